What follows belongs to an exercise in optimizing a design on an open flow for small area, a short achievable clock period and few clock cycles; a production flow would make more cautious choices.
Where RTL was checked, it was by simulation tests only, not by an equivalence proof against the original.
Runs are listed by start time; runs that overlapped did not see each other's results, and the first one shown may already differ from the original design.
The series may have gaps, and a smaller design here may also do less where the tests do not look.
Only the layout flow was run in runs 2 and 4; the RTL was not checked for function there.

$ cat flow/design.v
module vrm_codec_map (
    input  wire [2:0] reg_i,
    input  wire [2:0] fld_i,
    output reg        reg_ok,    
    output reg        fld_ok,    
    output reg  [7:0] reg_w,     
    output reg  [7:0] tz,        
    output reg  [5:0] width,     
    output reg  [2:0] kind       
);
    localparam K_IDENT = 3'd0, K_GAIN = 3'd1, K_ILLUM = 3'd2, K_INDIC = 3'd3,
               K_SCALE = 3'd4, K_F32 = 3'd5, K_FWVER = 3'd6;
    reg [2:0] nfld;
    always @* begin
        reg_ok = 1'b1;
        tz     = 8'd0;
        width  = 6'd8;
        kind   = K_IDENT;
        case (reg_i)
            3'd0: begin reg_w = 8'd32;  nfld = 3'd3; end   
            3'd1: begin reg_w = 8'd8;   nfld = 3'd5; end   
            3'd2: begin reg_w = 8'd8;   nfld = 3'd1; end   
            3'd3: begin reg_w = 8'd8;   nfld = 3'd1; end   
            3'd4: begin reg_w = 8'd8;   nfld = 3'd4; end   
            3'd5: begin reg_w = 8'd96;  nfld = 3'd6; end   
            3'd6: begin reg_w = 8'd192; nfld = 3'd6; end   
            default: begin reg_w = 8'd8; nfld = 3'd0; reg_ok = 1'b0; end
        endcase
        fld_ok = (fld_i < nfld);
        case (reg_i)
            3'd0: case (fld_i)
                3'd0:    begin tz = 8'd24; width = 6'd8;  end
                3'd1:    begin tz = 8'd16; width = 6'd8;  end
                default: begin tz = 8'd0;  width = 6'd16; kind = K_FWVER; end
            endcase
            3'd1: case (fld_i)
                3'd0:    begin tz = 8'd7; width = 6'd1; end
                3'd1:    begin tz = 8'd6; width = 6'd1; end
                3'd2:    begin tz = 8'd4; width = 6'd2; kind = K_GAIN; end
                3'd3:    begin tz = 8'd2; width = 6'd2; end
                default: begin tz = 8'd1; width = 6'd1; end
            endcase
            3'd2: kind = K_SCALE;
            3'd3: ;
            3'd4: case (fld_i)
                3'd0:    begin tz = 8'd4; width = 6'd2; kind = K_ILLUM; end
                3'd1:    begin tz = 8'd3; width = 6'd1; end
                3'd2:    begin tz = 8'd1; width = 6'd2; kind = K_INDIC; end
                default: begin tz = 8'd0; width = 6'd1; end
            endcase
            3'd5: begin tz = 8'd80 - 8'd16 * fld_i; width = 6'd16; end
            3'd6: begin tz = 8'd160 - 8'd32 * fld_i; width = 6'd32; kind = K_F32; end
            default: ;
        endcase
    end
endmodule
module vrm_codec (
    input  wire         clk,
    input  wire         rst,           
    input  wire         cmd_valid,
    output wire         cmd_ready,
    input  wire [31:0]  cmd_word,
    input  wire [191:0] cmd_opd,
    input  wire [2:0]   cmd_opv_tag,
    input  wire [63:0]  cmd_opv,
    output reg          rsp_valid,
    output reg  [7:0]   rsp_stat,      
    output reg  [191:0] rsp_data,      
    output reg  [2:0]   rsp_val_tag,   
    output reg  [63:0]  rsp_val,       
    output reg  [15:0]  flog           
);
    localparam T_UNDEF = 3'd0, T_INT = 3'd1, T_F64 = 3'd2, T_F32 = 3'd3, T_VER = 3'd4;
    localparam K_IDENT = 3'd0, K_GAIN = 3'd1, K_ILLUM = 3'd2, K_INDIC = 3'd3,
               K_SCALE = 3'd4, K_F32 = 3'd5, K_FWVER = 3'd6;
    localparam ST_OK = 8'h00, ST_INVALID = 8'h02, ST_ILLEGAL = 8'h04,
               ST_NOREG = 8'h05, ST_NOFLD = 8'h06;
    localparam [52:0] K28 = 53'h16666666666666;
    localparam S_IDLE = 2'd0, S_EXEC = 2'd1, S_MUL = 2'd2, S_DIV = 2'd3;
    reg [1:0] state;
    reg [31:0]  c_word;
    reg [191:0] c_opd;
    reg [2:0]   c_tag;
    reg [63:0]  c_opv;
    assign cmd_ready = (state == S_IDLE);
    wire is_fdecr = (c_word & 32'hF81FFFFF) == 32'h30000000;
    wire is_fenc  = (c_word & 32'hF81FFFFF) == 32'h38000000;
    wire is_fins  = (c_word & 32'hF81FFFFF) == 32'h40000000;
    wire legal    = is_fdecr | is_fenc | is_fins;
    wire       reg_ok, fld_ok;
    wire [7:0] reg_w, tz;
    wire [5:0] fwidth;
    wire [2:0] kind;
    vrm_codec_map u_map (
        .reg_i(c_word[26:24]), .fld_i(c_word[23:21]),
        .reg_ok(reg_ok), .fld_ok(fld_ok), .reg_w(reg_w), .tz(tz),
        .width(fwidth), .kind(kind)
    );
    wire [191:0] reg_ones = ~(192'd0) >> (8'd192 - reg_w);
    wire [31:0]  fld_ones = ~(32'd0) >> (6'd32 - fwidth);
    wire [191:0] fmask    = {160'd0, fld_ones} << tz;
    wire [191:0] opd_w    = c_opd & reg_ones;
    wire [31:0]  masked   = (opd_w & fmask) >> tz;    
    wire        is_int = (c_tag == T_INT);
    wire        is_f64 = (c_tag == T_F64);
    wire        is_f32 = (c_tag == T_F32);
    wire        x_nan  = (c_opv[62:52] == 11'h7FF) && (c_opv[51:0] != 52'd0);
    wire        x_inf  = (c_opv[62:52] == 11'h7FF) && (c_opv[51:0] == 52'd0);
    wire        n_neg  = c_opv[63];
    wire [63:0] n_abs  = n_neg ? (~c_opv + 64'd1) : c_opv;
    reg  [6:0]  n_lz;
    integer     i;
    always @* begin
        n_lz = 7'd64;
        for (i = 0; i < 64; i = i + 1)
            if (n_abs[i]) n_lz = 7'd63 - i[6:0];
    end
    wire [63:0] n_norm = n_abs << n_lz[5:0];
    wire        n_g    = n_norm[10];
    wire        n_st   = |n_norm[9:0];
    wire [53:0] n_rnd  = {1'b0, n_norm[63:11]} + {53'd0, n_g & (n_st | n_norm[11])};
    wire [10:0] n_exp  = 11'd1023 + 11'd63 - {4'd0, n_lz} + {10'd0, n_rnd[53]};
    wire [51:0] n_frac = n_rnd[53] ? 52'd0 : n_rnd[51:0];
    wire [63:0] int_f64 = (n_abs == 64'd0) ? 64'd0 : {n_neg, n_exp, n_frac};
    wire [63:0] xf = is_int ? int_f64 : c_opv;
    wire        xf_nan = (xf[62:52] == 11'h7FF) && (xf[51:0] != 52'd0);
    wire        xf_inf = (xf[62:52] == 11'h7FF) && (xf[51:0] == 52'd0);
    reg [63:0] mid0, mid1, mid2;        
    reg signed [63:0] imid0, imid1, imid2;
    always @* begin
        case (kind)
            K_GAIN: begin
                mid0 = 64'h4002CCCCCCCCCCCD;   
                mid1 = 64'h4023B33333333333;   
                mid2 = 64'h4044000000000000;   
                imid0 = 64'sd2; imid1 = 64'sd9; imid2 = 64'sd40;
            end
            K_ILLUM: begin
                mid0 = 64'h4032C00000000000;   
                mid1 = 64'h4042C00000000000;   
                mid2 = 64'h4052C00000000000;   
                imid0 = 64'sd18; imid1 = 64'sd37; imid2 = 64'sd75;
            end
            default: begin
                mid0 = 64'h3FF8000000000000;   
                mid1 = 64'h4008000000000000;   
                mid2 = 64'h4018000000000000;   
                imid0 = 64'sd1; imid1 = 64'sd3; imid2 = 64'sd6;
            end
        endcase
    end
    wire le0 = c_opv[63] | (c_opv[62:0] <= mid0[62:0]);
    wire le1 = c_opv[63] | (c_opv[62:0] <= mid1[62:0]);
    wire le2 = c_opv[63] | (c_opv[62:0] <= mid2[62:0]);
    wire ile0 = $signed(c_opv) <= imid0;
    wire ile1 = $signed(c_opv) <= imid1;
    wire ile2 = $signed(c_opv) <= imid2;
    wire [1:0] lut_code_f = le0 ? 2'd0 : le1 ? 2'd1 : le2 ? 2'd2 : 2'd3;
    wire [1:0] lut_code_i = ile0 ? 2'd0 : ile1 ? 2'd1 : ile2 ? 2'd2 : 2'd3;
    wire        fs   = xf[63];
    wire [10:0] fe   = xf[62:52];
    wire [52:0] fm   = {1'b1, xf[51:0]};
    wire signed [12:0] fE = $signed({2'b00, fe}) - 13'sd1023;
    reg  [31:0] f32_pat;
    reg         f32_ovf;
    reg  [24:0] f_rnd;
    reg  [7:0]  f_exp;
    reg  [12:0] f_sh;
    reg  [52:0] f_k;
    reg         f_g, f_st;
    reg  [23:0] f_sub;
    always @* begin
        f32_ovf = 1'b0;
        f_rnd = 25'd0; f_exp = 8'd0; f_sh = 13'd0; f_k = 53'd0;
        f_g = 1'b0; f_st = 1'b0; f_sub = 24'd0;
        if (xf_nan) begin
            f32_pat = 32'h7FC00000;
        end else if (xf_inf) begin
            f32_pat = {fs, 31'h7F800000};
        end else if (fe == 11'd0) begin
            f32_pat = {fs, 31'd0};                         
        end else if (fE > 13'sd127) begin
            f32_pat = 32'd0;
            f32_ovf = 1'b1;
        end else if (fE >= -13'sd126) begin
            f_rnd = {1'b0, fm[52:29]} + {24'd0, fm[28] & ((|fm[27:0]) | fm[29])};
            f_exp = fE[7:0] + 8'd127 + {7'd0, f_rnd[24]};
            if (fE == 13'sd127 && f_rnd[24]) begin
                f32_pat = 32'd0;
                f32_ovf = 1'b1;
            end else begin
                f32_pat = {fs, f_exp, f_rnd[24] ? 23'd0 : f_rnd[22:0]};
            end
        end else begin
            f_sh = -fE - 13'd97;                           
            if (f_sh > 13'd53) begin
                f32_pat = {fs, 31'd0};
            end else begin
                f_k  = fm >> f_sh;
                f_g  = fm[f_sh - 13'd1];
                f_st = |(fm & ((53'd1 << (f_sh - 13'd1)) - 53'd1));
                f_sub = f_k[23:0] + {23'd0, f_g & (f_st | f_k[0])};
                f32_pat = {fs, 7'd0, f_sub};
            end
        end
    end
    reg        enc_bad;    
    reg [31:0] enc_val;
    reg        need_mul;   
    always @* begin
        enc_bad  = 1'b0;
        enc_val  = 32'd0;
        need_mul = 1'b0;
        case (kind)
            K_IDENT: begin
                enc_bad = !is_int;
                enc_val = c_opv[31:0];
            end
            K_GAIN, K_ILLUM, K_INDIC: begin
                if (is_int)
                    enc_val = {30'd0, lut_code_i};
                else if (is_f64 && !x_nan)
                    enc_val = {30'd0, lut_code_f};
                else
                    enc_bad = 1'b1;
            end
            K_SCALE: begin
                if ((is_int || is_f64) && !xf_nan && !xf_inf)
                    need_mul = 1'b1;
                else
                    enc_bad = 1'b1;
            end
            K_F32: begin
                if (is_f32)
                    enc_val = c_opv[31:0];
                else if (is_int || is_f64) begin
                    enc_val = f32_pat;
                    enc_bad = f32_ovf;
                end else
                    enc_bad = 1'b1;
            end
            default: enc_bad = 1'b1;                       
        endcase
    end
    reg  [31:0]  ins_val;
    wire [191:0] ins_bits = ({160'd0, ins_val} << tz) & fmask & reg_ones;
    wire [191:0] ins_reg  = (opd_w & ~fmask) | ins_bits;
    reg  [52:0]  mul_a;       
    reg  [105:0] mul_b;       
    reg  [105:0] mul_p;       
    reg  [5:0]   cnt;
    reg          m_s;
    reg  [10:0]  m_e;
    wire         p_hi   = mul_p[105];
    wire [52:0]  p_m    = p_hi ? mul_p[105:53] : mul_p[104:52];
    wire         p_g    = p_hi ? mul_p[52] : mul_p[51];
    wire         p_st   = p_hi ? (|mul_p[51:0]) : (|mul_p[50:0]);
    wire [53:0]  p_rnd  = {1'b0, p_m} + {53'd0, p_g & (p_st | p_m[0])};
    wire signed [13:0] p_sh = $signed({3'b000, m_e}) - (p_hi ? 14'sd1073 : 14'sd1074)
                              + (p_rnd[53] ? 14'sd1 : 14'sd0);
    wire [52:0]  p_mn   = p_rnd[53] ? 53'h10000000000000 : p_rnd[52:0];
    wire         p_ovf  = (m_e != 11'd0) && (p_sh >= 14'sd972);
    reg  [7:0]   p_int;   
    always @* begin
        if (m_e == 11'd0 || p_sh <= -14'sd53 || p_sh >= 14'sd8)
            p_int = 8'd0;
        else if (p_sh < 14'sd0)
            p_int = p_mn[52:0] >> (-p_sh);
        else
            p_int = p_mn[7:0] << p_sh;
    end
    wire [7:0]   scale_enc = m_s ? (~p_int + 8'd1) : p_int;
    reg  [53:0]  div_r;       
    reg  [54:0]  div_q;       
    reg  [2:0]   d_em;        
    wire [53:0]  div_t = div_r - {1'b0, K28};
    wire         div_ge = !div_t[53];
    reg  [2:0]   m_lz_pos;
    integer      j;
    always @* begin
        m_lz_pos = 3'd0;
        for (j = 0; j < 8; j = j + 1)
            if (masked[j]) m_lz_pos = j[2:0];
    end
    wire [52:0]  m_norm = {45'd0, masked[7:0]} << (6'd52 - {3'd0, m_lz_pos});
    wire         q_hi   = div_q[54];
    wire [52:0]  q_m    = q_hi ? div_q[54:2] : div_q[53:1];
    wire         q_g    = q_hi ? div_q[1] : div_q[0];
    wire         q_st   = (q_hi ? div_q[0] : 1'b0) | (div_r != 54'd0);
    wire [53:0]  q_rnd  = {1'b0, q_m} + {53'd0, q_g & (q_st | q_m[0])};
    wire [10:0]  q_exp  = 11'd1023 + {8'd0, d_em} - (q_hi ? 11'd1 : 11'd2) + {10'd0, q_rnd[53]};
    wire [63:0]  scale_dec = {1'b0, q_exp, q_rnd[53] ? 52'd0 : q_rnd[51:0]};
    reg  [2:0]   dec_tag;
    reg  [63:0]  dec_val;
    always @* begin
        case (kind)
            K_GAIN: begin
                dec_tag = T_F64;
                case (masked[1:0])
                    2'd0: dec_val = 64'h3FF0000000000000;    
                    2'd1: dec_val = 64'h400D99999999999A;    
                    2'd2: dec_val = 64'h4030000000000000;    
                    default: dec_val = 64'h4050000000000000;  
                endcase
            end
            K_ILLUM: begin
                dec_tag = T_F64;
                case (masked[1:0])
                    2'd0: dec_val = 64'h4029000000000000;    
                    2'd1: dec_val = 64'h4039000000000000;    
                    2'd2: dec_val = 64'h4049000000000000;    
                    default: dec_val = 64'h4059000000000000;  
                endcase
            end
            K_INDIC: begin
                dec_tag = T_F64;
                case (masked[1:0])
                    2'd0: dec_val = 64'h3FF0000000000000;    
                    2'd1: dec_val = 64'h4000000000000000;    
                    2'd2: dec_val = 64'h4010000000000000;    
                    default: dec_val = 64'h4020000000000000;  
                endcase
            end
            K_F32: begin
                dec_tag = T_F32;
                dec_val = {32'd0, masked};
            end
            K_FWVER: begin
                dec_tag = T_VER;
                dec_val = {44'd0, masked[7:4], 2'd0, masked[3:0], masked[15:14], 2'd0, masked[13:8]};
            end
            default: begin
                dec_tag = T_INT;
                dec_val = {32'd0, masked};
            end
        endcase
    end
    reg       fin;      
    reg [7:0] fin_st;   
    always @* begin
        ins_val = (state == S_MUL) ? {24'd0, scale_enc} : enc_val;
    end
    always @(posedge clk) begin
        if (rst) begin
            state       <= S_IDLE;
            rsp_valid   <= 1'b0;
            rsp_stat    <= 8'h00;
            rsp_data    <= 192'd0;
            rsp_val_tag <= T_UNDEF;
            rsp_val     <= 64'd0;
            flog        <= 16'd0;
        end else begin
            rsp_valid <= 1'b0;
            fin       = 1'b0;
            fin_st    = ST_OK;
            case (state)
                S_IDLE: begin
                    if (cmd_valid) begin
                        c_word <= cmd_word;
                        c_opd  <= cmd_opd;
                        c_tag  <= cmd_opv_tag;
                        c_opv  <= cmd_opv;
                        state  <= S_EXEC;
                    end
                end
                S_EXEC: begin
                    if (!legal)
                        begin fin = 1'b1; fin_st = ST_ILLEGAL; end
                    else if (!reg_ok)
                        begin fin = 1'b1; fin_st = ST_NOREG; end
                    else if (!fld_ok)
                        begin fin = 1'b1; fin_st = ST_NOFLD; end
                    else if (is_fdecr) begin
                        if (kind == K_SCALE && masked[7:0] != 8'd0) begin
                            div_r <= {1'b0, m_norm};
                            div_q <= 55'd0;
                            d_em  <= m_lz_pos;
                            cnt   <= 6'd0;
                            state <= S_DIV;
                        end else begin
                            rsp_val_tag <= (kind == K_SCALE) ? T_F64 : dec_tag;
                            rsp_val     <= (kind == K_SCALE) ? 64'd0 : dec_val;
                            begin fin = 1'b1; fin_st = ST_OK; end
                        end
                    end else if (enc_bad)
                        begin fin = 1'b1; fin_st = ST_INVALID; end
                    else if (need_mul) begin
                        mul_a <= (xf[62:52] == 11'd0) ? {1'b0, xf[51:0]} : {1'b1, xf[51:0]};
                        mul_b <= {53'd0, K28};
                        mul_p <= 106'd0;
                        m_s   <= xf[63];
                        m_e   <= xf[62:52];
                        cnt   <= 6'd0;
                        state <= S_MUL;
                    end else begin
                        rsp_data <= is_fins ? ins_reg : ins_bits;
                        begin fin = 1'b1; fin_st = ST_OK; end
                    end
                end
                S_MUL: begin
                    if (cnt == 6'd53) begin
                        if (p_ovf)
                            begin fin = 1'b1; fin_st = ST_INVALID; end
                        else begin
                            rsp_data <= is_fins ? ins_reg : ins_bits;
                            begin fin = 1'b1; fin_st = ST_OK; end
                        end
                    end else begin
                        if (mul_a[0]) mul_p <= mul_p + mul_b;
                        mul_a <= mul_a >> 1;
                        mul_b <= mul_b << 1;
                        cnt   <= cnt + 6'd1;
                    end
                end
                S_DIV: begin
                    if (cnt == 6'd55) begin
                        rsp_val_tag <= T_F64;
                        rsp_val     <= scale_dec;
                        begin fin = 1'b1; fin_st = ST_OK; end
                    end else begin
                        div_q <= {div_q[53:0], div_ge};
                        div_r <= div_ge ? {div_t[52:0], 1'b0} : {div_r[52:0], 1'b0};
                        cnt   <= cnt + 6'd1;
                    end
                end
            endcase
            if (fin) begin
                rsp_valid <= 1'b1;
                rsp_stat  <= fin_st;
                if (fin_st != ST_OK) flog[fin_st[3:0]] <= 1'b1;
                state     <= S_IDLE;
            end
        end
    end
endmodule
$ cat flow/run.sh
#!/bin/bash
# synth_recipe.tcl (not shown) runs the flow's synth.tcl, then flattens the netlist and writes it again
# the make line also repeats each setting of config.mk as NAME=value (left out here)
make -C /OpenROAD-flow-scripts/flow DESIGN_CONFIG=/design/flow/config.mk WORK_HOME=/design/flow/orfs CLKGATE_MAP_FILE= SYNTH_SCRIPT=/design/flow/synth_recipe.tcl finish
$ cat flow/constraint.sdc
create_clock -name core_clock -period 18.0 [get_ports {clk}]
set_input_delay 3.6000 -clock core_clock [delete_from_list [all_inputs] [get_ports {clk}]]
set_output_delay 3.6000 -clock core_clock [all_outputs]
set_load 0.01 [all_outputs]
$ cat flow/config.mk
export PLATFORM = sky130hd
export DESIGN_NAME = vrm_codec
export DESIGN_NICKNAME = vrm_codec
export VERILOG_FILES = /design/flow/design.v
export SDC_FILE = /design/flow/constraint.sdc
export NUM_CORES = 4
export LEC_CHECK = 0
export CAP_MARGIN = 20
export CORE_MARGIN = 2
export CORE_UTILIZATION = 40
export SLEW_MARGIN = 20
==> key figures, run 1 <==
Worst hold path
  – Worst hold path type: register to register

Yosys
  – Largest family of logic cells by synthesized area: compound AO/OA/AOI/OAI gates
  – XOR/XNOR share of the synthesized area: around 5%
  – Cell area after synthesis: roughly 0.081 mm²
  – Simple-gate share of the synthesized area: 23.6%
  – Asr flop ratio synth: 0%
  – Synthesized instance count: 10,028
  – Post-synth EDFFs: 680
  – Avg Cell Area, Syn: 8.09 µm²
  – Synth Flop Type: edfxtp_1
  – Mux cell area share after synthesis: 4.72%
  – Seq/Total Area, Yosys: approximately a third
  – Adder-Cell Fraction of Synth Area: 3.85%
  – Library cells used by synthesis: 138
  – Compound-Gate Fraction of Synth Area: 26.7%
  – Synth Warn #: 2
  – Synth Register Bits: 955

Timing
  – Final period utilization: a little over nine tenths
  – Least-Margin Pin Slew: 1360 ps
  – RSZ-0062 raised after global routing: false
  – Final setup violation count: 0
  – Setup Skew: 84.4 ps
  – Fin. Hold Viols: 0
  – Final setup TNS: 0 ps
  – Final hold slack: 463 ps
  – Slew Viols, Final: 0
  – Fmax: ~58 MHz
  – Max_slew headroom: under 10%
  – Tmin final: 17,140 ps

Critical path
  – CP arrival: 17,860 ps
  – Worst path required time: 18,710 ps
  – Critical Path End Type: register
  – Worst path bufs/invs: 12
  – Peak fanout along the critical path: 18
  – Slowest CP cell: edfxtp_1
  – CP peak stage delay: 810 ps
  – Critical path's most frequent cell: buf_4
  – Crit-path leading delay family: compound AO/OA/AOI/OAI gates
  – Setup Crit Path Kind: register to register
  – Startpoint class of the critical path: register

Final layout
  – Most common cell after layout, fill and taps aside: nor2_1
  – Fill cell count: 19,550
  – Most frequent cells in the layout: 1,062 x nor2_1, 1,057 x nand2_1, 937 x buf_4, 751 x a21oi_1, 680 x edfxtp_1
  – Multi-input logic area: 0.0522 mm²
  – Layout cell share with drive strength beyond 1: 13.3%
  – Fin area: between 0.09 and 0.1 mm²
  – Final nets: 11,510
  – Register area: 0.0259 mm²
  – Cell Count, Final, Fillers Out: ~14,000
  – Area Growth Syn to Fin: 21.7%

Floorplan
  – Die X: 454 µm
  – Boundary Pins: 579
  – CORE AREA: approximately 0.2 mm²
  – Initial Utilization: 40.2%
  – Row Count: 165
  – Chip height: around 450 µm
  – Die Area: 0.206 mm²

Routing
  – 1st-iter DRT viols: around 15,000
  – Ratio of routed vias to standard cells: 6.81
  – Pre-antenna DRT Iters: 12
  – Post-route ant nets: 0
  – Per-cell routed wire length: 33.9 µm
  – Drt drc: 0
  – Routed wire length: between 400,000 and 500,000 µm
  – Via count: between 90,000 and 100k

Run
  – Max_cap viols: 0

Place
  – Placement Cell Area: between 0.09 and 0.1 mm²
  – Number of port buffers: roughly 570
  – Gpl congestion: 1.13
  – DP Wirelength: 360,000 µm
  – Placed cells: 13,517

Outcome
  – Outcome: finished clean

Clocking
  – CTS buffer count: approximately 110
  – CTS tree: built
  – Clk pin slew, worst setup/hold paths: 70 ps
  – Worst skew pair latency: 840 ps
  – H-tree depth: 3
  – CTS Sinks: 955
  – Max clock buf depth: 3
  – Root Driver: clkbuf_16

Global route
  – Vias in the first global route: just under 90,000
  – GRT overflow: 0
  – Largest net degree at the start of global routing: between 100 and 150
  – Initial antenna violation count: 27
  – All-layer global routing usage: between 40% and 50%
  – First-pass GRT wire length: 647,000 µm
[worst min-delay path: cells and delay by family (launching register included)]
| kind | cells | cell delay (ps) |
|---|---|---|
| and+or+nand+nor | 1 | 50 |
| AOI/OAI and AO/OA | 1 | 50 |
| DFF | 1 | 310 |
[what timing repair did]
| action | CTS | global route |
|---|---|---|
| hold buffers | 0 | 0 |
| setup buffers | 0 | 12 |
| resized for setup | 0 | 8 |
| setup endpoints to repair | 0 | 131 |
[cells in the mapped netlist, drive strengths merged (53+ instances only)]
cell | number | area [µm²]
or2 | 56 | 350
mux2 | 93 | 1050
nor2 | 1080 | 4060
clkbuf | 515 | 1930
o211ai | 130 | 976
buf | 183 | 1060
o2111ai | 53 | 464
and2 | 177 | 1110
o21a | 74 | 556
nor3 | 294 | 1490
mux2i | 262 | 2640
nor4 | 140 | 967
nand4 | 141 | 922
and3 | 162 | 1020
ha | 243 | 3040
a32oi | 53 | 472
nor2b | 95 | 594
or3 | 71 | 449
xnor2 | 259 | 2270
a21o | 105 | 788
inv | 128 | 483
a221oi | 80 | 701
xor2 | 189 | 1660
o31ai | 102 | 837
o22ai | 86 | 538
a31oi | 196 | 1230
a21oi | 757 | 3800
nand3 | 417 | 2100
a211oi | 164 | 1260
edfxtp | 680 | 20400
nand2 | 1062 | 3990
nand2b | 106 | 663
dfxtp | 275 | 5510
a2111oi | 65 | 637
a311oi | 58 | 526
a22oi | 60 | 455
o21ai | 691 | 3460
[final timing paths]
kind | startpoint | endpoint | slack (ps) | depth (start not counted)
min reg2reg | rsp_val[37]$_SDFFE_PP0P_ | rsp_val[37]$_SDFFE_PP0P_ | 460 | 2
min | rsp_val[37]$_SDFFE_PP0P_ | rsp_val[37]$_SDFFE_PP0P_ | 460 | 2
max | c_opv[50]$_DFFE_PP_ | rsp_data[182]$_SDFFE_PP0P_ | 860 | 62
max reg2reg | c_opv[50]$_DFFE_PP_ | rsp_data[182]$_SDFFE_PP0P_ | 860 | 62
[state kept, by name, summed over array words and instances (netlist names), 6 cells and up]
signal / flops
c_opd: 192
c_opv: 64
c_word: 32
cnt: 6
div_q: 55
div_r: 50
flog: 16
m_e: 11
mul_a: 53
mul_b: 105
mul_p: 105
rsp_data: 192
rsp_val: 58
[area by class of cell]
class                   count  share of cell area, %
diodes                     20                 0.0507
clock buffers             147                   3.01
flip-flops and latches    955                   26.3
clock inverters            58                  0.703
repair buffers           1524                   13.2
well taps                2672                   3.39
multi-input cells        8246                   52.9
inverters                 134                  0.525
[logic make-up (layout without fill, tap and decap cells)]
family | after synthesis | count (layout)
and+or+nand+nor | 3969 | 3969
DFF | 955 | 955
AOI/OAI and AO/OA | 3212 | 3213
muxes | 361 | 361
buffers and inverters | 833 | 1863
other | 1 | 26
xor gates and xnor gates | 450 | 450
adders and majority gates | 247 | 247
[routing by layer]
layer / vias to the layer above / share of wire, % / global-route usage (%) / routed length [µm]
met4: 28 / 7.0 / 24.3 / 32600
met3: 1626 / 13 / 14.5 / 58400
met2: 6674 / 41 / 61.8 / 191000
met1: 45282 / 39 / 55.9 / 184000
li1: 40068 / - / - / -
met5: - / 0.054 / 0 / 250
[through the flow]
step	setup slack [ps]	util, %
finish	858	48.9
global route	48.5	48.9
CTS	920	48.8
detailed placement	1000	47.0
global placement	910	47.0
floorplan	409	-
Testbench counts, summed over its fixed seeds: cycles 10,444.
Power of run 1 is not shown: the default activity estimate is doubtful for this run.
==> inputs of run 2 (changes only) <==
==> flow/design.v (replaced) <==
module vrm_codec (
    input  wire         clk,
    input  wire         rst,           
    input  wire         cmd_valid,
    output wire         cmd_ready,
    input  wire [31:0]  cmd_word,
    input  wire [191:0] cmd_opd,
    input  wire [2:0]   cmd_opv_tag,
    input  wire [63:0]  cmd_opv,
    output reg          rsp_valid,
    output wire [7:0]   rsp_stat,      
    output reg  [191:0] rsp_data,      
    output reg  [2:0]   rsp_val_tag,   
    output reg  [63:0]  rsp_val,       
    output wire [15:0]  flog           
);
    wire [4:0] i_op  = cmd_word[31:27];
    wire       i_dec = (i_op == 5'd6);
    wire       i_ins = (i_op == 5'd8);
    wire       i_legal = (cmd_word[20:0] == 21'd0) & (i_dec | (i_op == 5'd7) | i_ins);
    wire       i_multi = !i_dec && ((cmd_word[26:24] == 3'd6 && cmd_opv_tag == 3'd1) ||
                                    (cmd_word[26:24] == 3'd2 && (cmd_opv_tag == 3'd1 || cmd_opv_tag == 3'd2)));
    reg         v_q;
    reg         legal, op_dec, op_ins, multi_q;
    reg [2:0]   rg, fd;
    reg [191:0] opd_q;
    reg [2:0]   tag_q;
    reg [63:0]  opv_q;
    wire        take;
    always @(posedge clk) begin
        if (take) begin
            legal   <= i_legal;
            op_dec  <= i_dec;
            op_ins  <= i_ins;
            multi_q <= i_multi;
            rg      <= cmd_word[26:24];
            fd      <= cmd_word[23:21];
            opd_q   <= cmd_opd;
            tag_q   <= cmd_opv_tag;
            opv_q   <= cmd_opv;
        end
    end
    wire       reg_ok = (rg != 3'd7);
    reg          fld_ok;
    reg          k_ident, k_gain, k_illum, k_indic, k_scale, k_f32, k_fw;
    reg  [31:0]  raw;
    reg  [31:0]  r;           
    reg  [191:0] keep;
    always @* begin
        fld_ok = 1'b0;
        {k_ident, k_gain, k_illum, k_indic, k_scale, k_f32, k_fw} = 7'd0;
        raw    = 32'd0;
        keep   = 192'd0;
        case (rg)
            3'd0: begin
                fld_ok = (fd < 3'd3);
                keep[31:0] = opd_q[31:0];
                case (fd)
                    3'd0: begin k_ident = 1'b1; raw[7:0]  = opd_q[31:24];  keep[31:24] = 8'd0;  end
                    3'd1: begin k_ident = 1'b1; raw[7:0]  = opd_q[23:16];  keep[23:16] = 8'd0;  end
                    default: begin k_fw = 1'b1; raw[15:0] = opd_q[15:0]; keep[15:0]  = 16'd0; end
                endcase
            end
            3'd1: begin
                fld_ok = (fd < 3'd5);
                keep[7:0] = opd_q[7:0];
                case (fd)
                    3'd0: begin k_ident = 1'b1; raw[0]   = opd_q[7];   keep[7]   = 1'b0; end
                    3'd1: begin k_ident = 1'b1; raw[0]   = opd_q[6];   keep[6]   = 1'b0; end
                    3'd2: begin k_gain  = 1'b1; raw[1:0] = opd_q[5:4]; keep[5:4] = 2'd0; end
                    3'd3: begin k_ident = 1'b1; raw[1:0] = opd_q[3:2]; keep[3:2] = 2'd0; end
                    default: begin k_ident = 1'b1; raw[0] = opd_q[1];   keep[1]   = 1'b0; end
                endcase
            end
            3'd2: begin
                fld_ok = (fd == 3'd0);
                k_scale = 1'b1; raw[7:0] = opd_q[7:0];
            end
            3'd3: begin
                fld_ok = (fd == 3'd0);
                k_ident = 1'b1; raw[7:0] = opd_q[7:0];
            end
            3'd4: begin
                fld_ok = (fd < 3'd4);
                keep[7:0] = opd_q[7:0];
                case (fd)
                    3'd0: begin k_illum = 1'b1; raw[1:0] = opd_q[5:4]; keep[5:4] = 2'd0; end
                    3'd1: begin k_ident = 1'b1; raw[0]   = opd_q[3];   keep[3]   = 1'b0; end
                    3'd2: begin k_indic = 1'b1; raw[1:0] = opd_q[2:1]; keep[2:1] = 2'd0; end
                    default: begin k_ident = 1'b1; raw[0] = opd_q[0];   keep[0]   = 1'b0; end
                endcase
            end
            3'd5: begin
                fld_ok = (fd < 3'd6);
                k_ident = 1'b1;
                keep[95:0] = opd_q[95:0];
                case (fd)
                    3'd0: begin raw[15:0] = opd_q[95:80]; keep[95:80] = 16'd0; end
                    3'd1: begin raw[15:0] = opd_q[79:64]; keep[79:64] = 16'd0; end
                    3'd2: begin raw[15:0] = opd_q[63:48]; keep[63:48] = 16'd0; end
                    3'd3: begin raw[15:0] = opd_q[47:32]; keep[47:32] = 16'd0; end
                    3'd4: begin raw[15:0] = opd_q[31:16]; keep[31:16] = 16'd0; end
                    default: begin raw[15:0] = opd_q[15:0]; keep[15:0] = 16'd0; end
                endcase
            end
            default: begin    
                fld_ok = (fd < 3'd6);
                k_f32 = 1'b1;
                keep = opd_q;
                case (fd)
                    3'd0: begin raw = opd_q[191:160]; keep[191:160] = 32'd0; end
                    3'd1: begin raw = opd_q[159:128]; keep[159:128] = 32'd0; end
                    3'd2: begin raw = opd_q[127:96]; keep[127:96]  = 32'd0; end
                    3'd3: begin raw = opd_q[95:64]; keep[95:64]   = 32'd0; end
                    3'd4: begin raw = opd_q[63:32]; keep[63:32]   = 32'd0; end
                    default: begin raw = opd_q[31:0]; keep[31:0]    = 32'd0; end
                endcase
            end
        endcase
    end
    wire is_int = (tag_q == 3'd1);
    wire is_f64 = (tag_q == 3'd2);
    wire is_f32 = (tag_q == 3'd3);
    wire x_nan  = (opv_q[62:52] == 11'h7FF) && (opv_q[51:0] != 52'd0);
    wire        n_neg  = opv_q[63];
    wire [63:0] n_abs  = n_neg ? (~opv_q + 64'd1) : opv_q;
    wire [63:0] n_s5 = (n_abs[63:32] == 32'd0) ? {n_abs[31:0], 32'd0} : n_abs;
    wire [63:0] n_s4 = (n_s5[63:48]  == 16'd0) ? {n_s5[47:0], 16'd0}  : n_s5;
    wire [63:0] n_s3 = (n_s4[63:56]  == 8'd0)  ? {n_s4[55:0], 8'd0}   : n_s4;
    wire [63:0] n_s2 = (n_s3[63:60]  == 4'd0)  ? {n_s3[59:0], 4'd0}   : n_s3;
    wire [63:0] n_s1 = (n_s2[63:62]  == 2'd0)  ? {n_s2[61:0], 2'd0}   : n_s2;
    wire [63:0] n_norm = n_s1[63] ? n_s1 : {n_s1[62:0], 1'b0};
    wire [5:0]  n_lz = {n_abs[63:32] == 32'd0, n_s5[63:48] == 16'd0, n_s4[63:56] == 8'd0,
                        n_s3[63:60] == 4'd0, n_s2[63:62] == 2'd0, !n_s1[63]};
    wire        n_g    = n_norm[10];
    wire        n_st   = |n_norm[9:0];
    wire [53:0] n_rnd  = {1'b0, n_norm[63:11]} + {53'd0, n_g & (n_st | n_norm[11])};
    wire [10:0] n_exp  = 11'd1023 + 11'd63 - {5'd0, n_lz} + {10'd0, n_rnd[53]};
    wire [51:0] n_frac = n_rnd[53] ? 52'd0 : n_rnd[51:0];
    wire [63:0] int_f64 = (n_abs == 64'd0) ? 64'd0 : {n_neg, n_exp, n_frac};
    reg  [63:0] xf_q;
    always @(posedge clk) xf_q <= int_f64;
    reg  [2:0]  mstep;      
    wire [63:0] xf     = (mstep == 3'd6) ? xf_q : opv_q;
    wire        xf_nan = (xf[62:52] == 11'h7FF) && (xf[51:0] != 52'd0);
    wire        xf_inf = (xf[62:52] == 11'h7FF) && (xf[51:0] == 52'd0);
    reg [62:0] mid0, mid1, mid2;
    reg [6:0]  imid0, imid1, imid2;
    always @* begin
        if (k_gain) begin
            mid0 = 63'h4002CCCCCCCCCCCD; mid1 = 63'h4023B33333333333; mid2 = 63'h4044000000000000;
            imid0 = 7'd2; imid1 = 7'd9; imid2 = 7'd40;
        end else if (k_illum) begin
            mid0 = 63'h4032C00000000000; mid1 = 63'h4042C00000000000; mid2 = 63'h4052C00000000000;
            imid0 = 7'd18; imid1 = 7'd37; imid2 = 7'd75;
        end else begin
            mid0 = 63'h3FF8000000000000; mid1 = 63'h4008000000000000; mid2 = 63'h4018000000000000;
            imid0 = 7'd1; imid1 = 7'd3; imid2 = 7'd6;
        end
    end
    wire le0 = opv_q[63] | (opv_q[62:0] <= mid0);
    wire le1 = opv_q[63] | (opv_q[62:0] <= mid1);
    wire le2 = opv_q[63] | (opv_q[62:0] <= mid2);
    wire n_small = (opv_q[62:7] == 56'd0);
    wire ile0 = opv_q[63] | (n_small & (opv_q[6:0] <= imid0));
    wire ile1 = opv_q[63] | (n_small & (opv_q[6:0] <= imid1));
    wire ile2 = opv_q[63] | (n_small & (opv_q[6:0] <= imid2));
    wire [1:0] lut_code_f = le0 ? 2'd0 : le1 ? 2'd1 : le2 ? 2'd2 : 2'd3;
    wire [1:0] lut_code_i = ile0 ? 2'd0 : ile1 ? 2'd1 : ile2 ? 2'd2 : 2'd3;
    wire        fs   = xf[63];
    wire [10:0] fe   = xf[62:52];
    wire [52:0] fm   = {1'b1, xf[51:0]};
    wire signed [12:0] fE = $signed({2'b00, fe}) - 13'sd1023;
    reg  [31:0] f32_pat;
    reg         f32_ovf;
    reg  [24:0] f_rnd;
    reg  [7:0]  f_exp;
    reg  [12:0] f_sh;
    reg  [47:0] f_w;
    reg  [22:0] f_k;
    reg         f_g, f_st;
    reg  [23:0] f_sub;
    always @* begin
        f32_ovf = 1'b0;
        f_rnd = 25'd0; f_exp = 8'd0; f_sh = 13'd0; f_w = 48'd0; f_k = 23'd0;
        f_g = 1'b0; f_st = 1'b0; f_sub = 24'd0;
        if (xf_nan) begin
            f32_pat = 32'h7FC00000;
        end else if (xf_inf) begin
            f32_pat = {fs, 31'h7F800000};
        end else if (fe == 11'd0) begin
            f32_pat = {fs, 31'd0};
        end else if (fE > 13'sd127) begin
            f32_pat = 32'd0;
            f32_ovf = 1'b1;
        end else if (fE >= -13'sd126) begin
            f_rnd = {1'b0, fm[52:29]} + {24'd0, fm[28] & ((|fm[27:0]) | fm[29])};
            f_exp = fE[7:0] + 8'd127 + {7'd0, f_rnd[24]};
            if (fE == 13'sd127 && f_rnd[24]) begin
                f32_pat = 32'd0;
                f32_ovf = 1'b1;
            end else begin
                f32_pat = {fs, f_exp, f_rnd[24] ? 23'd0 : f_rnd[22:0]};
            end
        end else begin
            f_sh = -fE - 13'd97;
            if (f_sh > 13'd53) begin
                f32_pat = {fs, 31'd0};
            end else begin
                f_w  = {fm[52:29], 24'd0} >> (f_sh[5:0] - 6'd30);
                f_k  = f_w[47:25];
                f_g  = f_w[24];
                f_st = (|f_w[23:0]) | (|fm[28:0]);
                f_sub = {1'b0, f_k} + {23'd0, f_g & (f_st | f_k[0])};
                f32_pat = {fs, 7'd0, f_sub};
            end
        end
    end
    wire [10:0]  m_e    = xf[62:52];
    wire [52:0]  m_a    = {1'b1, xf[51:0]};
    wire         sc_ovf = (m_e == 11'd2046) || ((m_e == 11'd2045) && (xf[51:0] >= 52'h6DB6DB6DB6DB7));
    wire         sc_mul = (m_e >= 11'd1021) && (m_e <= 11'd1081);
    wire [105:0] acc   = rsp_data[105:0];
    wire [105:0] mx    = {53'd0, rsp_data[158:106]};
    wire         ms_s  = rsp_data[159];
    wire [10:0]  ms_e  = rsp_data[170:160];
    reg  [105:0] op_a, op_b, op_c;
    always @* begin
        op_a = (mstep == 3'd1 || mstep == 3'd5) ? (acc << 4) : acc;
        case (mstep)
            3'd2:    op_b = acc << 4;
            3'd3:    op_b = acc << 12;
            3'd4:    op_b = acc << 24;
            default: op_b = mx << 2;
        endcase
        case (mstep)
            3'd2:    op_c = acc << 8;
            3'd3:    op_c = 106'd0;
            3'd5:    op_c = mx << 1;
            default: op_c = mx;
        endcase
    end
    wire [105:0] cs_s = op_a ^ op_b ^ op_c;
    wire [105:0] cs_c = (op_a & op_b) | (op_a & op_c) | (op_b & op_c);
    wire [105:0] mul_p;
    vrm_codec_add #(.W(106)) u_add (.a(cs_s), .b({cs_c[104:0], 1'b0}), .s(mul_p));
    wire         p_hi   = acc[105];
    wire [52:0]  p_m    = p_hi ? acc[105:53] : acc[104:52];
    wire         p_g    = p_hi ? acc[52] : acc[51];
    wire         p_st   = p_hi ? (|acc[51:0]) : (|acc[50:0]);
    wire [53:0]  p_rnd  = {1'b0, p_m} + {53'd0, p_g & (p_st | p_m[0])};
    wire signed [13:0] p_sh = $signed({3'b000, ms_e}) - (p_hi ? 14'sd1073 : 14'sd1074)
                              + (p_rnd[53] ? 14'sd1 : 14'sd0);
    wire [52:0]  p_mn   = p_rnd[53] ? 53'h10000000000000 : p_rnd[52:0];
    reg  [7:0]   p_int;
    always @* begin
        if (p_sh <= -14'sd53 || p_sh >= 14'sd8)
            p_int = 8'd0;
        else if (p_sh < 14'sd0)
            p_int = p_mn[52:0] >> (-p_sh);
        else
            p_int = p_mn[7:0] << p_sh;
    end
    wire [7:0]   scale_enc = ms_s ? (~p_int + 8'd1) : p_int;
    reg enc_bad;
    always @* begin
        enc_bad = 1'b0;
        r       = 32'd0;
        if (k_ident) begin
            enc_bad = !is_int;
            r = opv_q[31:0];
        end else if (k_gain | k_illum | k_indic) begin
            if (is_int)
                r = {30'd0, lut_code_i};
            else if (is_f64 && !x_nan)
                r = {30'd0, lut_code_f};
            else
                enc_bad = 1'b1;
        end else if (k_scale) begin
            enc_bad = !(is_int | is_f64) | xf_nan | xf_inf | sc_ovf;
        end else if (k_f32) begin
            if (is_f32)
                r = opv_q[31:0];
            else if (is_int || is_f64) begin
                r = f32_pat;
                enc_bad = f32_ovf;
            end else
                enc_bad = 1'b1;
        end else
            enc_bad = 1'b1;
    end
    reg [191:0] placed;
    always @* begin
        placed = 192'd0;
        case (rg)
            3'd0: case (fd)
                3'd0:    placed[31:24] = r[7:0];
                3'd1:    placed[23:16] = r[7:0];
                default: placed[15:0]  = r[15:0];
            endcase
            3'd1: case (fd)
                3'd0:    placed[7]   = r[0];
                3'd1:    placed[6]   = r[0];
                3'd2:    placed[5:4] = r[1:0];
                3'd3:    placed[3:2] = r[1:0];
                default: placed[1]   = r[0];
            endcase
            3'd2, 3'd3:  placed[7:0] = r[7:0];
            3'd4: case (fd)
                3'd0:    placed[5:4] = r[1:0];
                3'd1:    placed[3]   = r[0];
                3'd2:    placed[2:1] = r[1:0];
                default: placed[0]   = r[0];
            endcase
            3'd5: case (fd)
                3'd0:    placed[95:80] = r[15:0];
                3'd1:    placed[79:64] = r[15:0];
                3'd2:    placed[63:48] = r[15:0];
                3'd3:    placed[47:32] = r[15:0];
                3'd4:    placed[31:16] = r[15:0];
                default: placed[15:0]  = r[15:0];
            endcase
            default: case (fd)
                3'd0:    placed[191:160] = r;
                3'd1:    placed[159:128] = r;
                3'd2:    placed[127:96]  = r;
                3'd3:    placed[95:64]   = r;
                3'd4:    placed[63:32]   = r;
                default: placed[31:0]    = r;
            endcase
        endcase
    end
    localparam [128*53-1:0] SDEC_TBL = 6784'hb6249249249255ab6db6db6db72d2db6db6db6dd6800000000000b349249249249d9492492492496c76db6db6db6f624924924924ab06db6db6db6e57db6db6db6dbabc000000000015c92492492493ad92492492492d66db6db6db6deb09249249249556db6db6db6dcaab6db6db6db755000000000002a5249249249275124924924925a7db6db6db6dbd392492492492a99b6db6db6db94b6db6db6db6ea5000000000005224924924924e8e4924924924b45b6db6db6db7a22492492492550b6db6db6db7282db6db6db6dd40000000000009f49249249249cf492492492496776db6db6db6f3a492492492499c6db6db6db6e4ddb6db6db6dba6c0000000000134924924924939992492492492cc6db6db6db6de60924924924932edb6db6db6dc96b6db6db6db74b0000000000025524924924927292492492492593db6db6db6dbc992492492492649b6db6db6db9236db6db6db6e91000000000004824924924924e3e4924924924b1db6db6db6db78e24924924924c6b6db6db6db7232db6db6db6dd18000000000008b49249249249c5492492492496276db6db6db6f1249249249249886db6db6db6e43db6db6db6dba1c000000000010c924924924938592492492492c26db6db6db6de109249249249306db6db6db6dc82b6db6db6db741000000000002052492492492701249249249257fb6db6db6db73f24924924924df36db6db6db6ef6db6db6db6dc7a00000000000bc492492492495dc92492492494eb6db6db6db6e7449249249249b96db6db6db6ddc5b6db6db6db8e0000000000016e92492492492b6924924924929aedb6db6db6dcd49249249249368db6db6db6dbb3b6db6db6db719800000000002c924924924925632492492492530db6db6db6db98124924924926bdb6db6db6db75d6db6db6db6e2e0000000000016a4924924924ab24924924924a57b6db6db6db72b24924924924d536db6db6db6ea6db6db6db6dc5200000000000284924924924953c924924924949b6db6db6db6e4c49249249249a56db6db6db6dd25b6db6db6db890000000000004692492492492a29249249249290edb6db6db6dc849249249249340db6db6db6db9fb6db6db6db70f80000000000079249249249253b249249249251cdb6db6db6db8e1249249249266db6db6db6db7;
    reg  [2:0] sd_p;           
    integer    k;
    always @* begin
        sd_p = 3'd0;
        for (k = 0; k < 8; k = k + 1)
            if (raw[k]) sd_p = k[2:0];
    end
    wire [7:0]  sd_mn  = raw[7:0] << (3'd7 - sd_p);
    wire [52:0] sd_ent = SDEC_TBL[sd_mn[6:0] * 53 +: 53];
    wire [10:0] sd_exp = 11'd1021 + {8'd0, sd_p} + {10'd0, sd_ent[52]};
    wire [63:0] sdec_rom = (raw[7:0] == 8'd0) ? 64'd0 : {1'b0, sd_exp, sd_ent[51:0]};
    reg [2:0]  dec_tag;
    reg [63:0] dec_val;
    always @* begin
        dec_tag = 3'd1;
        dec_val = {32'd0, raw};
        if (k_gain) begin
            dec_tag = 3'd2;
            case (raw[1:0])
                2'd0: dec_val = 64'h3FF0000000000000;
                2'd1: dec_val = 64'h400D99999999999A;
                2'd2: dec_val = 64'h4030000000000000;
                default: dec_val = 64'h4050000000000000;
            endcase
        end else if (k_illum) begin
            dec_tag = 3'd2;
            case (raw[1:0])
                2'd0: dec_val = 64'h4029000000000000;
                2'd1: dec_val = 64'h4039000000000000;
                2'd2: dec_val = 64'h4049000000000000;
                default: dec_val = 64'h4059000000000000;
            endcase
        end else if (k_indic) begin
            dec_tag = 3'd2;
            case (raw[1:0])
                2'd0: dec_val = 64'h3FF0000000000000;
                2'd1: dec_val = 64'h4000000000000000;
                2'd2: dec_val = 64'h4010000000000000;
                default: dec_val = 64'h4020000000000000;
            endcase
        end else if (k_scale) begin
            dec_tag = 3'd2;
            dec_val = sdec_rom;
        end else if (k_f32) begin
            dec_tag = 3'd3;
        end else if (k_fw) begin
            dec_tag = 3'd4;
            dec_val = {44'd0, raw[7:4], 2'd0, raw[3:0], raw[15:14], 2'd0, raw[13:8]};
        end
    end
    wire [2:0] st = !legal  ? 3'd4 :
                    !reg_ok ? 3'd5 :
                    !fld_ok ? 3'd6 :
                    (!op_dec && enc_bad) ? 3'd2 : 3'd0;
    reg [2:0] stat_q;
    reg [3:0] flog_q;    
    assign rsp_stat = {5'd0, stat_q};
    assign flog     = {9'd0, flog_q[3], flog_q[2], flog_q[1], 1'b0, flog_q[0], 2'b00};
    wire ok = (st == 3'd0);
    wire conv_go   = (mstep == 3'd0) & legal & reg_ok & fld_ok & !op_dec & is_int & (k_f32 | k_scale);
    wire start_mul = (mstep == 3'd0 || mstep == 3'd6) & ok & !op_dec & k_scale & sc_mul;
    wire busy      = conv_go | start_mul | (mstep != 3'd0 && mstep != 3'd6 && mstep != 3'd7);
    wire done      = v_q & !busy;
    assign cmd_ready = !v_q | (mstep == 3'd0 && !multi_q) | (mstep == 3'd7) | (mstep == 3'd6 && rg != 3'd2);
    assign take      = cmd_valid & cmd_ready;
    always @(posedge clk) begin
        if (rst) begin
            v_q         <= 1'b0;
            rsp_valid   <= 1'b0;
            mstep       <= 3'd0;
            stat_q      <= 3'd0;
            rsp_data    <= 192'd0;
            rsp_val_tag <= 3'd0;
            rsp_val     <= 64'd0;
            flog_q      <= 4'd0;
        end else begin
            v_q       <= take | (v_q & busy);
            rsp_valid <= done;
            if (v_q) begin
                if (mstep == 3'd7) begin
                    mstep    <= 3'd0;
                    stat_q   <= 3'd0;
                    rsp_data <= {184'd0, scale_enc};
                end else if (mstep != 3'd0 && mstep != 3'd6) begin
                    rsp_data[105:0] <= mul_p;
                    mstep <= (mstep == 3'd5) ? 3'd7 : mstep + 3'd1;
                end else if (conv_go) begin
                    mstep <= 3'd6;
                end else if (start_mul) begin
                    mstep              <= 3'd1;
                    rsp_data[105:0]    <= {53'd0, m_a};
                    rsp_data[158:106]  <= m_a;
                    rsp_data[159]      <= xf[63];
                    rsp_data[170:160]  <= m_e;
                end else begin
                    mstep  <= 3'd0;
                    stat_q <= st;
                    if (st == 3'd2) flog_q[0] <= 1'b1;
                    if (st == 3'd4) flog_q[1] <= 1'b1;
                    if (st == 3'd5) flog_q[2] <= 1'b1;
                    if (st == 3'd6) flog_q[3] <= 1'b1;
                    if (ok && op_dec) begin
                        rsp_val_tag <= dec_tag;
                        rsp_val     <= dec_val;
                    end
                    if (ok && !op_dec)
                        rsp_data <= (op_ins ? keep : 192'd0) | placed;
                end
            end
        end
    end
endmodule
module vrm_codec_add #(parameter W = 106) (
    input  wire [W-1:0] a,
    input  wire [W-1:0] b,
    output wire [W-1:0] s
);
    localparam L = $clog2(W);
    function [W-1:0] m_up(input integer l);
        integer i;
        begin
            m_up = {W{1'b0}};
            for (i = 0; i < W; i = i + 1)
                if ((i % (2 << l)) == ((2 << l) - 1)) m_up[i] = 1'b1;
        end
    endfunction
    function [W-1:0] m_dn(input integer l);
        integer i;
        begin
            m_dn = {W{1'b0}};
            for (i = 0; i < W; i = i + 1)
                if ((i % (2 << l)) == ((1 << l) - 1) && i >= (2 << l)) m_dn[i] = 1'b1;
        end
    endfunction
    function [W*L-1:0] all_up(input integer dummy);
        integer l;
        begin
            for (l = 0; l < L; l = l + 1) all_up[l*W +: W] = m_up(l);
        end
    endfunction
    function [W*L-1:0] all_dn(input integer dummy);
        integer l;
        begin
            all_dn = {W*L{1'b0}};
            for (l = 0; l < L - 1; l = l + 1) all_dn[l*W +: W] = m_dn(l);
        end
    endfunction
    localparam [W*L-1:0] M_UP = all_up(0);
    localparam [W*L-1:0] M_DN = all_dn(0);
    reg [W-1:0] g, p;
    integer l;
    always @* begin
        g = a & b;
        p = a ^ b;
        for (l = 0; l < L; l = l + 1) begin
            g = g | (M_UP[l*W +: W] & p & (g << (1 << l)));
            p = p & (~M_UP[l*W +: W] | (p << (1 << l)));
        end
        for (l = L - 2; l >= 0; l = l - 1) begin
            g = g | (M_DN[l*W +: W] & p & (g << (1 << l)));
            p = p & (~M_DN[l*W +: W] | (p << (1 << l)));
        end
    end
    assign s = a ^ b ^ {g[W-2:0], 1'b0};
endmodule
==> run 2 against run 1 <==
Flip-flop and latch count shrank 364. Critical path depth down 32. First-iteration DRC count shrank 10%.
==> key figures, run 2 <==
Clocking
  – CTS tree: built
  – Number of gates resized after cts: 0 (unchanged)
  – Cts hold-fix bufs: 0 (unchanged)
  – Setup repair bufs after CTS: 0 (unchanged)
  – CTS Sinks: 591 (-38%)
  – Worst skew pair latency: 730 ps (-110 ps)
  – CTS buffer count: 73 (-32%)
  – Max clock buf depth: 3 (unchanged)
  – Root Driver: clkbuf_16
  – H-tree depth: 3 (unchanged)
  – Clk pin slew, worst setup/hold paths: 70 ps (about the same)

Yosys
  – Synthesized instance count: 7,917 (-21%)
  – Synth Flop Type: dfxtp_1
  – Top-count cell post-synth: nor2_1
  – Synth Warn #: 2 (unchanged)
  – Yosys top cell area share: 13.0% (-12 points)
  – Yosys top cell by area: edfxtp_1
  – Area contributors post-synth: edfxtp_1 13%, dfxtp_1 10%, fa_1 5.0%, nor2_1 4.8%, ha_1 4.8%
  – Seq/Total Area, Yosys: 23.3% (-8.6 points)
  – Avg Cell Area, Syn: 7.87 µm² (-2.7%)
  – Cell area after synthesis: 0.0623 mm² (-23%)
  – Commonest cells post-synth: 805 x nor2_1, 680 x nand2_1, 592 x a21oi_1
  – Post-synth EDFFs: 269 (-60%)
  – Library cells used by synthesis: 118 (-14%)
  – Synth Register Bits: 591 (-38%)
  – Asr flop ratio synth: 0% (unchanged)

Floorplan
  – CORE AREA: 0.154 mm² (-24%)
  – Initial Utilization: 40.3% (+0.17 points)
  – Die Area: 0.159 mm² (-23%)
  – Boundary Pins: 579 (unchanged)
  – Die X: 399 µm (-12%)
  – Row Count: 144 (-13%)
  – Chip height: 399 µm (-12%)

Place
  – Number of port buffers: 560 (-2.1%)
  – Gpl congestion: 1.09 (-3.4%)
  – DP Wirelength: 298,000 µm (-17%)

Routing
  – Pre-antenna DRT Iters: 12 (unchanged)
  – Ratio of routed vias to standard cells: 7.12 (+4.5%)
  – Post-route ant nets: 0 (unchanged)
  – Via count: 72,699 (-22%)
  – Per-cell routed wire length: 37.9 µm (+12%)
  – 1st-iter DRT viols: 13,106 (-10%)
  – Routed wire length: 387,000 µm (-17%)
  – Drt drc: 0 (unchanged)

Global route
  – Largest net degree at the start of global routing: 96 (-23%)
  – Initial antenna violation count: 51 (+89%)
  – All-layer global routing usage: 46.7% (+3.7 points)
  – Met2 usage: 62.5% (+0.61 points)
  – Global route hottest layer: met1
  – GR Layer Usage met1: 65.3% (+9.4 points)
  – First-pass GRT wire length: 528,000 µm (-18%)
  – GRT overflow: 0 (unchanged)
  – Vias in the first global route: 64,807 (-26%)
  – M3 GR Usage: 19.3% (+4.8 points)

Outcome
  – Outcome: finished clean

Timing
  – Slew Viols, Final: 0 (unchanged)
  – Least-Margin Pin Slew: 1440 ps (+76.0 ps)
  – Fmax: 87.4 MHz (+50%)
  – RSZ-0062 raised after global routing: false
  – Setup Skew: 52.7 ps (-31.7 ps)
  – Tmin final: 11,450 ps (-5690 ps)
  – Fin. Hold Viols: 0 (unchanged)
  – Final setup violation count: 0 (unchanged)
  – Max_slew headroom: 3.94% (-4.1 points)
  – Final setup TNS: 0 ps (unchanged)
  – Final period utilization: 63.6% (-32 points)

Critical path
  – CP peak stage delay: 1020 ps (+210 ps)
  – Slowest CP cell: nor4_4
  – Critical path's most frequent cell: buf_4
  – Peak fanout along the critical path: 50 (+32)
  – Setup Crit Path Kind: register to register
  – Startpoint class of the critical path: register
  – CP arrival: 12,050 ps (-5810 ps)
  – Worst path required time: 18,600 ps (-110 ps)
  – Critical Path End Type: register

Final layout
  – Final nets: 8,785 (-24%)
  – Most common cell after layout, fill and taps aside: nor2_1
  – Area Growth Syn to Fin: 16.6%
  – Most frequent cells in the layout: 797 x nor2_1, 676 x nand2_1, 588 x a21oi_1, 559 x clkdlybuf4s50_1, 453 x o21ai_0
  – Layout cell share with drive strength beyond 1: 9.22% (-4.1 points)
  – Top Registers: opd_q x192, rsp_data x192

Run
  – Max_cap viols: 0 (unchanged)

Worst hold path
  – Worst hold path type: register to register
[run 2: changes by cell type after synthesis, sizes merged, moves of 163 or more]
cell / delta
a21oi: -163
edfxtp: -411
nand2: -381
nand3: -188
nor2: -274
o21ai: -210
[run 2: layout make-up]
type / count / area [µm²]
Antenna cell: 15 / 37.5
Clock buffer: 91 / 2020
Clock inverter: 44 / 554
Fill cell: 15207 / 81700
Inverter: 229 / 860
Multi-Input combinational cell: 6354 / 44300
Sequential cell: 591 / 14500
Tap cell: 2044 / 2560
Timing Repair Buffer: 849 / 7780
[run 2: per-stage QoR]
step                      area (µm²)  cells  worst slack [ps]  hold WS (ps)  utilization (%)
after floorplan                62400   7934              7500           470                -
after global placement         69900  10054              7230           443             45.3
after detailed placement       69900  10055              6920           449             45.3
after CTS                      72500  10190              6830           458             47.0
after global routing           72600  10205              6090           481             47.0
final                          72700  10217              6550           457             47.1
[run 2: kinds of logic (layout without fill, tap and decap cells)]
| group | after synthesis | in the layout | synth area share (%) |
|---|---|---|---|
| simple gates | 2678 | 2678 | 20.7 |
| compound gates | 2565 | 2565 | 28.3 |
| buf+inv | 989 | 1213 | 6.36 |
| flops | 591 | 591 | 23.3 |
| mux | 416 | 416 | 7.47 |
| fa+ha+maj | 393 | 393 | 9.77 |
| xor+xnor | 284 | 284 | 4.08 |
| other cells | 1 | 33 | 0.00602 |
[run 2: worst paths after layout]
| check | start | to | slack, ps | cells past startpoint |
|---|---|---|---|---|
| min reg2reg | rsp_val[46]$_SDFFE_PP0P_ | rsp_val[46]$_SDFFE_PP0P_ | 460 | 2 |
| max | opv_q[0]$_DFFE_PP_ | xf_q[46]$_SDFF_PP0_ | 6550 | 30 |
| max reg2reg | opv_q[0]$_DFFE_PP_ | xf_q[46]$_SDFF_PP0_ | 6550 | 30 |
| min | rsp_val[46]$_SDFFE_PP0P_ | rsp_val[46]$_SDFFE_PP0P_ | 460 | 2 |
[run 2: worst max-delay path, delay by kind of cell, from the launching register on]
family	cells	cell delay (ps)
buf+inv	6	2010
simple gates	8	4650
compound gates	11	2870
mux	1	310
xor+xnor	2	440
fa+ha+maj	2	520
flops	1	380
[run 2: metal layers]
layer | up-vias | wire length [µm]
met3 | 1016 | 60700
met5 | - | 294
met2 | 5984 | 149000
met1 | 35507 | 158000
met4 | 40 | 19900
li1 | 30152 | -
Power of run 2 is not shown: the default activity estimate is doubtful for this run.
==> inputs of run 3 (changes only) <==
--- a/flow/design.v
+++ b/flow/design.v
@@ -450,3 +450,3 @@
 );
-    localparam L = $clog2(W);
+    localparam L = 7;              
     function [W-1:0] m_up(input integer l);
==> run 3 against run 2 <==
Clock-buffer cell count unchanged. Non-clock buffer count unchanged. Synthesized cell count unchanged. Die area unchanged. Final cell count unchanged. Synthesized area unchanged. Global-route usage unchanged.
==> key figures, run 3 <==
Outcome
  – Outcome: finished clean

Yosys
  – Asr flop ratio synth: 0% (unchanged)
  – Cell area after synthesis: 0.0623 mm² (unchanged)
  – Post-synth EDFFs: 269 (unchanged)
  – Synthesized instance count: 7,917 (unchanged)
  – Simple-gate share of the synthesized area: 20.7% (unchanged)
  – Library cells used by synthesis: 118 (unchanged)
  – Yosys top cell by area: edfxtp_1
  – Synth Flop Type: dfxtp_1
  – Top-count cell post-synth: nor2_1
  – Adder-Cell Fraction of Synth Area: 9.77% (unchanged)
  – Synth Register Bits: 591 (unchanged)
  – Seq/Total Area, Yosys: 23.3% (unchanged)
  – Compound-Gate Fraction of Synth Area: 28.3% (unchanged)
  – Commonest cells post-synth: 805 x nor2_1, 680 x nand2_1, 592 x a21oi_1
  – Yosys top cell area share: 13.0% (unchanged)
  – Synth Warn #: 2 (unchanged)
  – Avg Cell Area, Syn: 7.87 µm² (unchanged)
  – Area contributors post-synth: edfxtp_1 13%, dfxtp_1 10%, fa_1 5.0%, nor2_1 4.8%, ha_1 4.8%
  – Largest family of logic cells by synthesized area: compound AO/OA/AOI/OAI gates
  – XOR/XNOR share of the synthesized area: 4.08% (unchanged)
  – Mux cell area share after synthesis: 7.47% (unchanged)

Timing
  – Final setup violation count: 0 (unchanged)
  – Fin. Hold Viols: 0 (unchanged)
  – Fmax: 87.4 MHz (unchanged)
  – Slew Viols, Final: 0 (unchanged)
  – Final period utilization: 63.6% (unchanged)
  – RSZ-0062 raised after global routing: false
  – Max_slew headroom: 3.94% (unchanged)
  – Setup Skew: 52.7 ps (unchanged)
  – Tmin final: 11,450 ps (unchanged)
  – Final Worst Setup Slack: 6550 ps (unchanged)
  – Final setup TNS: 0 ps (unchanged)
  – Least-Margin Pin Slew: 1440 ps (unchanged)

Final layout
  – Most common cell after layout, fill and taps aside: nor2_1
  – Final nets: 8,785 (unchanged)
  – Layout cell share with drive strength beyond 1: 9.22% (unchanged)
  – Area Growth Syn to Fin: 16.6% (unchanged)
  – Top Registers: opd_q x192, rsp_data x192
  – Most frequent cells in the layout: 797 x nor2_1, 676 x nand2_1, 588 x a21oi_1, 559 x clkdlybuf4s50_1, 453 x o21ai_0

Floorplan
  – Boundary Pins: 579 (unchanged)
  – Die X: 399 µm (unchanged)
  – Initial Utilization: 40.3% (unchanged)
  – Row Count: 144 (unchanged)
  – CORE AREA: 0.154 mm² (unchanged)
  – Die Area: 0.159 mm² (unchanged)
  – Chip height: 399 µm (unchanged)

Clocking
  – Number of gates resized after cts: 0 (unchanged)
  – CTS tree: built
  – CTS buffer count: 73 (unchanged)
  – H-tree depth: 3 (unchanged)
  – CTS Sinks: 591 (unchanged)
  – Max clock buf depth: 3 (unchanged)
  – Cts hold-fix bufs: 0 (unchanged)
  – Worst skew pair latency: 730 ps (about the same)
  – Root Driver: clkbuf_16
  – Clk pin slew, worst setup/hold paths: 70 ps (about the same)
  – Setup repair bufs after CTS: 0 (unchanged)

Place
  – Pre-CTS setup slack: 6920 ps (unchanged)
  – Gpl congestion: 1.09 (unchanged)
  – Number of port buffers: 560 (unchanged)
  – DP Wirelength: 298,000 µm (unchanged)

Run
  – Max_cap viols: 0 (unchanged)

Critical path
  – CP peak stage delay: 1020 ps (about the same)
  – Critical path's most frequent cell: buf_4
  – Startpoint class of the critical path: register
  – Worst path required time: 18,600 ps (about the same)
  – Slowest CP cell: nor4_4
  – CP arrival: 12,050 ps (about the same)
  – Critical Path End Type: register
  – Setup Crit Path Kind: register to register
  – Peak fanout along the critical path: 50 (unchanged)

Routing
  – Drt drc: 0 (unchanged)
  – Routed wire length: 387,000 µm (unchanged)
  – Per-cell routed wire length: 37.9 µm (unchanged)
  – Post-route ant nets: 0 (unchanged)
  – 1st-iter DRT viols: 13,106 (unchanged)
  – Via count: 72,699 (unchanged)
  – Ratio of routed vias to standard cells: 7.12 (unchanged)
  – Pre-antenna DRT Iters: 12 (unchanged)

Global route
  – Vias in the first global route: 64,807 (unchanged)
  – Largest net degree at the start of global routing: 96 (unchanged)
  – All-layer global routing usage: 46.7% (unchanged)
  – Initial antenna violation count: 51 (unchanged)
  – First-pass GRT wire length: 528,000 µm (unchanged)
  – GRT overflow: 0 (unchanged)

Worst hold path
  – Worst hold path type: register to register
run 3: cell counts after synthesis:
Identical to the previous run, type by type.
run 3: metrics by stage:
step / std cells / hold slack (ps) / instance area (µm²) / utilization, %
6_report: 10217 / 457 / 72700 / 47.1
5_1_grt: 10205 / 481 / 72600 / 47.0
4_1_cts: 10190 / 458 / 72500 / 47.0
3_5_place_dp: 10055 / 449 / 69900 / 45.3
3_3_place_gp: 10054 / 443 / 69900 / 45.3
2_1_floorplan: 7934 / 470 / 62400 / -
run 3: cells by family after synthesis:
kind of cell / Yosys count
simple gates: 2678
compound gates: 2565
buf+inv: 989
flops: 591
mux: 416
fa+ha+maj: 393
xor+xnor: 284
other cells: 1
run 3: critical path, delay by kind of cell, from the launching register on:
family          cells  cell delay, ps
buf+inv             6            2010
xor+xnor            2             440
flops               1             380
fa+ha+maj           2             520
compound gates     11            2870
simple gates        8            4650
mux                 1             310
run 3: final cells by class:
cell class | count | area (µm²)
multi-input cells | 6354 | 44300
clock buffers | 91 | 2020
flip-flops and latches | 591 | 14500
clock inverters | 44 | 554
well taps | 2044 | 2560
inverters | 229 | 860
fillers | 15207 | 81700
repair buffers | 849 | 7780
diodes | 15 | 37.5
run 3: final timing paths:
check                           startpoint                        to  slack, ps  cells after the start
setup / recovery        opv_q[0]$_DFFE_PP_       xf_q[46]$_SDFF_PP0_       6550                     30
hold / removal    rsp_val[46]$_SDFFE_PP0P_  rsp_val[46]$_SDFFE_PP0P_        460                      2
setup reg to reg        opv_q[0]$_DFFE_PP_       xf_q[46]$_SDFF_PP0_       6550                     30
hold reg to reg   rsp_val[46]$_SDFFE_PP0P_  rsp_val[46]$_SDFFE_PP0P_        460                      2
run 3: layer usage:
layer / wire (µm) / GRT usage [%]
met1: 158000 / 65.3
met2: 149000 / 62.5
met3: 60700 / 19.3
met4: 19900 / 19.0
met5: 294 / 0
Testbench counts for the RTL of run 3, summed over its fixed seeds: cycles 2,917.
Power of run 3 is not shown: the default activity estimate is doubtful for this run.
==> inputs of run 4 (changes only) <==
--- a/flow/design.v
+++ b/flow/design.v
@@ -20,6 +20,7 @@
     wire       i_legal = (cmd_word[20:0] == 21'd0) & (i_dec | (i_op == 5'd7) | i_ins);
-    wire       i_multi = !i_dec && ((cmd_word[26:24] == 3'd6 && cmd_opv_tag == 3'd1) ||
+    wire       i_small = (cmd_opv[63:24] == {40{cmd_opv[63]}});
+    wire       i_multi = !i_dec && ((cmd_word[26:24] == 3'd6 && cmd_opv_tag == 3'd1 && !i_small) ||
                                     (cmd_word[26:24] == 3'd2 && (cmd_opv_tag == 3'd1 || cmd_opv_tag == 3'd2)));
     reg         v_q;
-    reg         legal, op_dec, op_ins, multi_q;
+    reg         legal, op_dec, op_ins, multi_q, small_q;
     reg [2:0]   rg, fd;
@@ -29,2 +30,3 @@
     wire        take;
+    always @(posedge clk) opd_q <= cmd_opd;
     always @(posedge clk) begin
@@ -35,5 +37,5 @@
             multi_q <= i_multi;
+            small_q <= i_small;
             rg      <= cmd_word[26:24];
             fd      <= cmd_word[23:21];
-            opd_q   <= cmd_opd;
             tag_q   <= cmd_opv_tag;
@@ -126,20 +128,113 @@
     wire [63:0] n_abs  = n_neg ? (~opv_q + 64'd1) : opv_q;
-    wire [63:0] n_s5 = (n_abs[63:32] == 32'd0) ? {n_abs[31:0], 32'd0} : n_abs;
-    wire [63:0] n_s4 = (n_s5[63:48]  == 16'd0) ? {n_s5[47:0], 16'd0}  : n_s5;
-    wire [63:0] n_s3 = (n_s4[63:56]  == 8'd0)  ? {n_s4[55:0], 8'd0}   : n_s4;
-    wire [63:0] n_s2 = (n_s3[63:60]  == 4'd0)  ? {n_s3[59:0], 4'd0}   : n_s3;
-    wire [63:0] n_s1 = (n_s2[63:62]  == 2'd0)  ? {n_s2[61:0], 2'd0}   : n_s2;
-    wire [63:0] n_norm = n_s1[63] ? n_s1 : {n_s1[62:0], 1'b0};
-    wire [5:0]  n_lz = {n_abs[63:32] == 32'd0, n_s5[63:48] == 16'd0, n_s4[63:56] == 8'd0,
-                        n_s3[63:60] == 4'd0, n_s2[63:62] == 2'd0, !n_s1[63]};
-    wire        n_g    = n_norm[10];
-    wire        n_st   = |n_norm[9:0];
-    wire [53:0] n_rnd  = {1'b0, n_norm[63:11]} + {53'd0, n_g & (n_st | n_norm[11])};
-    wire [10:0] n_exp  = 11'd1023 + 11'd63 - {5'd0, n_lz} + {10'd0, n_rnd[53]};
+    function [5:0] lzc64(input [63:0] v);
+        reg [31:0] z1;
+        reg [31:0] c1;
+        reg [15:0] z2;
+        reg [31:0] c2;
+        reg [7:0] z3;
+        reg [23:0] c3;
+        reg [3:0] z4;
+        reg [15:0] c4;
+        reg [1:0] z5;
+        reg [9:0] c5;
+        integer i;
+        begin
+            for (i = 0; i < 32; i = i + 1) begin
+                z1[i] = ~(v[2*i+1] | v[2*i]);
+                c1[i] = ~v[2*i+1];
+            end
+            for (i = 0; i < 16; i = i + 1) begin
+                z2[i] = z1[2*i+1] & z1[2*i];
+                c2[2*i +: 2] = z1[2*i+1] ? {1'b1, c1[1*(2*i) +: 1]} : {1'b0, c1[1*(2*i+1) +: 1]};
+            end
+            for (i = 0; i < 8; i = i + 1) begin
+                z3[i] = z2[2*i+1] & z2[2*i];
+                c3[3*i +: 3] = z2[2*i+1] ? {1'b1, c2[2*(2*i) +: 2]} : {1'b0, c2[2*(2*i+1) +: 2]};
+            end
+            for (i = 0; i < 4; i = i + 1) begin
+                z4[i] = z3[2*i+1] & z3[2*i];
+                c4[4*i +: 4] = z3[2*i+1] ? {1'b1, c3[3*(2*i) +: 3]} : {1'b0, c3[3*(2*i+1) +: 3]};
+            end
+            for (i = 0; i < 2; i = i + 1) begin
+                z5[i] = z4[2*i+1] & z4[2*i];
+                c5[5*i +: 5] = z4[2*i+1] ? {1'b1, c4[4*(2*i) +: 4]} : {1'b0, c4[4*(2*i+1) +: 4]};
+            end
+            lzc64 = z5[1] ? {1'b1, c5[4:0]} : {1'b0, c5[9:5]};
+        end
+    endfunction
+    function [4:0] lzc32(input [31:0] v);
+        reg [15:0] z1;
+        reg [15:0] c1;
+        reg [7:0] z2;
+        reg [15:0] c2;
+        reg [3:0] z3;
+        reg [11:0] c3;
+        reg [1:0] z4;
+        reg [7:0] c4;
+        integer i;
+        begin
+            for (i = 0; i < 16; i = i + 1) begin
+                z1[i] = ~(v[2*i+1] | v[2*i]);
+                c1[i] = ~v[2*i+1];
+            end
+            for (i = 0; i < 8; i = i + 1) begin
+                z2[i] = z1[2*i+1] & z1[2*i];
+                c2[2*i +: 2] = z1[2*i+1] ? {1'b1, c1[1*(2*i) +: 1]} : {1'b0, c1[1*(2*i+1) +: 1]};
+            end
+            for (i = 0; i < 4; i = i + 1) begin
+                z3[i] = z2[2*i+1] & z2[2*i];
+                c3[3*i +: 3] = z2[2*i+1] ? {1'b1, c2[2*(2*i) +: 2]} : {1'b0, c2[2*(2*i+1) +: 2]};
+            end
+            for (i = 0; i < 2; i = i + 1) begin
+                z4[i] = z3[2*i+1] & z3[2*i];
+                c4[4*i +: 4] = z3[2*i+1] ? {1'b1, c3[3*(2*i) +: 3]} : {1'b0, c3[3*(2*i+1) +: 3]};
+            end
+            lzc32 = z4[1] ? {1'b1, c4[3:0]} : {1'b0, c4[7:4]};
+        end
+    endfunction
+    function [2:0] lzc8(input [7:0] v);
+        reg [3:0] z1;
+        reg [3:0] c1;
+        reg [1:0] z2;
+        reg [3:0] c2;
+        integer i;
+        begin
+            for (i = 0; i < 4; i = i + 1) begin
+                z1[i] = ~(v[2*i+1] | v[2*i]);
+                c1[i] = ~v[2*i+1];
+            end
+            for (i = 0; i < 2; i = i + 1) begin
+                z2[i] = z1[2*i+1] & z1[2*i];
+                c2[2*i +: 2] = z1[2*i+1] ? {1'b1, c1[1*(2*i) +: 1]} : {1'b0, c1[1*(2*i+1) +: 1]};
+            end
+            lzc8 = z2[1] ? {1'b1, c2[1:0]} : {1'b0, c2[3:2]};
+        end
+    endfunction
+    wire [5:0]  n_lz   = lzc64(n_abs);
+    wire [63:0] n_norm = n_abs << n_lz;
+    reg  [63:0] nn_q;
+    reg  [5:0]  nlz_q;
+    reg         nneg_q, nzero_q;
+    always @(posedge clk) begin
+        nn_q    <= n_norm;
+        nlz_q   <= n_lz;
+        nneg_q  <= n_neg;
+        nzero_q <= (n_abs == 64'd0);
+    end
+    wire        n_g    = nn_q[10];
+    wire        n_st   = |nn_q[9:0];
+    wire [53:0] n_rnd  = {1'b0, nn_q[63:11]} + {53'd0, n_g & (n_st | nn_q[11])};
+    wire [10:0] n_exp  = 11'd1023 + 11'd63 - {5'd0, nlz_q} + {10'd0, n_rnd[53]};
     wire [51:0] n_frac = n_rnd[53] ? 52'd0 : n_rnd[51:0];
-    wire [63:0] int_f64 = (n_abs == 64'd0) ? 64'd0 : {n_neg, n_exp, n_frac};
+    wire [63:0] int_f64 = nzero_q ? 64'd0 : {nneg_q, n_exp, n_frac};
     reg  [63:0] xf_q;
     always @(posedge clk) xf_q <= int_f64;
-    reg  [2:0]  mstep;      
-    wire [63:0] xf     = (mstep == 3'd6) ? xf_q : opv_q;
+    localparam S_FIRST = 4'd0,    
+               S_NORM  = 4'd8,    
+               S_CONV  = 4'd6,    
+               S_FIN   = 4'd7;    
+    reg  [3:0]  mstep;
+    reg  [3:0]  mstep_n;
+    reg         first, st2, st3, st4, st5, st_fin;
+    wire [63:0] xf     = is_int ? xf_q : opv_q;
     wire        xf_nan = (xf[62:52] == 11'h7FF) && (xf[51:0] != 52'd0);
@@ -173,2 +268,3 @@
     wire signed [12:0] fE = $signed({2'b00, fe}) - 13'sd1023;
+    wire        f32_big = (fe != 11'h7FF) && ((fe > 11'd1150) || (fe == 11'd1150 && (&xf[51:28])));
     reg  [31:0] f32_pat;
@@ -218,2 +314,7 @@
     end
+    wire [24:0] s_mag = opv_q[63] ? (~opv_q[24:0] + 25'd1) : opv_q[24:0];
+    wire [4:0]  s_lz  = lzc32({s_mag, 7'd0});
+    wire [24:0] s_nrm = s_mag << s_lz;
+    wire [31:0] f32_small = (s_mag == 25'd0) ? 32'd0 :
+                            {opv_q[63], 8'd151 - {3'd0, s_lz}, s_nrm[23:1]};
     wire [10:0]  m_e    = xf[62:52];
@@ -223,20 +324,10 @@
     wire [105:0] acc   = rsp_data[105:0];
-    wire [105:0] mx    = {53'd0, rsp_data[158:106]};
-    wire         ms_s  = rsp_data[159];
-    wire [10:0]  ms_e  = rsp_data[170:160];
+    wire [105:0] mx    = {53'd0, m_a};
+    wire         ms_s  = xf[63];
+    wire [10:0]  ms_e  = m_e;
     reg  [105:0] op_a, op_b, op_c;
     always @* begin
-        op_a = (mstep == 3'd1 || mstep == 3'd5) ? (acc << 4) : acc;
-        case (mstep)
-            3'd2:    op_b = acc << 4;
-            3'd3:    op_b = acc << 12;
-            3'd4:    op_b = acc << 24;
-            default: op_b = mx << 2;
-        endcase
-        case (mstep)
-            3'd2:    op_c = acc << 8;
-            3'd3:    op_c = 106'd0;
-            3'd5:    op_c = mx << 1;
-            default: op_c = mx;
-        endcase
+        op_a = first ? (mx << 4) : st5 ? (acc << 4) : acc;
+        op_b = st2 ? (acc << 4) : st3 ? (acc << 12) : st4 ? (acc << 24) : (mx << 2);
+        op_c = st2 ? (acc << 8) : st3 ? 106'd0 : st5 ? (mx << 1) : mx;
     end
@@ -250,14 +341,17 @@
     wire         p_st   = p_hi ? (|acc[51:0]) : (|acc[50:0]);
-    wire [53:0]  p_rnd  = {1'b0, p_m} + {53'd0, p_g & (p_st | p_m[0])};
-    wire signed [13:0] p_sh = $signed({3'b000, ms_e}) - (p_hi ? 14'sd1073 : 14'sd1074)
-                              + (p_rnd[53] ? 14'sd1 : 14'sd0);
-    wire [52:0]  p_mn   = p_rnd[53] ? 53'h10000000000000 : p_rnd[52:0];
+    wire         p_inc  = p_g & (p_st | p_m[0]);
+    wire signed [13:0] p_sh = $signed({3'b000, ms_e}) - (p_hi ? 14'sd1073 : 14'sd1074);
+    wire [5:0]   p_k    = -p_sh[5:0];                       
+    wire [52:0]  p_low  = ~(53'h1FFFFFFFFFFFFF << p_k);     
+    wire         p_ones = &(p_m | ~p_low);
+    wire [7:0]   p_rs   = p_m >> p_k;
+    wire [7:0]   p_ls   = p_m[7:0] + {7'd0, p_inc};
     reg  [7:0]   p_int;
     always @* begin
-        if (p_sh <= -14'sd53 || p_sh >= 14'sd8)
+        if (p_sh <= -14'sd54 || p_sh >= 14'sd8)
             p_int = 8'd0;
         else if (p_sh < 14'sd0)
-            p_int = p_mn[52:0] >> (-p_sh);
+            p_int = p_rs + {7'd0, p_inc & p_ones};
         else
-            p_int = p_mn[7:0] << p_sh;
+            p_int = p_ls << p_sh[2:0];
     end
@@ -284,4 +378,4 @@
             else if (is_int || is_f64) begin
-                r = f32_pat;
-                enc_bad = f32_ovf;
+                r = (is_int & small_q) ? f32_small : f32_pat;
+                enc_bad = !is_int & f32_big;
             end else
@@ -333,9 +427,3 @@
     localparam [128*53-1:0] SDEC_TBL = 6784'hb6249249249255ab6db6db6db72d2db6db6db6dd6800000000000b349249249249d9492492492496c76db6db6db6f624924924924ab06db6db6db6e57db6db6db6dbabc000000000015c92492492493ad92492492492d66db6db6db6deb09249249249556db6db6db6dcaab6db6db6db755000000000002a5249249249275124924924925a7db6db6db6dbd392492492492a99b6db6db6db94b6db6db6db6ea5000000000005224924924924e8e4924924924b45b6db6db6db7a22492492492550b6db6db6db7282db6db6db6dd40000000000009f49249249249cf492492492496776db6db6db6f3a492492492499c6db6db6db6e4ddb6db6db6dba6c0000000000134924924924939992492492492cc6db6db6db6de60924924924932edb6db6db6dc96b6db6db6db74b0000000000025524924924927292492492492593db6db6db6dbc992492492492649b6db6db6db9236db6db6db6e91000000000004824924924924e3e4924924924b1db6db6db6db78e24924924924c6b6db6db6db7232db6db6db6dd18000000000008b49249249249c5492492492496276db6db6db6f1249249249249886db6db6db6e43db6db6db6dba1c000000000010c924924924938592492492492c26db6db6db6de109249249249306db6db6db6dc82b6db6db6db741000000000002052492492492701249249249257fb6db6db6db73f24924924924df36db6db6db6ef6db6db6db6dc7a00000000000bc492492492495dc92492492494eb6db6db6db6e7449249249249b96db6db6db6ddc5b6db6db6db8e0000000000016e92492492492b6924924924929aedb6db6db6dcd49249249249368db6db6db6dbb3b6db6db6db719800000000002c924924924925632492492492530db6db6db6db98124924924926bdb6db6db6db75d6db6db6db6e2e0000000000016a4924924924ab24924924924a57b6db6db6db72b24924924924d536db6db6db6ea6db6db6db6dc5200000000000284924924924953c924924924949b6db6db6db6e4c49249249249a56db6db6db6dd25b6db6db6db890000000000004692492492492a29249249249290edb6db6db6dc849249249249340db6db6db6db9fb6db6db6db70f80000000000079249249249253b249249249251cdb6db6db6db8e1249249249266db6db6db6db7;
-    reg  [2:0] sd_p;           
-    integer    k;
-    always @* begin
-        sd_p = 3'd0;
-        for (k = 0; k < 8; k = k + 1)
-            if (raw[k]) sd_p = k[2:0];
-    end
+    wire [2:0]  sd_p   = ~lzc8(raw[7:0]);    
     wire [7:0]  sd_mn  = raw[7:0] << (3'd7 - sd_p);
@@ -392,8 +480,28 @@
     wire ok = (st == 3'd0);
-    wire conv_go   = (mstep == 3'd0) & legal & reg_ok & fld_ok & !op_dec & is_int & (k_f32 | k_scale);
-    wire start_mul = (mstep == 3'd0 || mstep == 3'd6) & ok & !op_dec & k_scale & sc_mul;
-    wire busy      = conv_go | start_mul | (mstep != 3'd0 && mstep != 3'd6 && mstep != 3'd7);
+    wire conv_go   = (mstep == S_FIRST) & legal & reg_ok & fld_ok & !op_dec & is_int &
+                     (k_scale | (k_f32 & !small_q));
+    wire start_mul = first & !conv_go & legal & (rg == 3'd2) & (fd == 3'd0) & !op_dec & (is_int | is_f64) &
+                     !xf_nan & !xf_inf & !sc_ovf & sc_mul;
+    wire busy      = conv_go | start_mul | !(first | st_fin);
     wire done      = v_q & !busy;
-    assign cmd_ready = !v_q | (mstep == 3'd0 && !multi_q) | (mstep == 3'd7) | (mstep == 3'd6 && rg != 3'd2);
+    assign cmd_ready = !v_q | (mstep == S_FIRST && !multi_q) | st_fin |
+                       (mstep == S_CONV && rg != 3'd2);
     assign take      = cmd_valid & cmd_ready;
+    wire         conv_f32 = (mstep == S_CONV) & k_f32;
+    wire [191:0] new_data = ((op_ins && !conv_f32) ? keep : 192'd0) | placed;
+    wire [5:0]   slot     = 6'b100000 >> fd;
+    wire [191:0] wr_mask  = !conv_f32 ? {192{1'b1}} :
+                            {{32{slot[5]}}, {32{slot[4]}}, {32{slot[3]}}, {32{slot[2]}}, {32{slot[1]}}, {32{slot[0]}}};
+    integer      b;
+    always @* begin
+        mstep_n = mstep;
+        if (v_q) begin
+            if (st_fin)              mstep_n = S_FIRST;
+            else if (mstep == S_NORM) mstep_n = S_CONV;
+            else if (!first)         mstep_n = st5 ? S_FIN : mstep + 4'd1;
+            else if (conv_go)        mstep_n = S_NORM;
+            else if (start_mul)      mstep_n = 4'd2;
+            else                     mstep_n = S_FIRST;
+        end
+    end
     always @(posedge clk) begin
@@ -402,3 +510,4 @@
             rsp_valid   <= 1'b0;
-            mstep       <= 3'd0;
+            mstep       <= S_FIRST;
+            {first, st2, st3, st4, st5, st_fin} <= 6'b100000;
             stat_q      <= 3'd0;
@@ -411,20 +520,21 @@
             rsp_valid <= done;
+            mstep     <= mstep_n;
+            first     <= (mstep_n == S_FIRST) | (mstep_n == S_CONV);
+            st2       <= (mstep_n == 4'd2);
+            st3       <= (mstep_n == 4'd3);
+            st4       <= (mstep_n == 4'd4);
+            st5       <= (mstep_n == 4'd5);
+            st_fin    <= (mstep_n == S_FIN);
             if (v_q) begin
-                if (mstep == 3'd7) begin
-                    mstep    <= 3'd0;
+                if (st_fin) begin
                     stat_q   <= 3'd0;
                     rsp_data <= {184'd0, scale_enc};
-                end else if (mstep != 3'd0 && mstep != 3'd6) begin
+                end else if (mstep == S_NORM) begin
+                end else if (!first) begin
                     rsp_data[105:0] <= mul_p;
-                    mstep <= (mstep == 3'd5) ? 3'd7 : mstep + 3'd1;
                 end else if (conv_go) begin
-                    mstep <= 3'd6;
+                    if (k_f32) rsp_data <= new_data;
                 end else if (start_mul) begin
-                    mstep              <= 3'd1;
-                    rsp_data[105:0]    <= {53'd0, m_a};
-                    rsp_data[158:106]  <= m_a;
-                    rsp_data[159]      <= xf[63];
-                    rsp_data[170:160]  <= m_e;
+                    rsp_data[105:0]    <= mul_p;
                 end else begin
-                    mstep  <= 3'd0;
                     stat_q <= st;
@@ -438,4 +548,6 @@
                     end
-                    if (ok && !op_dec)
-                        rsp_data <= (op_ins ? keep : 192'd0) | placed;
+                    if (ok && !op_dec) begin
+                        for (b = 0; b < 192; b = b + 1)
+                            if (wr_mask[b]) rsp_data[b] <= new_data[b];
+                    end
                 end
==> run 4 against run 3 <==
Still clean on timing, DRC and antenna. Routed wire length fell by 7.4%. Clock skew rose by 23 ps. Critical path depth rose by 5. Synthesized cell count rose by 4.9%. Setup slack improved by 1400 ps. Core utilization fell by 0.35 points. Final cell count rose by 4.2%. Via count barely moved. Die area rose by 2.5%. Non-clock buffer count fell by 67. Highest routed layer unchanged.
==> key figures, run 4 <==
Final layout
  – Top Registers: opd_q x192, rsp_data x192
  – Layout cell share with drive strength beyond 1: 8.00% (-1.2 points)
  – Fill cell count: 15,901 (+4.6%)
  – Most common cell after layout, fill and taps aside: nand2_1
  – Final nets: 9,176 (+4.5%)
  – Most frequent cells in the layout: 951 x nand2_1, 731 x nor2_1, 651 x o21ai_0, 611 x a21oi_1, 586 x dfxtp_1
  – Area Growth Syn to Fin: 16.0%
  – Cell Count, Final, Fillers Out: 10,651 (+4.2%)

Floorplan
  – Row Count: 146 (+1.4%)
  – Boundary Pins: 579 (unchanged)
  – Die Area: 0.163 mm² (+2.5%)
  – Initial Utilization: 40.3% (-0.067 points)
  – Chip height: 404 µm (+1.2%)
  – CORE AREA: 0.159 mm² (+2.7%)
  – Die X: 404 µm (+1.2%)

Clocking
  – Max clock buf depth: 3 (unchanged)
  – CTS Sinks: 671 (+14%)
  – Cts hold-fix bufs: 0 (unchanged)
  – CTS buffer count: 81 (+11%)
  – Number of gates resized after cts: 0 (unchanged)
  – Clk pin slew, worst setup/hold paths: 60 ps (about the same)
  – Setup repair bufs after CTS: 0 (unchanged)
  – Root Driver: clkbuf_16
  – CTS tree: built
  – Worst skew pair latency: 760 ps (+30 ps)
  – H-tree depth: 3 (unchanged)

Critical path
  – Slowest CP cell: a211oi_1
  – Crit-path leading delay family: compound AO/OA/AOI/OAI gates
  – Startpoint class of the critical path: register
  – Critical Path End Type: register
  – Stages on worst setup path: 35 (+17%)
  – Worst r2r path cells: 35 (+17%)
  – Setup Crit Path Kind: register to register
  – Worst path required time: 18,640 ps (+40 ps)
  – CP peak stage delay: 740 ps (-280 ps)
  – Worst path bufs/invs: 4 (-2)
  – CP arrival: 10,680 ps (-1370 ps)
  – Peak fanout along the critical path: 50 (unchanged)

Place
  – Placed cells: 10,477 (+4.2%)
  – Number of port buffers: 560 (unchanged)
  – Gpl congestion: 1.09 (about the same)
  – DP Wirelength: 275,000 µm (-7.8%)

Routing
  – Ratio of routed vias to standard cells: 6.83 (-4.0%)
  – Drt drc: 0 (unchanged)
  – 1st-iter DRT viols: 12,657 (-3.4%)
  – Pre-antenna DRT Iters: 14 (+2)
  – Routed wire length: 359,000 µm (-7.4%)
  – Post-route ant nets: 0 (unchanged)
  – Per-cell routed wire length: 33.7 µm (-11%)
  – Via count: 72,754 (+0.076%)

Timing
  – Tmin final: 10,040 ps (-1410 ps)
  – Max_slew headroom: 12.6% (+8.7 points)
  – Fmax: 99.6 MHz (+14%)
  – Setup Skew: 76.2 ps (+23.5 ps)
  – Least-Margin Pin Slew: 1310 ps (-130 ps)
  – RSZ-0062 raised after global routing: false
  – Slew Viols, Final: 0 (unchanged)
  – Fin. Hold Viols: 0 (unchanged)
  – Final setup TNS: 0 ps (unchanged)
  – Final setup violation count: 0 (unchanged)
  – Final period utilization: 55.8% (-7.8 points)

Yosys
  – Post-synth EDFFs: 78 (-71%)
  – Asr flop ratio synth: 0% (unchanged)
  – Synth Warn #: 2 (unchanged)
  – Yosys top cell by area: dfxtp_1
  – Area contributors post-synth: dfxtp_1 19%, mux2i_1 8.6%, nand2_1 5.6%, o21ai_0 5.1%, fa_1 4.9%
  – Yosys top cell area share: 18.6% (+5.6 points)
  – Synth Flop Type: dfxtp_1
  – Top-count cell post-synth: nand2_1
  – Seq/Total Area, Yosys: 22.3% (-1.1 points)
  – Synthesized instance count: 8,303 (+4.9%)
  – Avg Cell Area, Syn: 7.69 µm² (-2.2%)
  – Cell area after synthesis: 0.0639 mm² (+2.5%)
  – Library cells used by synthesis: 112 (-5.1%)
  – Synth Register Bits: 671 (+14%)
  – Commonest cells post-synth: 952 x nand2_1, 740 x nor2_1, 654 x o21ai_0

Global route
  – GRT overflow: 0 (unchanged)
  – Initial antenna violation count: 39 (-24%)
  – Vias in the first global route: 66,674 (+2.9%)
  – All-layer global routing usage: 41.9% (-4.8 points)
  – First-pass GRT wire length: 498,000 µm (-5.7%)
  – Largest net degree at the start of global routing: 108 (+13%)

Worst hold path
  – Hold depth: 1 (-1)
  – Worst hold path type: register to register

Run
  – Max_cap viols: 0 (unchanged)

Outcome
  – Outcome: finished clean
## run 4: cell types whose count changed in the layout (fill, tap and decap cells not counted), sizes merged, moves of 66 or more
cell,change
nor2,-66
dfxtp,+271
edfxtp,-191
o21ai,+188
mux2i,+282
a222oi,-93
nand2,+272
## run 4: worst paths after layout
check / startpoint / endpoint / slack [ps]
worst min register to register: nneg_q$_DFF_P_ / xf_q[63]$_SDFF_PP0_ / 440
worst min-delay path: nneg_q$_DFF_P_ / xf_q[63]$_SDFF_PP0_ / 440
worst max-delay path: tag_q[1]$_DFFE_PP_ / rsp_data[105]$_SDFFE_PP0P_ / 7960
worst max register to register: tag_q[1]$_DFFE_PP_ / rsp_data[105]$_SDFFE_PP0P_ / 7960
## run 4: layer usage
layer,vias up,global-route usage [%],wire (µm)
met5,-,0.446,396
met4,32,23.7,24400
met3,1203,14.5,48900
met2,5513,60.0,146000
met1,35053,54.4,139000
li1,30953,-,-
## run 4: logic make-up (layout without fill, tap and decap cells)
logic type	Yosys count	after routing	share of synthesized area (%)
simple gates	2814	2814	20.5
compound gates	2538	2538	25.8
buf+inv	901	1135	5.77
mux	719	719	12.5
flops	671	671	22.3
fa+ha+maj	391	391	9.49
xor+xnor	268	268	3.71
other cells	1	43	0.00587
## run 4: stage by stage
step	instance area (µm²)	hold WS [ps]	setup slack, ps	util (%)
after floorplan	63900	346	8750	-
after global routing	74100	448	7380	46.7
after detailed placement	71200	425	8290	44.9
final	74100	441	7960	46.7
after global placement	71100	419	8200	44.9
after CTS	74000	439	8200	46.6
## run 4: worst reg2reg max path: cells and delay by family, from the launching register on
family / cells / cell delay [ps]
compound gates: 16 / 4270
buf+inv: 4 / 1750
simple gates: 7 / 1140
fa+ha+maj: 3 / 870
xor+xnor: 4 / 690
mux: 1 / 680
flops: 1 / 540
## run 4: cell type report
class | instances | area [µm²] | share of cell area [%]
Clock inverter | 31 | 418 | 0.564
Timing Repair Buffer | 782 | 7290 | 9.84
Multi-Input combinational cell | 6749 | 46300 | 62.5
Inverter | 206 | 773 | 1.04
Sequential cell | 671 | 14200 | 19.2
Antenna cell | 24 | 60.1 | 0.0811
Tap cell | 2072 | 2590 | 3.50
Clock buffer | 116 | 2380 | 3.22
Power of run 4 is not shown: the default activity estimate is doubtful for this run.

afterwards: timing with drivers on the ports:
The flow's constraints put no driver on any port. The routed layouts listed below were extracted and timed again, unchanged, in two steps. Step 1, drivers: a clkbuf_16 drives clk and a buf_2 each remaining input, both assumed. Step 2 times the ports against the registers' clock, not the clock port: input delays grow and output delays shrink by t, the midpoint of the rising clock arrivals with the driver on. Three values: ideal, step 1, step 2; two values: the first two.
run | t (ns) | setup slack, ns | worst slew at a driven data input, ns
run 1 | 0.909 | 0.858 / 0.858 / 0.858 | 0.24
run 2 | 0.801 | 6.552 / 6.552 / 6.552 | 0.20
run 3 | 0.801 | 6.552 / 6.552 / 6.552 | 0.20
run 4 | 0.809 | 7.958 / 7.958 / 7.958 | 0.13
After both steps every run listed still meets setup and hold.
